This design comes from an exercise in tuning for small area on the open sky130 flow, not from production work. Only simulation tests tie the RTL to the original design; equivalence was not proved. The runs stand in the order in which they began. Some may have run side by side, so a run need not build on the results above it, and the first need not be the original design. The series may have gaps, and a smaller design here may also do less where the tests do not look. The clock cells of runs 10 to 12 come from the design's own scripts or RTL, not from TritonCTS. The clock port is modelled as an ideal driver, which makes a skipped or thinned clock tree look cheaper than it is; a real chip needs a root buffer or a tree.

==> flow/design.v <==
module irenc (
    input  wire        clk,
    input  wire        rst,           
    input  wire        cmd_valid,
    output wire        cmd_ready,
    input  wire        cmd_proto,     
    input  wire        cfg_power,
    input  wire [2:0]  cfg_mode,
    input  wire [1:0]  cfg_fan,
    input  wire [7:0]  cfg_temp,
    input  wire        cfg_swing,
    input  wire        cfg_sleep,
    output wire        out_valid,
    input  wire        out_ready,
    output wire [15:0] out_data,
    output wire        out_last,
    output wire [8:0]  frm_count,
    output wire [7:0]  frm_freq
);
    reg  [2:0] phase;
    reg  [7:0] p;         
    reg  [1:0] k;         
    reg        cur;       
    reg  [3:0] x;         
    reg       proto;
    reg       power;
    reg [2:0] mode;
    reg [1:0] fan;
    reg [4:0] temp;
    reg       swing;
    reg       sleep;
    wire idle = (phase[2:1] == 2'b00);
    wire pre  = (phase[2:1] == 2'b01);
    wire tail = (phase == 3'd7);
    assign cmd_ready = idle;
    wire accept = cmd_valid && idle;
    always @(posedge clk) begin
        if (accept) begin
            proto <= cmd_proto;
            power <= cfg_power;
            mode  <= cfg_mode;
            fan   <= cfg_fan;
            temp  <= cfg_temp[4:0];
            swing <= cfg_swing;
            sleep <= cfg_sleep;
        end
    end
    reg [2:0] mode_o;
    always @(*) begin
        case (mode)
            3'd0:    mode_o = 3'b001;
            3'd1:    mode_o = 3'b010;
            3'd2:    mode_o = 3'b101;
            3'd3:    mode_o = 3'b100;
            3'd4:    mode_o = 3'b011;
            default: mode_o = 3'b000;
        endcase
    end
    wire [3:0]  temp15 = temp[3:0] - 4'd15;
    wire [33:0] code_o = {power, mode_o, fan, 2'b00, swing, 2'b00,
                          temp15, sleep, 16'h0000, 2'b10};
    wire        bit_o  = (p[6:1] < 6'd34) ? code_o[6'd33 - p[6:1]] : 1'b0;
    reg [2:0] mode_g;
    always @(*) begin
        case (mode)
            3'd0:    mode_g = 3'b001;
            3'd1:    mode_g = 3'b100;
            3'd2:    mode_g = 3'b110;
            3'd3:    mode_g = 3'b010;
            default: mode_g = 3'b000;
        endcase
    end
    reg [2:0] fan_g;
    always @(*) begin
        case (fan)
            2'd0:    fan_g = 3'b011;
            2'd1:    fan_g = 3'b010;
            2'd2:    fan_g = 3'b001;
            default: fan_g = 3'b101;
        endcase
    end
    wire [7:0] gb1  = {temp[4:3] - 2'd1, temp[2:0], {3{~swing}}};
    wire [7:0] gb4  = {fan_g, 5'b00000};
    wire [7:0] gb6  = {mode_g, 2'b00, sleep, 2'b00};
    wire [7:0] gb9  = {2'b00, power, 5'b00000};
    wire [7:0] gb12 = 8'hC3 + gb1 + 8'hE0 + gb4 + gb6 + gb9 + 8'h05;
    wire [127:0] gbuf = {24'h000000, gb12, 8'h05, 8'h00, gb9, 8'h00, 8'h00,
                         gb6, 8'h00, gb4, 8'h00, 8'hE0, gb1, 8'hC3};
    wire         bit_g = gbuf[p[7:1]];
    wire hdr  = (p[7:1] == 7'h7F);
    wire lvl  = p[0] ^ (~proto & ~hdr & bit_o);
    wire diff = lvl ^ cur;
    wire wrap = proto ? (p == 8'd207) : (p == 8'd67);
    wire last = tail & p[0];
    reg [1:0] kn;
    always @(*) begin
        if (hdr) begin
            if (p[0])      kn = proto ? 2'd3 : 2'd2;
            else if (tail) kn = proto ? 2'd0 : 2'd3;
            else           kn = 2'd2;
        end else begin
            kn = {1'b0, proto & p[0] & bit_g};
        end
    end
    assign out_valid = ~idle & ~pre & diff;
    wire consume = ~idle & (~diff | pre | out_ready);
    always @(posedge clk) begin
        if (rst) begin
            phase <= 3'd0;
        end else if (idle) begin
            if (cmd_valid) phase <= {cmd_proto, 1'b1, ~cmd_proto};
        end else if (consume) begin
            if (last)      phase <= 3'd0;
            else if (wrap) phase <= phase + 3'd1;
        end
    end
    always @(posedge clk) begin
        if (idle || (consume && pre && wrap)) begin
            p   <= 8'd254;
            k   <= 2'd1;
            cur <= 1'b0;
        end else if (consume) begin
            p   <= wrap ? 8'd254 : p + 8'd1;
            k   <= diff ? kn : k + 2'd1;
            cur <= lvl;
        end
    end
    always @(posedge clk) begin
        if (idle)                 x <= 4'd12;
        else if (pre && diff)     x <= x + 4'd1;
    end
    reg [15:0] dur;
    always @(*) begin
        if (proto) begin
            case (k)
                2'd0: dur = 16'd560;
                2'd1: dur = 16'd1680;
                2'd2: dur = 16'd9000;
                default: dur = 16'd4500;
            endcase
        end else begin
            dur = ({14'd0, k} + 16'd1) * 16'd992;
        end
    end
    assign out_data  = dur;
    assign out_last  = last;
    assign frm_count = proto ? 9'd211 : 9'd160 + {4'd0, x, 1'b0} + {5'd0, x};
    assign frm_freq  = proto ? 8'd38 : 8'd33;
endmodule
==> flow/run.sh <==
#!/bin/bash
# synth_recipe.tcl (not shown) runs the flow's synth.tcl, then flattens the netlist and writes it again
# the make line also repeats each setting of config.mk as NAME=value (left out here)
make -C /OpenROAD-flow-scripts/flow DESIGN_CONFIG=/design/flow/config.mk WORK_HOME=/design/flow/orfs CLKGATE_MAP_FILE= SYNTH_SCRIPT=/design/flow/synth_recipe.tcl finish
==> flow/config.mk <==
export PLATFORM = sky130hd
export DESIGN_NAME = irenc
export DESIGN_NICKNAME = irenc
export VERILOG_FILES = /design/flow/design.v
export SDC_FILE = /design/flow/constraint.sdc
export NUM_CORES = 4
export LEC_CHECK = 0
export CAP_MARGIN = 20
export CORE_MARGIN = 2
export CORE_UTILIZATION = 40
export SLEW_MARGIN = 20
export SYNTH_MEMORY_MAX_BITS = 8192
==> flow/constraint.sdc <==
create_clock -name core_clock -period 15.0 [get_ports {clk}]
set_input_delay 3.0000 -clock core_clock [delete_from_list [all_inputs] [get_ports {clk}]]
set_output_delay 3.0000 -clock core_clock [all_outputs]
set_load 0.01 [all_outputs]
==> impl_metrics.json, run 1 <==
{
  "ys.warnings.count": 1,
  "cts.clk_slew.worst_paths_ns": 0.07,
  "setup_tns_ns": 0,
  "clockRootBuffer": "clkbuf_8",
  "antenna_found_initial": 0,
  "cp.arrival_ns": 4.06,
  "synth_ff_type": "dfxtp_1",
  "rsz0062_at_grt": "no",
  "cts_setup_buffers": 0,
  "avgViaCountPerCell": 5.163,
  "numCtsBuffers": 5,
  "cts_tree": "built",
  "status": "timing/DRC/antenna clean",
  "syn_area_mm2": 0.003000,
  "layout_common_cells": "42 x clkdlybuf4s50_1, 28 x inv_1, 27 x ha_1, 25 x nor2_1, 20 x nand2_1",
  "setup_viol": 0,
  "hpwl_um": 4865,
  "die_w_um": 90.61,
  "syn_area_per_cell_um2": 8.851,
  "nFillCells": 709,
  "drt_iter0_drc": 109,
  "rows": 31,
  "routedWlPerCell_um": 13.57,
  "synth_edf_count": 14,
  "drt-pass1-iter-count": 4,
  "design.die.area_mm2": 0.008209,
  "worst_skew_pair.late_latency_ns": 0.29,
  "grt_pass1_wl_um": 11330,
  "cts_num_sinks": 32,
  "seqCellArea_um2": 780.7,
  "die_h_um": 90.61,
  "min_path_type": "reg2reg",
  "critPathKind": "reg2out",
  "hold_viol": 0,
  "drive_gt1_frac": 0.06434,
  "grt_pass1_vias": 2349,
  "grt_max_degree": 27,
  "async_reset_ff_frac": 0,
  "relSlewSlack": 0.4481,
  "fin_crit_sh": 0.4703,
  "antenna_cells": 0,
  "skew_ns": 0.007157,
  "gp_congestion": 0.8641,
  "ant_nets": 0,
  "nNetsFinal": 426,
  "drv_slew": 0,
  "crit_fanout": 24,
  "initial_core_util": 0.4137,
  "multi_input_area_mm2": 0.001942,
  "end_kind": "output port",
  "top_level_ports": 57,
  "clk_path_buf_depth": 2,
  "core_mm2": 0.007253,
  "vias": 2437,
  "htree_levels": 2,
  "yosysUniqueCellTypes": 71,
  "layout_commonest_cell": "clkdlybuf4s50_1",
  "drc": 0,
  "areaGrowthSynthToFinish_pct": 16.47,
  "gr-total-overflow": 0,
  "cp-start-kind": "register",
  "ctsHoldBuffers": 0,
  "synthCells": 339,
  "routed_wl_um": 6403,
  "maxCapViolations": 0,
  "grt_usage": 0.1675,
  "io_buffers": 42,
  "tightestPinTransition_ns": 0.8267,
  "fmax_mhz": 141.7,
  "synth-seq-area-share": 0.2602,
  "synth_seq_cells": 32,
  "regToRegSetupSlack_ns": 10.99,
  "required_ns": 12.00,
  "fin_crit_ns": 7.055,
  "post_cts_resized": 0
}
==> Yosys cell counts, types with 2 or more instances <==
| cell type | instances | area (um^2) |
|---|---|---|
| inv_1 | 28 | 105.1 |
| ha_1 | 27 | 337.8 |
| nor2_1 | 25 | 93.84 |
| nand2_1 | 20 | 75.07 |
| xnor2_1 | 19 | 166.4 |
| dfxtp_1 | 18 | 360.4 |
| buf_4 | 16 | 120.1 |
| a21oi_1 | 15 | 75.07 |
| edfxtp_1 | 14 | 420.4 |
| o21ai_0 | 13 | 65.06 |
| nor2b_1 | 10 | 62.56 |
| nand3_1 | 8 | 40.04 |
| nor3_1 | 8 | 40.04 |
| fa_1 | 6 | 120.1 |
| mux2i_1 | 6 | 60.06 |
| nand2b_1 | 6 | 37.54 |
| nand4_1 | 6 | 37.54 |
| a211oi_1 | 5 | 37.54 |
| a31oi_1 | 4 | 25.02 |
| and2_1 | 4 | 25.02 |
| buf_6 | 4 | 45.04 |
| clkbuf_1 | 4 | 15.01 |
| xor2_1 | 4 | 35.03 |
| a211o_1 | 3 | 26.28 |
| a32oi_1 | 3 | 26.28 |
| and3_1 | 3 | 18.77 |
| o22ai_1 | 3 | 18.77 |
| a221oi_1 | 2 | 17.52 |
| a311oi_1 | 2 | 17.52 |
| and3b_1 | 2 | 17.52 |
| buf_2 | 2 | 10.01 |
| conb_1 | 2 | 7.510 |
| inv_2 | 2 | 7.510 |
| mux2_2 | 2 | 22.52 |
| nand3b_1 | 2 | 15.01 |
| nor4_1 | 2 | 12.51 |
| o2111ai_1 | 2 | 17.52 |
| o211ai_1 | 2 | 15.01 |
| or2_2 | 2 | 12.51 |
| or3_1 | 2 | 12.51 |
==> state kept, by name (all words and copies together) (netlist names), 2 cells and up <==
name,cells
fan,2
x,4
mode,3
p,8
temp,5
phase,3
k,2
==> final cells by class <==
type                    count  share of cell area
clock buffers               5             0.01969
clock inverters             3             0.01217
inverters                  31             0.03330
multi-input cells         260              0.5557
flip-flops and latches     32              0.2234
well taps                  99             0.03545
repair buffers             42              0.1203
==> cell families (layout without fill, tap and decap cells) <==
group	after synthesis	count (layout)	synth area share
buf+inv	58	81	0.1063
mux	8	8	0.02752
xor+xnor	24	24	0.07256
fa+ha+maj	33	33	0.1526
flops	32	32	0.2602
simple gates	110	110	0.1985
compound gates	72	72	0.1797
other cells	2	13	0.002503
==> metal layers <==
layer	vias to the layer above	global-route usage	wire [um]
li1	1246	-	-
met1	1131	0.2447	3200
met2	55	0.2550	2838
met3	5	0.02922	297
met4	0	0.04231	66
met5	-	0	0
==> final timing paths <==
| path | startpoint | end | cells after the start |
|---|---|---|---|
| worst max-delay path | p[2]$_SDFFE_PP1P_ | out_valid | 10 |
| worst max register to register | mode[1]$_DFFE_PP_ | k[0]$_SDFFE_PP1P_ | 14 |
| worst min-delay path | x[0]$_SDFFE_PP0P_ | x[0]$_SDFFE_PP0P_ | 1 |
| worst min register to register | x[0]$_SDFFE_PP0P_ | x[0]$_SDFFE_PP0P_ | 1 |
==> per-stage QoR <==
stage | worst slack (ns) | cells | area (um^2) | util | hold slack (ns)
CTS | 7.925 | 472 | 3495 | 0.4818 | 0.5049
global route | 7.633 | 472 | 3495 | 0.4818 | 0.5474
floorplan | 9.503 | 350 | 3042 | - | 0.4610
finish | 7.945 | 472 | 3495 | 0.4818 | 0.5050
detailed placement | 8.261 | 464 | 3383 | 0.4664 | 0.4960
global placement | 8.225 | 464 | 3383 | 0.4664 | 0.4907
==> worst max-delay path, cell delays in order, from the launching register on <==
cell and delay [ns]:
dfxtp_1 0.84, inv_1 0.32, ha_1 0.33, xnor2_1 0.18, a211o_1 0.29, a211oi_1 0.27, o311a_4 0.29, nor2_2 0.07
xnor2_2 0.44, and2_1 0.20, clkdlybuf4s50_1 0.53
Power of run 1 is not shown: the default activity estimate is doubtful for this run.
==> inputs of run 2 (changes only) <==
==> flow/flow/run.sh (new file) <==
#!/bin/bash
# Standard layout, with plain buf_1 cells as the port buffers and no CTS dummy loads.
set -euo pipefail
export BUFFER_PORTS_ARGS="-buffer_cell sky130_fd_sc_hd__buf_1"
export CTS_ARGS="-sink_clustering_enable -repair_clock_nets -buf_list {sky130_fd_sc_hd__clkbuf_2 sky130_fd_sc_hd__clkbuf_4} -dont_use_dummy_load"
bash standard.sh > standard.log 2>&1
==> flow/standard.sh (new file) <==
#!/bin/bash
# synth_recipe.tcl (not shown) runs the flow's synth.tcl, then flattens the netlist and writes it again
# the make line also repeats each setting of config.mk as NAME=value (left out here)
make -C /OpenROAD-flow-scripts/flow DESIGN_CONFIG=/design/flow/config.mk WORK_HOME=/design/flow/orfs CLKGATE_MAP_FILE= SYNTH_SCRIPT=/design/flow/synth_recipe.tcl "${@:-finish}"
--- a/flow/config.mk
+++ b/flow/config.mk
@@ -5,8 +5,10 @@
 export SDC_FILE = /design/flow/constraint.sdc
 export NUM_CORES = 4
 export LEC_CHECK = 0
+export ABC_AREA = 1
 export CAP_MARGIN = 20
 export CORE_MARGIN = 2
 export CORE_UTILIZATION = 40
+export CTS_BUF_LIST = sky130_fd_sc_hd__clkbuf_2 sky130_fd_sc_hd__clkbuf_4
 export SLEW_MARGIN = 20
 export SYNTH_MEMORY_MAX_BITS = 8192
removed: flow/run.sh
==> impl_metrics.json, run 2 <==
{
  "drt-pass1-iter-count": 4,
  "layout_common_cells": "90 x nand2_1, 59 x inv_1, 42 x nand3_1, 42 x buf_1, 32 x nor2_1",
  "cp_num_buf_inv": 4,
  "htree_levels": 2,
  "maxCapViolations": 0,
  "critPathKind": "reg2out",
  "placed_cell_area_mm2": 0.003144,
  "core_mm2": 0.007253,
  "antenna_cells": 0,
  "rows": 31,
  "avgViaCountPerCell": 4.897,
  "skew_ns": 0.01863,
  "cts.clk_slew.worst_paths_ns": 0.09,
  "drive_gt1_frac": 0.07237,
  "synth-seq-area-share": 0.2596,
  "crit_path_top_delay_cell": "dfxtp_1",
  "synth_seq_cells": 32,
  "numCtsBuffers": 5,
  "placedCellCount": 550,
  "post_cts_resized": 0,
  "status": "timing/DRC/antenna clean",
  "reg_top3": "p: 8 flops, temp: 5 flops, x: 4 flops",
  "largest_register": "p",
  "synth_compound_area_frac": 0.1102,
  "largest_register_ffs": 8,
  "tightestPinTransition_ns": 0.6906,
  "drt_iter0_drc": 208,
  "worst_skew_pair.late_latency_ns": 0.33,
  "synth-simple-area-share": 0.2953,
  "r2r_cells": 20,
  "routedWlPerCell_um": 11.87,
  "stdcell_area_mm2": 0.003184,
  "synth_comb_area_leader": "simple AND/OR/NAND/NOR gates",
  "yosys.area_share.adder": 0.1522,
  "top_level_ports": 57,
  "crit_family": "simple AND/OR/NAND/NOR gates",
  "required_ns": 12.00,
  "drv_slew": 0,
  "ctsHoldBuffers": 0,
  "clockRootBuffer": "clkbuf_4",
  "fin_crit_ns": 5.763,
  "initial_core_util": 0.4147,
  "synth_common_cells": "90 x nand2_1, 59 x inv_1, 42 x nand3_1, 33 x nor2_1, 27 x ha_1",
  "grt_max_degree": 20,
  "dpl_worst_slack_ns": 9.629,
  "crit_chain": "inv_1 -> ha_1 -> inv_1 -> nand2_1 -> nand2_1 -> nand3_1 -> nor2_1 -> a21oi_2 -> nand2_1 -> nand2_2 -> nand3_1 -> nand3_2 -> nand2_4 -> inv_1 -> nor2_1 -> buf_1",
  "max_stage_delay_ns": 0.61,
  "nNetsFinal": 512,
  "antenna_found_initial": 0,
  "cp.arrival_ns": 2.76,
  "hold_end": "cur$_SDFFE_PP0P_",
  "crit_fanout": 12,
  "layout_commonest_cell": "nand2_1",
  "die_h_um": 90.72,
  "grt_pass1_vias": 2580,
  "gp_congestion": 0.8372,
  "synthCells": 422,
  "synth_top_area_cell": "edfxtp_1",
  "synthXorXnorAreaFrac": 0.03494,
  "synth.most_common_cell": "nand2_1",
  "hp-start": "cur$_SDFFE_PP0P_",
  "netlist_top_cells_area": "edfxtp_1 14%, dfxtp_1 12%, ha_1 11%",
  "synth_top_area_share": 0.1398,
  "multi_input_area_mm2": 0.001834,
  "routed_wl_um": 6587,
  "setup_tns_ns": 0,
  "muxShareOfSynthArea": 0,
  "setup_viol": 0,
  "syn_area_mm2": 0.003008,
  "cp-start-kind": "register",
  "hpwl_um": 5175,
  "rsz0062_at_grt": "no",
  "ys.warnings.count": 1,
  "whs_path_depth": 2,
  "r2r_end": "k[0]$_SDFFE_PP1P_",
  "final_cells": 555,
  "syn_area_per_cell_um2": 7.128,
  "vias": 2718,
  "synth_edf_count": 14,
  "fmax_mhz": 173.5,
  "design.die.area_mm2": 0.008229,
  "yosysUniqueCellTypes": 39,
  "fin_crit_sh": 0.3842,
  "ant_nets": 0,
  "cts_setup_buffers": 0,
  "synth_ff_type": "dfxtp_1",
  "end_kind": "output port",
  "hold_viol": 0,
  "layout_setup_ws_ns": 9.237,
  "nFillCells": 756,
  "gr-total-overflow": 0,
  "grt_pass1_wl_um": 11550,
  "drc": 0,
  "areaGrowthSynthToFinish_pct": 5.865,
  "r2r-start": "mode[2]$_DFFE_PP_",
  "clk_path_buf_depth": 2,
  "async_reset_ff_frac": 0,
  "seqCellArea_um2": 780.7,
  "regToRegSetupSlack_ns": 11.54,
  "grt_usage": 0.1680,
  "cts_tree": "built",
  "io_buffers": 42,
  "min_path_type": "reg2reg",
  "die_w_um": 90.72,
  "relSlewSlack": 0.5396,
  "cts_num_sinks": 32
}
run 2: cell count changes after synthesis, sizes merged, moves of 6 or more:
cell,previous run,this run
a21oi,15,21
xor2,4,10
mux2i,6,0
xnor2,20,2
nand3,8,46
nor3,9,2
nor2,26,35
nor2b,10,0
nand2,20,101
nand2b,6,0
o21ai,14,27
inv,30,64
run 2: kinds of logic after synthesis:
family                     count (synthesis)
and+or+nand+nor                          194
buffers and inverters                     90
AOI/OAI and AO/OA                         59
adders and majority gates                 33
DFF                                       32
xor gates and xnor gates                  12
other                                      2
run 2: worst max path at each step:
stage	startpoint	to	slack [ns]	depth (start not counted)
CTS	p[3]$_SDFFE_PP1P_	out_valid	9.26	16
floorplan	p[2]$_SDFFE_PP1P_	out_valid	10.09	13
finish	p[3]$_SDFFE_PP1P_	out_valid	9.24	16
global placement	p[3]$_SDFFE_PP1P_	out_valid	9.61	12
detailed placement	p[3]$_SDFFE_PP1P_	out_valid	9.63	12
global route	p[3]$_SDFFE_PP1P_	out_valid	8.99	16
run 2: cell type report:
cell class,instances,share of cell area
multi-input cells,311,0.5760
well taps,99,0.03890
inverters,66,0.07859
repair buffers,42,0.04951
clock buffers,5,0.01179
flip-flops and latches,32,0.2452
run 2: metal layers:
layer	vias up	share of wire	GRT usage
li1	1407	-	-
met1	1241	0.48	0.2287
met2	65	0.45	0.2774
met3	5	0.060	0.02755
met4	0	0.0080	0.04103
met5	-	0	0
run 2: worst reg2reg max path, delay by kind of cell, from the launching register on:
family          cells  cell delay, ns
fa+ha+maj           4            1.43
buf+inv             3            0.25
compound gates      1            0.14
xor+xnor            1            0.22
simple gates       11            0.87
flops               1            0.43
run 2: through the flow:
| stage | hold WS (ns) | util |
|---|---|---|
| after detailed placement | 0.5010 | 0.4335 |
| after global placement | 0.4892 | 0.4335 |
| after global routing | 0.5473 | 0.4390 |
| after CTS | 0.5155 | 0.4387 |
| after floorplan | 0.4711 | - |
| final | 0.5116 | 0.4390 |
Power of run 2 is not shown: the default activity estimate is doubtful for this run.
==> inputs of run 3 (changes only) <==
--- a/flow/design.v
+++ b/flow/design.v
@@ -21,7 +21,7 @@
     reg  [7:0] p;         
     reg  [1:0] k;         
     reg        cur;       
-    reg  [3:0] x;         
+    reg  [5:0] c;         
     reg       proto;
     reg       power;
     reg [2:0] mode;
@@ -29,13 +29,12 @@
     reg [4:0] temp;
     reg       swing;
     reg       sleep;
-    wire idle = (phase[2:1] == 2'b00);
-    wire pre  = (phase[2:1] == 2'b01);
+    wire idle = (phase == 3'd0);
+    wire pre  = ~phase[2] & ~idle;
     wire tail = (phase == 3'd7);
     assign cmd_ready = idle;
-    wire accept = cmd_valid && idle;
     always @(posedge clk) begin
-        if (accept) begin
+        if (idle) begin
             proto <= cmd_proto;
             power <= cfg_power;
             mode  <= cfg_mode;
@@ -56,7 +55,10 @@
             default: mode_o = 3'b000;
         endcase
     end
-    wire [3:0]  temp15 = temp[3:0] - 4'd15;
+    wire [3:0]  temp15 = {temp[3] ^ (temp[2] & temp[1] & temp[0]),
+                          temp[2] ^ (temp[1] & temp[0]),
+                          temp[1] ^ temp[0],
+                          ~temp[0]};
     wire [33:0] code_o = {power, mode_o, fan, 2'b00, swing, 2'b00,
                           temp15, sleep, 16'h0000, 2'b10};
     wire        bit_o  = (p[6:1] < 6'd34) ? code_o[6'd33 - p[6:1]] : 1'b0;
@@ -79,11 +81,15 @@
             default: fan_g = 3'b101;
         endcase
     end
-    wire [7:0] gb1  = {temp[4:3] - 2'd1, temp[2:0], {3{~swing}}};
+    wire       ns   = ~swing;
+    wire [7:0] gb1  = {temp[4] ^ ~temp[3], ~temp[3], temp[2:0], ns, ns, ns};
     wire [7:0] gb4  = {fan_g, 5'b00000};
     wire [7:0] gb6  = {mode_g, 2'b00, sleep, 2'b00};
     wire [7:0] gb9  = {2'b00, power, 5'b00000};
-    wire [7:0] gb12 = 8'hC3 + gb1 + 8'hE0 + gb4 + gb6 + gb9 + 8'h05;
+    wire [2:0] ck_lo = {sleep ^ ns, ns, ns};
+    wire [2:0] ck_f  = fan_g + mode_g + {2'b00, power};
+    wire [4:0] ck_hi = temp + 5'd13 + {4'd0, ns & sleep} + {ck_f, 2'b00};
+    wire [7:0] gb12  = {ck_hi, ck_lo};
     wire [127:0] gbuf = {24'h000000, gb12, 8'h05, 8'h00, gb9, 8'h00, 8'h00,
                          gb6, 8'h00, gb4, 8'h00, 8'hE0, gb1, 8'hC3};
     wire         bit_g = gbuf[p[7:1]];
@@ -108,7 +114,7 @@
         if (rst) begin
             phase <= 3'd0;
         end else if (idle) begin
-            if (cmd_valid) phase <= {cmd_proto, 1'b1, ~cmd_proto};
+            if (cmd_valid) phase <= {cmd_proto, cmd_proto, ~cmd_proto};
         end else if (consume) begin
             if (last)      phase <= 3'd0;
             else if (wrap) phase <= phase + 3'd1;
@@ -126,24 +132,24 @@
         end
     end
     always @(posedge clk) begin
-        if (idle)                 x <= 4'd12;
-        else if (pre && diff)     x <= x + 4'd1;
+        if (idle)             c <= 6'd36;
+        else if (pre && diff) c <= c + 6'd1;
     end
     reg [15:0] dur;
     always @(*) begin
-        if (proto) begin
-            case (k)
-                2'd0: dur = 16'd560;
-                2'd1: dur = 16'd1680;
-                2'd2: dur = 16'd9000;
-                default: dur = 16'd4500;
-            endcase
-        end else begin
-            dur = ({14'd0, k} + 16'd1) * 16'd992;
-        end
+        case ({proto, k})
+            3'd0:    dur = 16'd992;
+            3'd1:    dur = 16'd1984;
+            3'd2:    dur = 16'd2976;
+            3'd3:    dur = 16'd3968;
+            3'd4:    dur = 16'd560;
+            3'd5:    dur = 16'd1680;
+            3'd6:    dur = 16'd9000;
+            default: dur = 16'd4500;
+        endcase
     end
     assign out_data  = dur;
     assign out_last  = last;
-    assign frm_count = proto ? 9'd211 : 9'd160 + {4'd0, x, 1'b0} + {5'd0, x};
+    assign frm_count = proto ? 9'd211 : {2'b01, c[5], ~c[5], c[4:0]};
     assign frm_freq  = proto ? 8'd38 : 8'd33;
 endmodule
==> flow/flow/run.sh (replaced) <==
#!/bin/bash
# The standard layout with three changes:
#  - synthesis maps the logic with an area-only ABC script (flow/abc_area.script:
#    no gate upsizing or buffering, which a 15 ns clock does not need) and leaves
#    the adders to ABC instead of extracting half/full adder cells first;
#    registers, their names and cell types are those of the standard synthesis;
#  - the port buffers are sky130_fd_sc_hd__buf_1 cells;
#  - CTS uses small clock buffers and no dummy loads.
set -euo pipefail
cd "$(dirname "$0")/.."
W=$PWD

# synthesis scripts: ORFS's, with the two changes above
rm -rf "$W/own_scripts"
cp -r "$FLOW_HOME/scripts" "$W/own_scripts"
cp "$W/flow/abc_area.script" "$W/own_scripts/abc_area.script"
python3 - "$W/own_scripts/synth.tcl" <<'PY'
import sys
f = sys.argv[1]
s = open(f).read()
old = "if {\n  [env_var_exists_and_non_empty ADDER_MAP_FILE] &&"
assert s.count(old) == 1
s = s.replace(old, "if {\n  0 &&\n  [env_var_exists_and_non_empty ADDER_MAP_FILE] &&")
open(f, "w").write(s)
PY

SCRIPTS_DIR="$W/own_scripts" bash standard.sh synth > "$W/synth.log" 2>&1

export BUFFER_PORTS_ARGS="-buffer_cell sky130_fd_sc_hd__buf_1"
export CTS_ARGS="-sink_clustering_enable -repair_clock_nets -buf_list {sky130_fd_sc_hd__clkbuf_2 sky130_fd_sc_hd__clkbuf_4} -dont_use_dummy_load"
bash standard.sh > "$W/layout.log" 2>&1
==> flow/flow/abc_area.script (new file) <==
strash
dch -f
amap
topo
--- a/flow/config.mk
+++ b/flow/config.mk
@@ -9,6 +9,5 @@
 export CAP_MARGIN = 20
 export CORE_MARGIN = 2
 export CORE_UTILIZATION = 40
-export CTS_BUF_LIST = sky130_fd_sc_hd__clkbuf_2 sky130_fd_sc_hd__clkbuf_4
 export SLEW_MARGIN = 20
 export SYNTH_MEMORY_MAX_BITS = 8192
==> impl_metrics.json, run 3 <==
{
  "status": "timing/DRC/antenna clean",
  "crit_fanout": 16,
  "largest_register": "p",
  "synth_compound_area_frac": 0.2548,
  "layout_common_cells": "68 x nor2_1, 42 x buf_1, 41 x clkinv_1, 36 x a21oi_1, 32 x o21ai_0",
  "ant_nets": 0,
  "rows": 27,
  "gr-total-overflow": 0,
  "synth_ff_type": "dfxtp_1",
  "yosys.area_share.adder": 0,
  "areaGrowthSynthToFinish_pct": 9.259,
  "synth_seq_cells": 34,
  "gp_congestion": 0.9172,
  "async_reset_ff_frac": 0,
  "io_buffers": 42,
  "layout_commonest_cell": "nor2_1",
  "ctsHoldBuffers": 0,
  "core_mm2": 0.005439,
  "end_kind": "output port",
  "syn_area_per_cell_um2": 6.946,
  "post_cts_resized": 0,
  "syn_area_mm2": 0.002230,
  "skew_ns": 0.01628,
  "hpwl_um": 3987,
  "cp-start-kind": "register",
  "vias": 2183,
  "min_path_type": "reg2reg",
  "clk_path_buf_depth": 2,
  "initial_core_util": 0.4099,
  "synth-seq-area-share": 0.3681,
  "setup_viol": 0,
  "crit_path_top_delay_cell": "dfxtp_1",
  "cts_num_sinks": 34,
  "grt_max_degree": 21,
  "maxCapViolations": 0,
  "crit_family": "buffers and inverters",
  "nNetsFinal": 385,
  "synth_top_area_share": 0.1886,
  "htree_levels": 2,
  "synthCells": 321,
  "critPathKind": "reg2out",
  "cpMostUsedCell": "nor2_1",
  "crit_chain": "clkinv_1 -> nand2_1 -> nor2_1 -> nor3_1 -> a311oi_1 -> o21ai_0 -> a31oi_1 -> nor2_1 -> nor2_1 -> a21oi_1 -> nor2_1 -> a21oi_1 -> clkinv_1 -> nor2_1 -> buf_1",
  "top_level_ports": 57,
  "routedWlPerCell_um": 12.05,
  "drt_iter0_drc": 136,
  "grt_pass1_vias": 1913,
  "cts.clk_slew.worst_paths_ns": 0.10,
  "yosysUniqueCellTypes": 32,
  "ys.warnings.count": 1,
  "drv_slew": 0,
  "synth_top_area_cell": "edfxtp_1",
  "drive_gt1_frac": 0.01381,
  "netlist_top_cells_area": "edfxtp_1 19%, dfxtp_1 18%, nor2_1 11%",
  "routed_wl_um": 5231,
  "fin_crit_sh": 0.4464,
  "drt-pass1-iter-count": 4,
  "cts_tree": "built",
  "largest_register_ffs": 8,
  "cts_setup_buffers": 0,
  "fin_crit_ns": 6.695,
  "nFillCells": 589,
  "worst_skew_pair.late_latency_ns": 0.32,
  "synth_edf_count": 14,
  "cp_num_buf_inv": 3,
  "design.die.area_mm2": 0.006187,
  "synth_comb_area_leader": "compound AO/OA/AOI/OAI gates",
  "clockRootBuffer": "clkbuf_4",
  "antenna_cells": 0,
  "fmax_mhz": 149.4,
  "tightestPinTransition_ns": 0.7103,
  "die_w_um": 78.66,
  "grt_usage": 0.1769,
  "max_stage_delay_ns": 0.66,
  "setup_tns_ns": 0,
  "synth_common_cells": "68 x nor2_1, 41 x clkinv_1, 36 x a21oi_1, 32 x o21ai_0, 28 x nand2_1",
  "antenna_found_initial": 0,
  "reg_top3": "p: 8 flops, c: 6 flops, temp: 5 flops",
  "synth.most_common_cell": "nor2_1",
  "synthXorXnorAreaFrac": 0,
  "required_ns": 12.00,
  "rsz0062_at_grt": "no",
  "cp.arrival_ns": 3.70,
  "avgViaCountPerCell": 5.030,
  "relSlewSlack": 0.5215,
  "drc": 0,
  "die_h_um": 78.66,
  "hold_viol": 0,
  "grt_pass1_wl_um": 8707,
  "muxShareOfSynthArea": 0,
  "numCtsBuffers": 5,
  "synth-simple-area-share": 0.2542
}
==> run 3: kinds of logic (layout without fill, tap and decap cells) <==
kind of cell / Yosys count / count (layout)
compound gates: 97 / 97
buf+inv: 56 / 88
flops: 34 / 34
other cells: 2 / 11
simple gates: 132 / 132
==> run 3: worst reg2reg max path, stage by stage (launching register included) <==
cell and delay, ns:
dfxtp_1 0.66, clkinv_1 0.56, nand2_1 0.23, nor2_1 0.05, nor3_1 0.18, a311oi_1 0.07
o21ai_0 0.20, a31oi_1 0.14, nor2_1 0.15, nor2_1 0.05, a21oi_1 0.23, a21oi_1 0.19
clkinv_1 0.12, nor3_1 0.07, nor2_1 0.14, clkinv_1 0.23, nor2_1 0.21, clkinv_1 0.15
nor2_1 0.15, clkinv_1 0.11, nor2_1 0.14, clkinv_1 0.10, nor2_1 0.13, a21oi_1 0.05
or2_0 0.19
==> run 3: worst paths after layout <==
check | from | endpoint | slack (ns) | cells past startpoint
worst max-delay path | p[1]$_SDFFE_PP1P_ | out_valid | 8.30 | 15
worst min-delay path | c[4]$_SDFFE_PP0P_ | c[4]$_SDFFE_PP0P_ | 0.48 | 1
worst max register to register | p[1]$_SDFFE_PP1P_ | p[3]$_SDFFE_PP1P_ | 10.41 | 24
worst min register to register | c[4]$_SDFFE_PP0P_ | c[4]$_SDFFE_PP0P_ | 0.48 | 1
==> run 3: routing by layer <==
| metal | routed length (um) | vias up | share of wire | GRT usage |
|---|---|---|---|---|
| met5 | 0 | - | 0 | 0 |
| met1 | 2545 | 962 | 0.49 | 0.2384 |
| met2 | 2438 | 49 | 0.47 | 0.2880 |
| met4 | 25 | 0 | 0.0048 | 0.04737 |
| met3 | 220 | 2 | 0.042 | 0.03563 |
| li1 | - | 1170 | - | - |
==> run 3: stage by stage <==
| step | hold slack [ns] | cells | area, um^2 | worst slack [ns] | utilization |
|---|---|---|---|---|---|
| after floorplan | 0.4369 | 330 | 2263 | 9.645 | - |
| after global placement | 0.4543 | 429 | 2399 | 8.753 | 0.4410 |
| after detailed placement | 0.4596 | 429 | 2399 | 8.738 | 0.4410 |
| after CTS | 0.4835 | 434 | 2436 | 8.346 | 0.4479 |
| after global routing | 0.5159 | 434 | 2436 | 7.935 | 0.4479 |
| final | 0.4808 | 434 | 2436 | 8.305 | 0.4479 |
==> run 3: final cells by class <==
class / instances / area (um^2) / share of cell area
clock buffer: 5 / 37.54 / 0.01541
inverter: 41 / 153.9 / 0.06317
multi-input combinational: 240 / 1176 / 0.4828
sequential: 34 / 820.8 / 0.3369
tap: 72 / 90.09 / 0.03698
timing repair buffer: 42 / 157.7 / 0.06471
Power of run 3 is not shown: the default activity estimate is doubtful for this run.
==> inputs of run 4 (changes only) <==
--- a/flow/flow/run.sh
+++ b/flow/flow/run.sh
@@ -27,5 +27,6 @@
 SCRIPTS_DIR="$W/own_scripts" bash standard.sh synth > "$W/synth.log" 2>&1
 
 export BUFFER_PORTS_ARGS="-buffer_cell sky130_fd_sc_hd__buf_1"
-export CTS_ARGS="-sink_clustering_enable -repair_clock_nets -buf_list {sky130_fd_sc_hd__clkbuf_2 sky130_fd_sc_hd__clkbuf_4} -dont_use_dummy_load"
+export CTS_ARGS="-sink_clustering_enable -sink_clustering_size 50 -sink_clustering_max_diameter 300 -repair_clock_nets -buf_list {sky130_fd_sc_hd__clkbuf_4 sky130_fd_sc_hd__clkbuf_8} -dont_use_dummy_load"
+export SKIP_REPAIR_TIE_FANOUT=1
 bash standard.sh > "$W/layout.log" 2>&1
==> impl_metrics.json, run 4 <==
{
  "cts_num_sinks": 34,
  "setup_tns_ns": 0,
  "synth_top_area_share": 0.1886,
  "yosysUniqueCellTypes": 32,
  "areaGrowthSynthToFinish_pct": 9.147,
  "cts_setup_buffers": 0,
  "hold_viol": 0,
  "die_h_um": 78.66,
  "synth_ff_type": "dfxtp_1",
  "initial_core_util": 0.4099,
  "post_cts_resized": 0,
  "antenna_cells": 0,
  "avgViaCountPerCell": 5.158,
  "antenna_found_initial": 0,
  "htree_levels": 2,
  "grt_pass1_wl_um": 8286,
  "drive_gt1_frac": 0.01416,
  "layout_commonest_cell": "nor2_1",
  "rsz0062_at_grt": "no",
  "design.die.area_mm2": 0.006187,
  "syn_area_mm2": 0.002230,
  "skew_ns": 0.01927,
  "drc": 0,
  "synth_seq_cells": 34,
  "synth_top_area_cell": "edfxtp_1",
  "hpwl_um": 3838,
  "layout_setup_ws_ns": 8.547,
  "synth-seq-area-share": 0.3681,
  "clockRootBuffer": "clkbuf_8",
  "setup_viol": 0,
  "synth_edf_count": 14,
  "min_path_type": "reg2reg",
  "grt_max_degree": 21,
  "cp.arrival_ns": 3.45,
  "largest_register_ffs": 8,
  "drt-pass1-iter-count": 5,
  "syn_area_per_cell_um2": 6.946,
  "tightestPinTransition_ns": 0.7467,
  "ctsHoldBuffers": 0,
  "nNetsFinal": 376,
  "relSlewSlack": 0.4969,
  "die_w_um": 78.66,
  "fmax_mhz": 155.0,
  "crit_fanout": 16,
  "routedWlPerCell_um": 11.99,
  "layout_common_cells": "68 x nor2_1, 42 x buf_1, 41 x clkinv_1, 36 x a21oi_1, 32 x o21ai_0",
  "multi_input_area_mm2": 0.001142,
  "cts.clk_slew.worst_paths_ns": 0.08,
  "synth_common_cells": "68 x nor2_1, 41 x clkinv_1, 36 x a21oi_1, 32 x o21ai_0, 28 x nand2_1",
  "drv_slew": 0,
  "vias": 2192,
  "status": "timing/DRC/antenna clean",
  "top_level_ports": 57,
  "netlist_top_cells_area": "edfxtp_1 19%, dfxtp_1 18%, nor2_1 11%",
  "clk_path_buf_depth": 2,
  "largest_register": "p",
  "synthCells": 321,
  "synth.most_common_cell": "nor2_1",
  "cts_tree": "built",
  "gp_congestion": 0.9215,
  "worst_skew_pair.late_latency_ns": 0.29,
  "required_ns": 12.00,
  "seqCellArea_um2": 820.8,
  "reg_top3": "p: 8 flops, c: 6 flops, temp: 5 flops",
  "fin_crit_sh": 0.4302,
  "numCtsBuffers": 5,
  "io_buffers": 42,
  "nFillCells": 556,
  "fin_crit_ns": 6.453,
  "ys.warnings.count": 1,
  "core_mm2": 0.005439,
  "cp-start-kind": "register",
  "dpl_worst_slack_ns": 8.839,
  "grt_pass1_vias": 1897,
  "drt_iter0_drc": 200,
  "maxCapViolations": 0,
  "critPathKind": "reg2out",
  "rows": 27,
  "grt_usage": 0.1719,
  "end_kind": "output port",
  "routed_wl_um": 5097,
  "ant_nets": 0,
  "async_reset_ff_frac": 0,
  "gr-total-overflow": 0
}
==> run 4: cell counts after synthesis <==
No cell type changed its count.
==> run 4: layer usage <==
metal / GRT usage / vias up / part of all wire
met5: 0 / - / 0
met4: 0.08070 / 0 / 0.020
met3: 0.03563 / 11 / 0.051
met2: 0.2821 / 62 / 0.46
met1: 0.2153 / 961 / 0.47
li1: - / 1158 / -
==> run 4: critical path: stages, from the launching register on <==
cell,delay [ns]
dfxtp_1,0.62
clkinv_1,0.51
nand2_1,0.21
nor2_1,0.05
nor3_1,0.22
a311oi_1,0.08
o21ai_0,0.19
a31oi_1,0.12
nor2_1,0.14
nor2_1,0.05
a21oi_1,0.19
nor2_1,0.06
a21oi_1,0.24
clkinv_1,0.19
nor2_1,0.12
buf_1,0.16
==> run 4: final cells by class <==
type | instances | area share
Multi-Input combinational cell | 231 | 0.4694
Sequential cell | 34 | 0.3373
Timing Repair Buffer | 42 | 0.06478
Inverter | 41 | 0.06324
Tap cell | 72 | 0.03702
Clock buffer | 5 | 0.02828
==> run 4: path summary, 6_finish.rpt <==
kind / startpoint / to / slack, ns / depth (start not counted)
worst max-delay path: p[1]$_SDFFE_PP1P_ / out_valid / 8.55 / 15
worst min-delay path: c[3]$_SDFFE_PP0P_ / c[3]$_SDFFE_PP0P_ / 0.47 / 2
worst max register to register: p[1]$_SDFFE_PP1P_ / p[3]$_SDFFE_PP1P_ / 10.49 / 24
worst min register to register: c[3]$_SDFFE_PP0P_ / c[3]$_SDFFE_PP0P_ / 0.47 / 2
==> run 4: logic make-up after synthesis <==
group                  Yosys count  share of synthesized area
AOI/OAI and AO/OA               97                     0.2548
buffers and inverters           56                     0.1195
DFF                             34                     0.3681
other                            2                   0.003368
and+or+nand+nor                132                     0.2542
==> run 4: metrics by stage <==
step	instance area (um^2)	hold slack, ns	cells	util
2_1_floorplan	2230	0.4369	321	-
3_3_place_gp	2365	0.4564	420	0.4348
3_5_place_dp	2365	0.4581	420	0.4348
4_1_cts	2434	0.4718	425	0.4474
5_1_grt	2434	0.4943	425	0.4474
6_report	2434	0.4678	425	0.4474
Power of run 4 is not shown: the default activity estimate is doubtful for this run.
==> inputs of run 5 (changes only) <==
--- a/flow/design.v
+++ b/flow/design.v
@@ -21,7 +21,7 @@
     reg  [7:0] p;         
     reg  [1:0] k;         
     reg        cur;       
-    reg  [5:0] c;         
+    reg  [3:0] c;         
     reg       proto;
     reg       power;
     reg [2:0] mode;
@@ -29,8 +29,8 @@
     reg [4:0] temp;
     reg       swing;
     reg       sleep;
-    wire idle = (phase == 3'd0);
-    wire pre  = ~phase[2] & ~idle;
+    wire idle = ~phase[2] & ~phase[1];
+    wire pre  = ~phase[2] & phase[1];
     wire tail = (phase == 3'd7);
     assign cmd_ready = idle;
     always @(posedge clk) begin
@@ -61,7 +61,9 @@
                           ~temp[0]};
     wire [33:0] code_o = {power, mode_o, fan, 2'b00, swing, 2'b00,
                           temp15, sleep, 16'h0000, 2'b10};
-    wire        bit_o  = (p[6:1] < 6'd34) ? code_o[6'd33 - p[6:1]] : 1'b0;
+    wire [5:0]  oi     = p[6:1];
+    wire [15:0] code_h = code_o[33:18];
+    wire        bit_o  = oi[5] ? ~oi[0] : ~oi[4] & code_h[4'd15 - oi[3:0]];
     reg [2:0] mode_g;
     always @(*) begin
         case (mode)
@@ -93,10 +95,11 @@
     wire [127:0] gbuf = {24'h000000, gb12, 8'h05, 8'h00, gb9, 8'h00, 8'h00,
                          gb6, 8'h00, gb4, 8'h00, 8'hE0, gb1, 8'hC3};
     wire         bit_g = gbuf[p[7:1]];
-    wire hdr  = (p[7:1] == 7'h7F);
+    wire hdr  = p[7] & p[6] & p[5];
     wire lvl  = p[0] ^ (~proto & ~hdr & bit_o);
     wire diff = lvl ^ cur;
-    wire wrap = proto ? (p == 8'd207) : (p == 8'd67);
+    wire wrap = p[6] & p[1] & p[0] &
+                (proto ? (p[7] & ~p[5] & p[3] & p[2]) : ~p[7]);
     wire last = tail & p[0];
     reg [1:0] kn;
     always @(*) begin
@@ -114,7 +117,7 @@
         if (rst) begin
             phase <= 3'd0;
         end else if (idle) begin
-            if (cmd_valid) phase <= {cmd_proto, cmd_proto, ~cmd_proto};
+            if (cmd_valid) phase <= {cmd_proto, 1'b1, ~cmd_proto};
         end else if (consume) begin
             if (last)      phase <= 3'd0;
             else if (wrap) phase <= phase + 3'd1;
@@ -132,8 +135,8 @@
         end
     end
     always @(posedge clk) begin
-        if (idle)             c <= 6'd36;
-        else if (pre && diff) c <= c + 6'd1;
+        if (idle)             c <= 4'd12;
+        else if (pre && diff) c <= c + 4'd1;
     end
     reg [15:0] dur;
     always @(*) begin
@@ -150,6 +153,7 @@
     end
     assign out_data  = dur;
     assign out_last  = last;
-    assign frm_count = proto ? 9'd211 : {2'b01, c[5], ~c[5], c[4:0]};
+    wire [8:0] ocount = 9'd160 + {4'd0, c, 1'b0} + {5'd0, c};    
+    assign frm_count = proto ? 9'd211 : ocount;
     assign frm_freq  = proto ? 8'd38 : 8'd33;
 endmodule
--- a/flow/flow/run.sh
+++ b/flow/flow/run.sh
@@ -27,6 +27,6 @@
 SCRIPTS_DIR="$W/own_scripts" bash standard.sh synth > "$W/synth.log" 2>&1
 
 export BUFFER_PORTS_ARGS="-buffer_cell sky130_fd_sc_hd__buf_1"
-export CTS_ARGS="-sink_clustering_enable -sink_clustering_size 50 -sink_clustering_max_diameter 300 -repair_clock_nets -buf_list {sky130_fd_sc_hd__clkbuf_4 sky130_fd_sc_hd__clkbuf_8} -dont_use_dummy_load"
+export CTS_ARGS="-sink_clustering_enable -sink_clustering_size 40 -sink_clustering_max_diameter 400 -repair_clock_nets -buf_list {sky130_fd_sc_hd__clkbuf_16} -dont_use_dummy_load"
 export SKIP_REPAIR_TIE_FANOUT=1
 bash standard.sh > "$W/layout.log" 2>&1
==> impl_metrics.json, run 5 <==
{
  "syn_area_per_cell_um2": 7.056,
  "cp-start-kind": "register",
  "hpwl_um": 3640,
  "areaGrowthSynthToFinish_pct": 12.33,
  "synth_edf_count": 14,
  "rows": 26,
  "synthCells": 305,
  "synth-seq-area-share": 0.3628,
  "ys.warnings.count": 1,
  "cp_num_buf_inv": 3,
  "netlist_top_cells_area": "edfxtp_1 20%, dfxtp_1 17%, nor2_1 11%",
  "core_mm2": 0.005140,
  "largest_register_ffs": 8,
  "fin_crit_sh": 0.4448,
  "rsz0062_at_grt": "no",
  "maxCapViolations": 0,
  "post_cts_resized": 0,
  "gp_congestion": 0.8001,
  "fmax_mhz": 149.9,
  "top_level_ports": 57,
  "grt_usage": 0.1764,
  "synth_seq_cells": 32,
  "htree_levels": 2,
  "io_buffers": 42,
  "synth.most_common_cell": "nor2_1",
  "clk_path_buf_depth": 2,
  "crit_path_start": "p[1]$_SDFFE_PP1P_",
  "ctsHoldBuffers": 0,
  "crit_family": "simple AND/OR/NAND/NOR gates",
  "critPathKind": "reg2out",
  "layout_common_cells": "65 x nor2_1, 44 x clkinv_1, 42 x buf_1, 30 x o21ai_0, 28 x nand2_1",
  "min_path_type": "reg2reg",
  "multi_input_area_mm2": 0.001094,
  "avgViaCountPerCell": 5.233,
  "grt_pass1_wl_um": 8611,
  "crit_chain": "clkinv_1 -> nor2_1 -> a221oi_1 -> a21oi_1 -> nor2_1 -> a21oi_1 -> a21oi_1 -> a21oi_1 -> and3_1 -> nor2_1 -> nor2b_1 -> nor2_1 -> a21oi_1 -> clkinv_1 -> nor2_1 -> buf_1",
  "synth_common_cells": "65 x nor2_1, 44 x clkinv_1, 30 x o21ai_0, 28 x nand2_1, 26 x a21oi_1",
  "relSlewSlack": 0.5153,
  "critical_path.endpoint": "out_valid",
  "antenna_found_initial": 0,
  "setup_viol": 0,
  "die_w_um": 77.35,
  "largest_register": "p",
  "tightestPinTransition_ns": 0.7261,
  "drt-pass1-iter-count": 4,
  "hold_viol": 0,
  "nFillCells": 547,
  "r2r_end": "p[6]$_SDFFE_PP1P_",
  "worst_skew_pair.late_latency_ns": 0.28,
  "routedWlPerCell_um": 11.77,
  "seqCellArea_um2": 780.7,
  "gr-total-overflow": 0,
  "r2r_cells": 25,
  "required_ns": 12.00,
  "crit_path_top_delay_cell": "dfxtp_1",
  "drc": 0,
  "grt_max_degree": 22,
  "yosysUniqueCellTypes": 33,
  "layout_commonest_cell": "nor2_1",
  "synth_top_area_cell": "edfxtp_1",
  "cp.arrival_ns": 3.67,
  "initial_core_util": 0.4187,
  "vias": 2135,
  "grt_pass1_vias": 1951,
  "drive_gt1_frac": 0.01775,
  "routed_wl_um": 4804,
  "max_stage_delay_ns": 0.78,
  "r2r-start": "p[1]$_SDFFE_PP1P_",
  "clockRootBuffer": "clkbuf_16",
  "cts_setup_buffers": 0,
  "design.die.area_mm2": 0.005983,
  "ant_nets": 0,
  "path_depth": 16,
  "cts_num_sinks": 32,
  "synth_compound_area_frac": 0.2837,
  "numCtsBuffers": 5,
  "die_h_um": 77.35,
  "drv_slew": 0,
  "setup_tns_ns": 0,
  "drt_iter0_drc": 122,
  "cts_tree": "built",
  "muxShareOfSynthArea": 0,
  "status": "timing/DRC/antenna clean",
  "nNetsFinal": 361,
  "skew_ns": 0.01476,
  "antenna_cells": 0,
  "synth_ff_type": "dfxtp_1",
  "synth_comb_area_leader": "compound AO/OA/AOI/OAI gates",
  "crit_fanout": 21,
  "reg_top3": "p: 8 flops, temp: 5 flops, c: 4 flops",
  "synthXorXnorAreaFrac": 0.004070,
  "cts.clk_slew.worst_paths_ns": 0.05,
  "synth-simple-area-share": 0.2169,
  "synth_top_area_share": 0.1953,
  "fin_crit_ns": 6.672,
  "regToRegSetupSlack_ns": 10.23,
  "yosys.area_share.adder": 0,
  "end_kind": "output port",
  "async_reset_ff_frac": 0,
  "syn_area_mm2": 0.002152
}
## run 5: cells by family after synthesis
family          after synthesis
xor+xnor                      1
flops                        32
other cells                   2
buf+inv                      59
simple gates                114
compound gates               97
## run 5: cell type report
cell class / count / share of cell area
clock buffers: 5 / 0.05176
inverters: 44 / 0.06832
repair buffers: 43 / 0.06832
flip-flops and latches: 32 / 0.3230
multi-input cells: 214 / 0.4524
well taps: 70 / 0.03623
## run 5: routing by layer
layer  track usage  vias to the layer above  routed length [um]
met5             0                        -                   0
met4       0.05536                        0                  61
met3       0.04302                        6                 276
met2        0.3026                       52                2236
met1        0.2179                      956                2229
li1              -                     1121                   -
## run 5: stage by stage
step           hold slack, ns  std cells  utilization  setup WS (ns)  area (um^2)
6_report               0.5059        408       0.4703          8.328         2417
5_1_grt                0.5400        408       0.4703          7.928         2417
4_1_cts                0.5103        408       0.4703          8.348         2417
3_5_place_dp           0.5016        403       0.4460          8.647         2292
3_3_place_gp           0.4997        403       0.4460          8.649         2292
2_1_floorplan          0.4758        305            -          9.383         2152
## run 5: worst min-delay path by stage
stage                               start               endpoint  cells after the start
global route        phase[1]$_SDFFE_PP0P_  phase[1]$_SDFFE_PP0P_                      2
global placement        c[1]$_SDFFE_PP0P_      c[1]$_SDFFE_PP0P_                      2
finish                  c[1]$_SDFFE_PP0P_      c[1]$_SDFFE_PP0P_                      2
floorplan               c[1]$_SDFFE_PP0P_      c[1]$_SDFFE_PP0P_                      2
CTS                     c[1]$_SDFFE_PP0P_      c[1]$_SDFFE_PP0P_                      2
detailed placement      c[1]$_SDFFE_PP0P_      c[1]$_SDFFE_PP0P_                      2
## run 5: tightest hold or removal path, cell delays in order (launching register included)
cell	delay, ns
dfxtp_1	0.29
clkinv_1	0.09
a21oi_1	0.07
Power of run 5 is not shown: the default activity estimate is doubtful for this run.
==> inputs of run 6 (changes only) <==
--- a/flow/flow/run.sh
+++ b/flow/flow/run.sh
@@ -27,6 +27,6 @@
 SCRIPTS_DIR="$W/own_scripts" bash standard.sh synth > "$W/synth.log" 2>&1
 
 export BUFFER_PORTS_ARGS="-buffer_cell sky130_fd_sc_hd__buf_1"
-export CTS_ARGS="-sink_clustering_enable -sink_clustering_size 40 -sink_clustering_max_diameter 400 -repair_clock_nets -buf_list {sky130_fd_sc_hd__clkbuf_16} -dont_use_dummy_load"
+export CTS_ARGS="-sink_clustering_enable -repair_clock_nets -buf_list {sky130_fd_sc_hd__clkbuf_2 sky130_fd_sc_hd__clkbuf_4} -dont_use_dummy_load"
 export SKIP_REPAIR_TIE_FANOUT=1
 bash standard.sh > "$W/layout.log" 2>&1
==> impl_metrics.json, run 6 <==
{
  "relSlewSlack": 0.5255,
  "ys.warnings.count": 1,
  "routedWlPerCell_um": 11.56,
  "worst_skew_pair.late_latency_ns": 0.33,
  "layout_commonest_cell": "nor2_1",
  "cp_num_buf_inv": 3,
  "routed_wl_um": 4716,
  "yosysUniqueCellTypes": 33,
  "synth_edf_count": 14,
  "hp-start": "c[1]$_SDFFE_PP0P_",
  "cts_setup_buffers": 0,
  "syn_area_per_cell_um2": 7.056,
  "end_kind": "output port",
  "synth_ff_type": "dfxtp_1",
  "synth-seq-area-share": 0.3628,
  "die_w_um": 77.35,
  "gr-total-overflow": 0,
  "synth.most_common_cell": "nor2_1",
  "cts.clk_slew.worst_paths_ns": 0.11,
  "synth_seq_cells": 32,
  "avgViaCountPerCell": 5.157,
  "drt-pass1-iter-count": 4,
  "drc": 0,
  "syn_area_mm2": 0.002152,
  "design.die.area_mm2": 0.005983,
  "crit_chain": "clkinv_1 -> nor2_1 -> a221oi_1 -> a21oi_1 -> nor2_1 -> a21oi_1 -> a21oi_1 -> a21oi_1 -> and3_1 -> nor2_1 -> nor2b_1 -> nor2_1 -> a21oi_1 -> clkinv_1 -> nor2_1 -> buf_1",
  "htree_levels": 2,
  "post_cts_resized": 0,
  "antenna_cells": 0,
  "rows": 26,
  "reg_top3": "p: 8 flops, temp: 5 flops, c: 4 flops",
  "max_stage_delay_ns": 0.78,
  "grt_usage": 0.1721,
  "gp_congestion": 0.8001,
  "critPathKind": "reg2out",
  "vias": 2104,
  "tightestPinTransition_ns": 0.7108,
  "crit_family": "simple AND/OR/NAND/NOR gates",
  "areaGrowthSynthToFinish_pct": 8.256,
  "nNetsFinal": 361,
  "r2r-start": "p[1]$_SDFFE_PP1P_",
  "fin_crit_ns": 6.698,
  "maxCapViolations": 0,
  "largest_register": "p",
  "hold_viol": 0,
  "synth_top_area_share": 0.1953,
  "drv_slew": 0,
  "fin_crit_sh": 0.4465,
  "core_mm2": 0.005140,
  "setup_tns_ns": 0,
  "netlist_top_cells_area": "edfxtp_1 20%, dfxtp_1 17%, nor2_1 11%",
  "synthCells": 305,
  "layout_common_cells": "65 x nor2_1, 44 x clkinv_1, 42 x buf_1, 30 x o21ai_0, 28 x nand2_1",
  "drt_iter0_drc": 116,
  "crit_path_top_delay_cell": "dfxtp_1",
  "grt_pass1_wl_um": 8459,
  "io_buffers": 42,
  "crit_path_start": "p[1]$_SDFFE_PP1P_",
  "grt_max_degree": 22,
  "synth_common_cells": "65 x nor2_1, 44 x clkinv_1, 30 x o21ai_0, 28 x nand2_1, 26 x a21oi_1",
  "drive_gt1_frac": 0.01775,
  "ctsHoldBuffers": 0,
  "ant_nets": 0,
  "antenna_found_initial": 0,
  "final_util": 0.4533,
  "die_h_um": 77.35,
  "fmax_mhz": 149.3,
  "cp.arrival_ns": 3.70,
  "top_level_ports": 57,
  "rsz0062_at_grt": "no",
  "largest_register_ffs": 8,
  "status": "timing/DRC/antenna clean",
  "required_ns": 12.00,
  "cts_num_sinks": 32,
  "setup_viol": 0,
  "initial_core_util": 0.4187,
  "async_reset_ff_frac": 0,
  "skew_ns": 0.03063,
  "crit_fanout": 21,
  "clk_path_buf_depth": 2,
  "cp-start-kind": "register",
  "cts_tree": "built",
  "synth_top_area_cell": "edfxtp_1",
  "grt_pass1_vias": 1893,
  "min_path_type": "reg2reg",
  "hpwl_um": 3640,
  "clockRootBuffer": "clkbuf_4",
  "nFillCells": 560,
  "numCtsBuffers": 5
}
## run 6: cell counts after synthesis
Identical to the previous run, type by type.
## run 6: worst paths after layout
path	end	slack, ns	depth (start not counted)
worst min register to register	c[1]$_SDFFE_PP0P_	0.51	2
worst max register to register	p[6]$_SDFFE_PP1P_	10.26	25
worst min-delay path	c[1]$_SDFFE_PP0P_	0.51	2
worst max-delay path	out_valid	8.30	16
## run 6: area by class of cell
| cell class | count | area (um^2) | area share |
|---|---|---|---|
| multi-input cells | 214 | 1094 | 0.4694 |
| flip-flops and latches | 32 | 780.7 | 0.3351 |
| repair buffers | 43 | 165.2 | 0.07089 |
| inverters | 44 | 165.2 | 0.07089 |
| clock buffers | 5 | 37.54 | 0.01611 |
| well taps | 70 | 87.58 | 0.03759 |
## run 6: metal layers
metal  share of wire  up-vias  global-route usage  wire length [um]
met1            0.46      925              0.2176              2191
met4           0.012        0             0.04286                55
met2            0.47       52              0.2939              2202
met5               0        -                   0                 0
li1                -     1121                   -                 -
met3           0.056        6             0.04302               266
## run 6: through the flow
step	cell area (um^2)	setup WS [ns]	hold slack, ns	instances
2_1_floorplan	2152	9.383	0.4758	305
3_3_place_gp	2292	8.649	0.4997	403
3_5_place_dp	2292	8.647	0.5016	403
4_1_cts	2330	8.290	0.5185	408
5_1_grt	2330	7.855	0.5493	408
6_report	2330	8.302	0.5135	408
## run 6: worst min-delay path, delay by kind of cell, from the launching register on
family | cells | cell delay (ns)
AO/OA/AOI/OAI | 1 | 0.07
buffers and inverters | 1 | 0.09
flip-flops | 1 | 0.31
## run 6: cell families (layout without fill, tap and decap cells)
kind of cell,Yosys count,in the layout,share of synthesized area
DFF,32,32,0.3628
and+or+nand+nor,114,114,0.2169
other,2,2,0.003490
xor gates and xnor gates,1,1,0.004071
buffers and inverters,59,92,0.1291
AOI/OAI and AO/OA,97,97,0.2837
Power of run 6 is not shown: the default activity estimate is doubtful for this run.
==> inputs of run 7 (changes only) <==
--- a/flow/flow/run.sh
+++ b/flow/flow/run.sh
@@ -5,7 +5,8 @@
 #    the adders to ABC instead of extracting half/full adder cells first;
 #    registers, their names and cell types are those of the standard synthesis;
 #  - the port buffers are sky130_fd_sc_hd__buf_1 cells;
-#  - CTS uses small clock buffers and no dummy loads.
+#  - CTS uses small clock buffers and no dummy loads;
+#  - constant nets keep the single tie cell per value that synthesis makes.
 set -euo pipefail
 cd "$(dirname "$0")/.."
 W=$PWD
==> flow/flow/abc_area.script (replaced) <==
strash
dc2
dch
amap
topo
==> impl_metrics.json, run 7 <==
{
  "antenna_cells": 0,
  "cp.arrival_ns": 3.73,
  "tightestPinTransition_ns": 0.7419,
  "regToRegSetupSlack_ns": 9.74,
  "max_stage_delay_ns": 0.81,
  "drt_iter0_drc": 200,
  "nNetsFinal": 355,
  "hold_viol": 0,
  "fin_crit_ns": 6.727,
  "grt_usage": 0.1725,
  "cp-start-kind": "register",
  "hpwl_um": 3609,
  "layout_commonest_cell": "nor2_1",
  "synth-seq-area-share": 0.3694,
  "path_depth": 12,
  "numCtsBuffers": 5,
  "io_buffers": 42,
  "netlist_top_cells_area": "edfxtp_1 20%, dfxtp_1 17%, nor2_1 9.9%",
  "cts.clk_slew.worst_paths_ns": 0.09,
  "die_w_um": 76.69,
  "fmax_mhz": 148.7,
  "fin_crit_sh": 0.4484,
  "largest_register": "p",
  "drv_slew": 0,
  "layout_common_cells": "56 x nor2_1, 42 x clkinv_1, 42 x buf_1, 38 x nand2_1, 31 x o21ai_0",
  "drc": 0,
  "initial_core_util": 0.4138,
  "antenna_found_initial": 0,
  "worst_skew_pair.late_latency_ns": 0.32,
  "ctsHoldBuffers": 0,
  "routed_wl_um": 4644,
  "required_ns": 12.00,
  "grt_pass1_wl_um": 8307,
  "htree_levels": 2,
  "core_mm2": 0.005107,
  "setup_tns_ns": 0,
  "synth_edf_count": 14,
  "critPathKind": "reg2out",
  "critical_path.endpoint": "out_valid",
  "synth.most_common_cell": "nor2_1",
  "r2r_cells": 22,
  "cp_num_buf_inv": 2,
  "routedWlPerCell_um": 11.55,
  "rsz0062_at_grt": "no",
  "synthCells": 299,
  "synth_common_cells": "56 x nor2_1, 42 x clkinv_1, 38 x nand2_1, 31 x o21ai_0, 19 x a21oi_1",
  "syn_area_mm2": 0.002113,
  "final_util": 0.4486,
  "largest_register_ffs": 8,
  "syn_area_per_cell_um2": 7.068,
  "gp_congestion": 0.8794,
  "async_reset_ff_frac": 0,
  "grt_pass1_vias": 1823,
  "clockRootBuffer": "clkbuf_4",
  "design.die.area_mm2": 0.005881,
  "crit_path_top_delay_cell": "dfxtp_1",
  "vias": 2048,
  "reg_top3": "p: 8 flops, temp: 5 flops, c: 4 flops",
  "status": "timing/DRC/antenna clean",
  "maxCapViolations": 0,
  "gr-total-overflow": 0,
  "synth_top_area_share": 0.1989,
  "cts_setup_buffers": 0,
  "synth_top_area_cell": "edfxtp_1",
  "yosysUniqueCellTypes": 37,
  "r2r-start": "p[1]$_SDFFE_PP1P_",
  "end_kind": "output port",
  "drt-pass1-iter-count": 4,
  "min_path_type": "reg2reg",
  "areaGrowthSynthToFinish_pct": 8.407,
  "drive_gt1_frac": 0.01807,
  "die_h_um": 76.69,
  "top_level_ports": 57,
  "crit_fanout": 22,
  "nFillCells": 547,
  "crit_family": "compound AO/OA/AOI/OAI gates",
  "cts_num_sinks": 32,
  "crit_chain": "clkinv_1 -> nor2_1 -> o311ai_0 -> a311oi_1 -> o31ai_1 -> nand3_1 -> nand4_1 -> nand2_1 -> o21ai_0 -> o21ai_0 -> nor2_1 -> buf_1",
  "seqCellArea_um2": 780.7,
  "synth_ff_type": "dfxtp_1",
  "multi_input_area_mm2": 0.001062,
  "layout_setup_ws_ns": 8.273,
  "dpl_worst_slack_ns": 8.645,
  "rows": 26,
  "r2r_end": "p[7]$_SDFFE_PP1P_",
  "crit_path_start": "p[1]$_SDFFE_PP1P_",
  "avgViaCountPerCell": 5.095,
  "post_cts_resized": 0,
  "cts_tree": "built",
  "setup_viol": 0,
  "relSlewSlack": 0.5001,
  "synth_seq_cells": 32,
  "ant_nets": 0,
  "ys.warnings.count": 1,
  "clk_path_buf_depth": 2,
  "grt_max_degree": 23,
  "skew_ns": 0.01110
}
==> run 7: cell count changes after synthesis, moves of 3 or more <==
cell | before | now
nor3_1 | 7 | 10
a21oi_1 | 26 | 19
nor2_1 | 65 | 56
nand2_1 | 28 | 38
o22ai_1 | 7 | 1
nor2b_1 | 3 | 0
o221ai_1 | 6 | 3
==> run 7: worst min-delay path by stage <==
stage | slack (ns) | endpoint | cells after the start | from
2_1_floorplan | 0.45 | phase[0]$_SDFFE_PP0P_ | 2 | phase[0]$_SDFFE_PP0P_
3_3_place_gp | 0.48 | phase[0]$_SDFFE_PP0P_ | 2 | phase[0]$_SDFFE_PP0P_
3_5_place_dp | 0.48 | phase[0]$_SDFFE_PP0P_ | 2 | phase[0]$_SDFFE_PP0P_
4_1_cts | 0.49 | phase[0]$_SDFFE_PP0P_ | 2 | phase[0]$_SDFFE_PP0P_
5_1_grt | 0.53 | phase[0]$_SDFFE_PP0P_ | 2 | phase[0]$_SDFFE_PP0P_
6_report | 0.49 | phase[0]$_SDFFE_PP0P_ | 2 | phase[0]$_SDFFE_PP0P_
==> run 7: tightest hold or removal path: stages (launching register included) <==
cell	delay [ns]
dfxtp_1	0.33
clkinv_1	0.07
a211oi_1	0.06
==> run 7: cells by family (layout without fill, tap and decap cells) <==
| group | Yosys count | in the layout | synth area share |
|---|---|---|---|
| and+or+nand+nor | 120 | 120 | 0.2357 |
| AOI/OAI and AO/OA | 87 | 87 | 0.2593 |
| buffers and inverters | 57 | 90 | 0.1279 |
| DFF | 32 | 32 | 0.3694 |
| other | 2 | 2 | 0.003554 |
| xor gates and xnor gates | 1 | 1 | 0.004145 |
==> run 7: layer usage <==
layer | vias to the layer above | global-route usage | part of all wire
met1 | 894 | 0.2494 | 0.50
met3 | 6 | 0.03529 | 0.056
li1 | 1107 | - | -
met2 | 41 | 0.2579 | 0.43
met5 | - | 0 | 0
met4 | 0 | 0.05273 | 0.013
==> run 7: per-stage QoR <==
stage	hold slack, ns	instance area [um^2]	instances
2_1_floorplan	0.4501	2113	299
3_3_place_gp	0.4775	2253	397
3_5_place_dp	0.4784	2253	397
4_1_cts	0.4944	2291	402
5_1_grt	0.5277	2291	402
6_report	0.4944	2291	402
==> run 7: layout make-up <==
type,count,share of cell area
clock buffer,5,0.01638
inverter,42,0.06881
multi-input combinational,210,0.4637
sequential,32,0.3408
tap,70,0.03823
timing repair buffer,43,0.07209
Power of run 7 is not shown: the default activity estimate is doubtful for this run.
==> inputs of run 8 (changes only) <==
--- a/flow/design.v
+++ b/flow/design.v
@@ -88,13 +88,30 @@
     wire [7:0] gb4  = {fan_g, 5'b00000};
     wire [7:0] gb6  = {mode_g, 2'b00, sleep, 2'b00};
     wire [7:0] gb9  = {2'b00, power, 5'b00000};
-    wire [2:0] ck_lo = {sleep ^ ns, ns, ns};
-    wire [2:0] ck_f  = fan_g + mode_g + {2'b00, power};
-    wire [4:0] ck_hi = temp + 5'd13 + {4'd0, ns & sleep} + {ck_f, 2'b00};
-    wire [7:0] gb12  = {ck_hi, ck_lo};
-    wire [127:0] gbuf = {24'h000000, gb12, 8'h05, 8'h00, gb9, 8'h00, 8'h00,
-                         gb6, 8'h00, gb4, 8'h00, 8'hE0, gb1, 8'hC3};
-    wire         bit_g = gbuf[p[7:1]];
+    wire [7:0] ga8  = 8'hA8;    
+    wire [2:0] gbit = p[3:1];
+    wire [3:0] gbyt = p[7:4];
+    wire g1 = gb1[gbit];
+    wire g4 = gb4[gbit];
+    wire g6 = gb6[gbit];
+    wire g9 = gb9[gbit];
+    wire [2:0] col = {2'b00, ga8[gbit]} + {2'b00, g1} + {2'b00, g4} +
+                     {2'b00, g6} + {2'b00, g9} + {1'b0, c[1:0]};
+    reg bit_g;
+    always @(*) begin
+        case (gbyt)
+            4'd0:    bit_g = 8'hC3 >> gbit;
+            4'd1:    bit_g = g1;
+            4'd2:    bit_g = 8'hE0 >> gbit;
+            4'd4:    bit_g = g4;
+            4'd6:    bit_g = g6;
+            4'd9:    bit_g = g9;
+            4'd11:   bit_g = 8'h05 >> gbit;
+            4'd12:   bit_g = col[0];
+            default: bit_g = 1'b0;
+        endcase
+    end
+    wire ck_step = (gbyt == 4'd12) & p[0];
     wire hdr  = p[7] & p[6] & p[5];
     wire lvl  = p[0] ^ (~proto & ~hdr & bit_o);
     wire diff = lvl ^ cur;
@@ -135,8 +152,9 @@
         end
     end
     always @(posedge clk) begin
-        if (idle)             c <= 4'd12;
-        else if (pre && diff) c <= c + 4'd1;
+        if (idle)                       c <= 4'd12;
+        else if (pre && diff)           c <= c + 4'd1;
+        else if (proto && consume && ck_step) c[1:0] <= col[2:1];
     end
     reg [15:0] dur;
     always @(*) begin
--- a/flow/flow/run.sh
+++ b/flow/flow/run.sh
@@ -1,5 +1,5 @@
 #!/bin/bash
-# The standard layout with three changes:
+# The standard layout with these changes:
 #  - synthesis maps the logic with an area-only ABC script (flow/abc_area.script:
 #    no gate upsizing or buffering, which a 15 ns clock does not need) and leaves
 #    the adders to ABC instead of extracting half/full adder cells first;
@@ -11,7 +11,7 @@
 cd "$(dirname "$0")/.."
 W=$PWD
 
-# synthesis scripts: ORFS's, with the two changes above
+# synthesis scripts: ORFS's, with the synthesis changes above
 rm -rf "$W/own_scripts"
 cp -r "$FLOW_HOME/scripts" "$W/own_scripts"
 cp "$W/flow/abc_area.script" "$W/own_scripts/abc_area.script"
==> impl_metrics.json, run 8 <==
{
  "areaGrowthSynthToFinish_pct": 8.575,
  "synth_top_area_cell": "edfxtp_1",
  "cts_setup_buffers": 0,
  "hpwl_um": 3526,
  "end_kind": "output port",
  "gp_congestion": 0.8298,
  "synth_seq_cells": 32,
  "fin_crit_ns": 6.496,
  "synthCells": 284,
  "hold_ws_ns": 0.4874,
  "synth_top_area_share": 0.2073,
  "synth-seq-area-share": 0.3849,
  "relSlewSlack": 0.5571,
  "routedWlPerCell_um": 11.91,
  "grt_pass1_wl_um": 7562,
  "max_stage_delay_ns": 0.55,
  "yosysUniqueCellTypes": 35,
  "clk_path_buf_depth": 2,
  "avgViaCountPerCell": 5.094,
  "rsz0062_at_grt": "no",
  "status": "timing/DRC/antenna clean",
  "ant_nets": 0,
  "cp_num_buf_inv": 2,
  "cp-start-kind": "register",
  "die_h_um": 75.21,
  "netlist_top_cells_area": "edfxtp_1 21%, dfxtp_1 18%, nor2_1 13%",
  "gr-total-overflow": 0,
  "worst_skew_pair.late_latency_ns": 0.35,
  "htree_levels": 2,
  "reg_top3": "p: 8 flops, temp: 5 flops, c: 4 flops",
  "drive_gt1_frac": 0.01893,
  "top_level_ports": 57,
  "seqCellArea_um2": 780.7,
  "drt-pass1-iter-count": 4,
  "grt_max_degree": 22,
  "crit_family": "simple AND/OR/NAND/NOR gates",
  "placedCellCount": 379,
  "tightestPinTransition_ns": 0.6593,
  "routed_wl_um": 4572,
  "nNetsFinal": 340,
  "cpMostUsedCell": "nor2_1",
  "numCtsBuffers": 5,
  "synth_ff_type": "dfxtp_1",
  "grt_usage": 0.1755,
  "layout_commonest_cell": "nor2_1",
  "die_w_um": 75.21,
  "maxCapViolations": 0,
  "largest_register": "p",
  "nFillCells": 529,
  "cts.clk_slew.worst_paths_ns": 0.11,
  "largest_register_ffs": 8,
  "hold_viol": 0,
  "crit_chain": "clkinv_1 -> nor2_1 -> nand2_1 -> o32a_1 -> o41ai_1 -> nand3_1 -> nand2_1 -> a41oi_1 -> nor4_1 -> nor2_1 -> nor2b_1 -> nor2_1 -> a21oi_1 -> nor2_1 -> buf_1",
  "initial_core_util": 0.4210,
  "critPathKind": "reg2out",
  "synth_common_cells": "70 x nor2_1, 40 x clkinv_1, 25 x nand2_1, 21 x a21oi_1",
  "required_ns": 12.00,
  "post_cts_resized": 0,
  "clockRootBuffer": "clkbuf_4",
  "fin_crit_sh": 0.4330,
  "setup_viol": 0,
  "cts_tree": "built",
  "fmax_mhz": 153.9,
  "grt_pass1_vias": 1701,
  "antenna_cells": 0,
  "final_cells": 384,
  "min_path_type": "reg2reg",
  "drv_slew": 0,
  "synth_edf_count": 14,
  "ctsHoldBuffers": 0,
  "io_buffers": 42,
  "cp.arrival_ns": 3.50,
  "ys.warnings.count": 1,
  "syn_area_per_cell_um2": 7.142,
  "layout_common_cells": "70 x nor2_1, 42 x buf_1, 40 x clkinv_1, 25 x nand2_1, 21 x a21oi_1",
  "drc": 0,
  "core_mm2": 0.004817,
  "crit_path_top_delay_cell": "dfxtp_1",
  "crit_fanout": 10,
  "design.die.area_mm2": 0.005656,
  "multi_input_area_um2": 984.7,
  "cts_num_sinks": 32,
  "drt_iter0_drc": 156,
  "syn_area_mm2": 0.002028,
  "vias": 1956,
  "skew_ns": 0.03611,
  "async_reset_ff_frac": 0,
  "antenna_found_initial": 0,
  "setup_tns_ns": 0,
  "rows": 25,
  "synth.most_common_cell": "nor2_1"
}
[run 8: final cells by class]
cell class,instances,area share
flip-flops and latches,32,0.3545
repair buffers,43,0.07500
multi-input cells,197,0.4472
inverters,40,0.06818
clock buffers,5,0.01705
well taps,67,0.03807
[run 8: per-stage QoR]
stage	area (um^2)	util	worst slack, ns
floorplan	2028	-	9.634
global placement	2165	0.4494	8.940
detailed placement	2165	0.4494	8.930
CTS	2202	0.4571	8.519
global route	2202	0.4571	8.099
finish	2202	0.4571	8.504
[run 8: worst min-delay path: stages (launching register included)]
cell and delay, ns:
dfxtp_1 0.32, clkinv_1 0.06, a211oi_1 0.06
[run 8: path summary, 6_finish.rpt]
path                           end  cells after the start  slack [ns]                  start
max reg2reg      p[7]$_SDFFE_PP1P_                     24       10.10      p[1]$_SDFFE_PP1P_
min reg2reg  phase[0]$_SDFFE_PP0P_                      2        0.49  phase[0]$_SDFFE_PP0P_
max                      out_valid                     15        8.50      p[1]$_SDFFE_PP1P_
min          phase[0]$_SDFFE_PP0P_                      2        0.49  phase[0]$_SDFFE_PP0P_
[run 8: cells by family after synthesis]
logic type / share of synthesized area
and+or+nand+nor: 0.2350
AOI/OAI and AO/OA: 0.2468
buffers and inverters: 0.1295
DFF: 0.3849
other: 0.003703
[run 8: layer usage]
layer | global-route usage | share of wire | vias up
met5 | 0 | 0 | -
met4 | 0.05458 | 0.014 | 0
met3 | 0.04016 | 0.037 | 6
met2 | 0.2719 | 0.45 | 26
met1 | 0.2444 | 0.50 | 871
li1 | - | - | 1053
Power of run 8 is not shown: the default activity estimate is doubtful for this run.
==> inputs of run 9 (changes only) <==
--- a/flow/config.mk
+++ b/flow/config.mk
@@ -6,8 +6,9 @@
 export NUM_CORES = 4
 export LEC_CHECK = 0
 export ABC_AREA = 1
-export CAP_MARGIN = 20
+export CAP_MARGIN = 0
 export CORE_MARGIN = 2
 export CORE_UTILIZATION = 40
-export SLEW_MARGIN = 20
+export GPL_TIMING_DRIVEN = 0
+export SLEW_MARGIN = 0
 export SYNTH_MEMORY_MAX_BITS = 8192
==> impl_metrics.json, run 9 <==
{
  "reg_top3": "p: 8 flops, temp: 5 flops, c: 4 flops",
  "cts_num_sinks": 32,
  "synth_top_area_share": 0.2073,
  "die_h_um": 75.21,
  "maxCapViolations": 0,
  "synth.most_common_cell": "nor2_1",
  "final_cells": 399,
  "cp-start-kind": "register",
  "largest_register_ffs": 8,
  "netlist_top_cells_area": "edfxtp_1 21%, dfxtp_1 18%, nor2_1 13%",
  "end_kind": "output port",
  "synth_common_cells": "70 x nor2_1, 40 x clkinv_1, 25 x nand2_1, 21 x a21oi_1",
  "io_buffers": 42,
  "grt_usage": 0.1732,
  "tightestPinTransition_ns": 0.6295,
  "synthCells": 284,
  "layout_common_cells": "69 x nor2_1, 42 x buf_1, 40 x clkinv_1, 25 x nand2_1, 21 x a21oi_1",
  "areaGrowthSynthToFinish_pct": 14.62,
  "relSlewSlack": 0.5771,
  "grt_pass1_vias": 1681,
  "rsz0062_at_grt": "no",
  "synth_seq_cells": 32,
  "synth_top_area_cell": "edfxtp_1",
  "worst_skew_pair.late_latency_ns": 0.34,
  "cpMostUsedCell": "nor2_1",
  "whs_path_depth": 2,
  "syn_area_per_cell_um2": 7.142,
  "numCtsBuffers": 5,
  "synth_edf_count": 14,
  "fin_crit_sh": 0.4273,
  "gp_congestion": 0.8486,
  "clk_path_buf_depth": 2,
  "fmax_mhz": 156.0,
  "crit_family": "simple AND/OR/NAND/NOR gates",
  "ctsHoldBuffers": 0,
  "routed_wl_um": 4511,
  "rows": 25,
  "ys.warnings.count": 1,
  "cts_tree": "built",
  "crit_chain": "clkinv_1 -> nor2_1 -> nand2_1 -> o32a_1 -> o41ai_1 -> nand3_1 -> nand2_1 -> a41oi_1 -> nor4_1 -> nor2_1 -> nor2b_1 -> nor2_1 -> a21oi_1 -> nor2_1 -> buf_1",
  "status": "timing/DRC/antenna clean",
  "setup_viol": 0,
  "design.die.area_mm2": 0.005656,
  "die_w_um": 75.21,
  "r2r_cells": 24,
  "syn_area_mm2": 0.002028,
  "nNetsFinal": 355,
  "synth-seq-area-share": 0.3849,
  "layout_commonest_cell": "nor2_1",
  "top_level_ports": 57,
  "cts_setup_buffers": 0,
  "path_depth": 15,
  "ant_nets": 0,
  "async_reset_ff_frac": 0,
  "crit_path_top_delay_cell": "dfxtp_1",
  "cts.clk_slew.worst_paths_ns": 0.10,
  "crit_fanout": 10,
  "fin_crit_ns": 6.409,
  "hpwl_um": 3615,
  "max_stage_delay_ns": 0.55,
  "gr-total-overflow": 0,
  "min_path_type": "reg2reg",
  "placedCellCount": 394,
  "clockRootBuffer": "clkbuf_4",
  "drive_gt1_frac": 0.06627,
  "yosysUniqueCellTypes": 35,
  "htree_levels": 2,
  "drc": 0,
  "avgViaCountPerCell": 5.115,
  "hold_viol": 0,
  "antenna_found_initial": 0,
  "synth_ff_type": "dfxtp_1",
  "grt_pass1_wl_um": 7445,
  "cp.arrival_ns": 3.41,
  "required_ns": 12.00,
  "grt_max_degree": 19,
  "final_util": 0.4826,
  "routedWlPerCell_um": 11.31,
  "drt_iter0_drc": 82,
  "largest_register": "p",
  "antenna_cells": 0,
  "drt-pass1-iter-count": 6,
  "core_mm2": 0.004817,
  "initial_core_util": 0.4210,
  "drv_slew": 0,
  "vias": 2041,
  "skew_ns": 0.01984,
  "critPathKind": "reg2out",
  "setup_tns_ns": 0,
  "post_cts_resized": 0,
  "cp_num_buf_inv": 2
}
==> run 9: worst paths after layout <==
| path | slack [ns] | startpoint | to |
|---|---|---|---|
| worst max-delay path | 8.59 | p[1]$_SDFFE_PP1P_ | out_valid |
| worst min-delay path | 0.49 | phase[0]$_SDFFE_PP0P_ | phase[0]$_SDFFE_PP0P_ |
| worst max register to register | 10.19 | p[1]$_SDFFE_PP1P_ | p[7]$_SDFFE_PP1P_ |
| worst min register to register | 0.49 | phase[0]$_SDFFE_PP0P_ | phase[0]$_SDFFE_PP0P_ |
==> run 9: layout make-up <==
cell class	count	area (um^2)
clock buffer	5	37.54
inverter	40	150.1
sequential	32	780.7
multi-input combinational	197	987.2
tap	67	83.83
fill	520	2492
buffer	15	112.6
timing repair buffer	43	172.7
==> run 9: through the flow <==
stage / hold WS [ns] / setup WS [ns] / area (um^2)
after floorplan: 0.4501 / 9.634 / 2028
final: 0.4922 / 8.591 / 2325
after global placement: 0.4814 / 8.992 / 2270
after CTS: 0.4981 / 8.591 / 2325
after global routing: 0.5249 / 8.157 / 2325
after detailed placement: 0.4816 / 8.996 / 2287
==> run 9: worst register-to-register path, cell delays in order (launching register included) <==
cell and delay [ns]:
dfxtp_1 0.55, clkinv_1 0.32, nor2_1 0.34, nand2_1 0.12, o32a_1 0.17, o41ai_1 0.08, nand3_1 0.12, nand2_1 0.08
a41oi_1 0.05, nor4_1 0.29, nor2_1 0.07, nor2b_1 0.20, nor2_1 0.06, a21oi_1 0.40, nor3_1 0.17, nor2_1 0.38
clkinv_1 0.20, nor2_1 0.22, nand2_1 0.12, nor2_1 0.19, nand2_1 0.10, nor2_1 0.17, nand2_1 0.10, clkinv_1 0.06
o221ai_1 0.10
==> run 9: layer usage <==
layer,routed length [um],part of all wire,GRT usage,vias up
met5,0,0,0,-
met4,74,0.016,0.06433,0
met3,244,0.054,0.04016,7
met2,1998,0.44,0.2612,50
met1,2193,0.49,0.2425,904
li1,-,-,-,1080
==> run 9: kinds of logic (layout without fill, tap and decap cells) <==
family | after synthesis | in the layout | share of synthesized area
flip-flops | 32 | 32 | 0.3849
AND/OR/NAND/NOR | 117 | 117 | 0.2350
other | 2 | 2 | 0.003703
buffers and inverters | 55 | 103 | 0.1295
AO/OA/AOI/OAI | 78 | 78 | 0.2468
Power of run 9 is not shown: the default activity estimate is doubtful for this run.
==> inputs of run 10 (changes only) <==
--- a/flow/flow/run.sh
+++ b/flow/flow/run.sh
@@ -5,7 +5,7 @@
 #    the adders to ABC instead of extracting half/full adder cells first;
 #    registers, their names and cell types are those of the standard synthesis;
 #  - the port buffers are sky130_fd_sc_hd__buf_1 cells;
-#  - CTS uses small clock buffers and no dummy loads;
+#  - instead of a clock tree, one clock buffer drives all the registers;
 #  - constant nets keep the single tie cell per value that synthesis makes.
 set -euo pipefail
 cd "$(dirname "$0")/.."
@@ -27,7 +27,20 @@
 
 SCRIPTS_DIR="$W/own_scripts" bash standard.sh synth > "$W/synth.log" 2>&1
 
+# clock: one clock buffer drives every register (the design has 32); the
+# clock port drives that buffer alone
+python3 - "$W/own_scripts/cts.tcl" "$W/flow/cts_one_buffer.tcl" <<'PY'
+import sys
+f = sys.argv[1]
+s = open(f).read()
+old = "log_cmd clock_tree_synthesis {*}$cts_args"
+assert s.count(old) == 1
+s = s.replace(old, "source {%s}" % sys.argv[2])
+open(f, "w").write(s)
+PY
+
 export BUFFER_PORTS_ARGS="-buffer_cell sky130_fd_sc_hd__buf_1"
-export CTS_ARGS="-sink_clustering_enable -repair_clock_nets -buf_list {sky130_fd_sc_hd__clkbuf_2 sky130_fd_sc_hd__clkbuf_4} -dont_use_dummy_load"
 export SKIP_REPAIR_TIE_FANOUT=1
+bash standard.sh place > "$W/place.log" 2>&1
+SCRIPTS_DIR="$W/own_scripts" bash standard.sh cts > "$W/cts.log" 2>&1
 bash standard.sh > "$W/layout.log" 2>&1
==> flow/flow/cts_one_buffer.tcl (new file) <==
# Clock distribution for a design with few registers: one clkbuf_16 between
# the clock port and all the clock pins, placed at the registers' centre.
set block [ord::get_db_block]
set clk_net [[$block findBTerm clk] getNet]
set xs 0
set ys 0
set n 0
foreach it [$clk_net getITerms] {
  lassign [[$it getInst] getLocation] x y
  set xs [expr {$xs + $x}]
  set ys [expr {$ys + $y}]
  incr n
}
set dbu [$block getDbUnitsPerMicron]
set cx [expr {double($xs) / $n / $dbu}]
set cy [expr {double($ys) / $n / $dbu}]
puts "clock: $n sinks, buffer at ($cx, $cy)"
insert_buffer -buffer_cell sky130_fd_sc_hd__clkbuf_16 -net [$clk_net getName] \
  -location [list $cx $cy] -buffer_name clkbuf_root -net_name clk_root
set_propagated_clock [all_clocks]
--- a/flow/config.mk
+++ b/flow/config.mk
@@ -6,9 +6,8 @@
 export NUM_CORES = 4
 export LEC_CHECK = 0
 export ABC_AREA = 1
-export CAP_MARGIN = 0
+export CAP_MARGIN = 20
 export CORE_MARGIN = 2
 export CORE_UTILIZATION = 40
-export GPL_TIMING_DRIVEN = 0
-export SLEW_MARGIN = 0
+export SLEW_MARGIN = 20
 export SYNTH_MEMORY_MAX_BITS = 8192
==> impl_metrics.json, run 10 <==
{
  "gp_congestion": 0.8298,
  "hold_viol": 0,
  "drive_gt1_frac": 0.006390,
  "grt_pass1_vias": 1681,
  "synth_top_area_cell": "edfxtp_1",
  "synthCells": 284,
  "cpMostUsedCell": "nor2_1",
  "largest_register": "p",
  "cp_num_buf_inv": 2,
  "cp-start-kind": "register",
  "rsz0062_at_grt": "no",
  "synth_compound_area_frac": 0.2468,
  "die_w_um": 75.21,
  "crit_chain": "clkinv_1 -> nor2_1 -> nand2_1 -> o32a_1 -> o41ai_1 -> nand3_1 -> nand2_1 -> a41oi_1 -> nor4_1 -> nor2_1 -> nor2b_1 -> nor2_1 -> a21oi_1 -> nor2_1 -> buf_1",
  "worst_skew_pair.late_latency_ns": 0.18,
  "min_path_type": "reg2reg",
  "synth-simple-area-share": 0.2350,
  "setup_tns_ns": 0,
  "skew_ns": 0.005052,
  "drv_slew": 0,
  "fin_crit_ns": 6.322,
  "syn_area_per_cell_um2": 7.142,
  "drc": 0,
  "synth_top_area_share": 0.2073,
  "synth_comb_area_leader": "compound AO/OA/AOI/OAI gates",
  "crit_fanout": 10,
  "design.die.area_mm2": 0.005656,
  "yosys.area_share.adder": 0,
  "post_cts_resized": 0,
  "drt-pass1-iter-count": 4,
  "avgViaCountPerCell": 5.111,
  "synth-seq-area-share": 0.3849,
  "largest_register_ffs": 8,
  "async_reset_ff_frac": 0,
  "layout_common_cells": "70 x nor2_1, 42 x buf_1, 40 x clkinv_1, 25 x nand2_1, 21 x a21oi_1",
  "crit_path_top_delay_cell": "dfxtp_1",
  "required_ns": 12.00,
  "vias": 1942,
  "muxShareOfSynthArea": 0,
  "end_kind": "output port",
  "tightestPinTransition_ns": 0.6728,
  "final_cells": 380,
  "ctsHoldBuffers": 0,
  "stdcell_area_mm2": 0.002190,
  "initial_core_util": 0.4210,
  "routed_wl_um": 4513,
  "die_h_um": 75.21,
  "synth_common_cells": "70 x nor2_1, 40 x clkinv_1, 25 x nand2_1, 21 x a21oi_1",
  "grt_usage": 0.1627,
  "routedWlPerCell_um": 11.88,
  "core_mm2": 0.004817,
  "cts_setup_buffers": 0,
  "yosysUniqueCellTypes": 35,
  "maxCapViolations": 0,
  "synth_seq_cells": 32,
  "max_stage_delay_ns": 0.55,
  "reg_top3": "p: 8 flops, temp: 5 flops, c: 4 flops",
  "crit_family": "simple AND/OR/NAND/NOR gates",
  "antenna_cells": 0,
  "cts.clk_slew.worst_paths_ns": 0.12,
  "layout_commonest_cell": "nor2_1",
  "placedCellCount": 379,
  "io_buffers": 42,
  "hpwl_um": 3526,
  "placed_cell_area_mm2": 0.002165,
  "status": "timing/DRC/antenna clean",
  "final_util": 0.4545,
  "areaGrowthSynthToFinish_pct": 7.958,
  "ant_nets": 0,
  "fin_crit_sh": 0.4214,
  "antenna_found_initial": 0,
  "gr-total-overflow": 0,
  "top_level_ports": 57,
  "syn_area_mm2": 0.002028,
  "setup_viol": 0,
  "rows": 25,
  "synthXorXnorAreaFrac": 0,
  "cp.arrival_ns": 3.32,
  "synth_edf_count": 14,
  "relSlewSlack": 0.5480,
  "fmax_mhz": 158.2,
  "critPathKind": "reg2out",
  "drt_iter0_drc": 158,
  "grt_pass1_wl_um": 7458,
  "grt_max_degree": 33,
  "nNetsFinal": 336,
  "synth_ff_type": "dfxtp_1",
  "ys.warnings.count": 1,
  "netlist_top_cells_area": "edfxtp_1 21%, dfxtp_1 18%, nor2_1 13%",
  "synth.most_common_cell": "nor2_1"
}
## run 10: cell counts after synthesis
Identical to the previous run, type by type.
## run 10: kinds of logic after synthesis
| group | Yosys count |
|---|---|
| other cells | 2 |
| simple gates | 117 |
| buf+inv | 55 |
| compound gates | 78 |
| flops | 32 |
## run 10: tightest hold or removal path: cells and delay by family (launching register included)
family,cells,cell delay (ns)
flip-flops,1,0.33
buffers and inverters,1,0.07
AO/OA/AOI/OAI,1,0.06
## run 10: path summary, 6_finish.rpt
path | start | endpoint | slack, ns | cells past startpoint
max | p[1]$_SDFFE_PP1P_ | out_valid | 8.68 | 15
min | phase[0]$_SDFFE_PP0P_ | phase[0]$_SDFFE_PP0P_ | 0.49 | 2
max reg2reg | p[1]$_SDFFE_PP1P_ | p[7]$_SDFFE_PP1P_ | 10.11 | 24
min reg2reg | phase[0]$_SDFFE_PP0P_ | phase[0]$_SDFFE_PP0P_ | 0.49 | 2
## run 10: area by class of cell, without the clock buffers
| type | count | area, um^2 |
|---|---|---|
| Fill cell | 531 | 2628 |
| Inverter | 40 | 150.1 |
| Multi-Input combinational cell | 197 | 984.7 |
| Sequential cell | 32 | 780.7 |
| Tap cell | 67 | 83.83 |
| Timing Repair Buffer | 43 | 165.2 |
## run 10: per-stage QoR
step | hold WS, ns | setup WS [ns]
final | 0.4932 | 8.679
after floorplan | 0.4501 | 9.634
after global placement | 0.4708 | 8.940
after global routing | 0.5247 | 8.274
after detailed placement | 0.4735 | 8.930
after CTS | 0.4936 | 8.689
## run 10: metal layers
metal  GRT usage  share of wire
met4     0.01754          0.011
met1      0.2461           0.50
met2      0.2700           0.46
met3    0.004016          0.037
met5           0              0
Power of run 10 is not shown: the default activity estimate is doubtful for this run.
==> inputs of run 11 (changes only) <==
--- a/flow/flow/run.sh
+++ b/flow/flow/run.sh
@@ -6,7 +6,9 @@
 #    registers, their names and cell types are those of the standard synthesis;
 #  - the port buffers are sky130_fd_sc_hd__buf_1 cells;
 #  - instead of a clock tree, one clock buffer drives all the registers;
-#  - constant nets keep the single tie cell per value that synthesis makes.
+#  - constant nets keep the single tie cell per value that synthesis makes;
+#  - the buffers synthesis puts on output nets are removed at floorplan, and
+#    placement is not timing driven (GPL_TIMING_DRIVEN 0, in config.mk).
 set -euo pipefail
 cd "$(dirname "$0")/.."
 W=$PWD
@@ -41,6 +43,7 @@
 
 export BUFFER_PORTS_ARGS="-buffer_cell sky130_fd_sc_hd__buf_1"
 export SKIP_REPAIR_TIE_FANOUT=1
+export REMOVE_ABC_BUFFERS=1
 bash standard.sh place > "$W/place.log" 2>&1
 SCRIPTS_DIR="$W/own_scripts" bash standard.sh cts > "$W/cts.log" 2>&1
 bash standard.sh > "$W/layout.log" 2>&1
--- a/flow/config.mk
+++ b/flow/config.mk
@@ -9,5 +9,6 @@
 export CAP_MARGIN = 20
 export CORE_MARGIN = 2
 export CORE_UTILIZATION = 40
+export GPL_TIMING_DRIVEN = 0
 export SLEW_MARGIN = 20
 export SYNTH_MEMORY_MAX_BITS = 8192
==> impl_metrics.json, run 11 <==
{
  "core_mm2": 0.004817,
  "antenna_cells": 0,
  "fmax_mhz": 157.7,
  "fin_crit_ns": 6.340,
  "layout_commonest_cell": "nor2_1",
  "status": "timing/DRC/antenna clean",
  "path_depth": 16,
  "crit_path_start": "p[1]$_SDFFE_PP1P_",
  "min_path_type": "reg2reg",
  "max_stage_delay_ns": 0.56,
  "async_reset_ff_frac": 0,
  "tightestPinTransition_ns": 0.6651,
  "r2r_cells": 25,
  "grt_max_degree": 33,
  "reg_top3": "p: 8 flops, temp: 5 flops, c: 4 flops",
  "drive_gt1_frac": 0.009585,
  "hpwl_um": 3596,
  "crit_family": "simple AND/OR/NAND/NOR gates",
  "cp_num_buf_inv": 2,
  "crit_path_top_delay_cell": "dfxtp_1",
  "cp.arrival_ns": 3.34,
  "crit_fanout": 10,
  "skew_ns": 0.01009,
  "gr-total-overflow": 0,
  "synth_top_area_cell": "edfxtp_1",
  "drt-pass1-iter-count": 4,
  "cpMostUsedCell": "nor2_1",
  "grt_pass1_wl_um": 7900,
  "syn_area_mm2": 0.002028,
  "cts_setup_buffers": 0,
  "ctsHoldBuffers": 0,
  "synth_common_cells": "70 x nor2_1, 40 x clkinv_1, 25 x nand2_1, 21 x a21oi_1",
  "antenna_found_initial": 0,
  "routedWlPerCell_um": 12.02,
  "drt_iter0_drc": 147,
  "synth_edf_count": 14,
  "r2r_end": "p[7]$_SDFFE_PP1P_",
  "areaGrowthSynthToFinish_pct": 8.267,
  "rows": 25,
  "nFillCells": 524,
  "critical_path.endpoint": "out_valid",
  "synth_ff_type": "dfxtp_1",
  "layout_common_cells": "69 x nor2_1, 42 x buf_1, 40 x clkinv_1, 25 x nand2_1, 21 x a21oi_1",
  "avgViaCountPerCell": 5.166,
  "layout_setup_ws_ns": 8.660,
  "syn_area_per_cell_um2": 7.142,
  "ys.warnings.count": 1,
  "gp_congestion": 0.8473,
  "die_w_um": 75.21,
  "netlist_top_cells_area": "edfxtp_1 21%, dfxtp_1 18%, nor2_1 13%",
  "end_kind": "output port",
  "largest_register_ffs": 8,
  "ant_nets": 0,
  "synth-seq-area-share": 0.3849,
  "worst_skew_pair.late_latency_ns": 0.18,
  "nNetsFinal": 336,
  "regToRegSetupSlack_ns": 10.12,
  "dpl_worst_slack_ns": 8.916,
  "r2r-start": "p[1]$_SDFFE_PP1P_",
  "die_h_um": 75.21,
  "rsz0062_at_grt": "no",
  "synth_top_area_share": 0.2073,
  "drc": 0,
  "drv_slew": 0,
  "setup_viol": 0,
  "maxCapViolations": 0,
  "top_level_ports": 57,
  "critPathKind": "reg2out",
  "initial_core_util": 0.4210,
  "largest_register": "p",
  "routed_wl_um": 4567,
  "setup_tns_ns": 0,
  "grt_usage": 0.1737,
  "cts.clk_slew.worst_paths_ns": 0.12,
  "io_buffers": 42,
  "synth.most_common_cell": "nor2_1",
  "vias": 1963,
  "hold_viol": 0,
  "fin_crit_sh": 0.4227,
  "synth_seq_cells": 32,
  "cp-start-kind": "register",
  "synthCells": 284,
  "grt_pass1_vias": 1771,
  "required_ns": 12.00,
  "relSlewSlack": 0.5532,
  "crit_chain": "clkinv_1 -> nor2_1 -> a21oi_1 -> nor2_1 -> nor2_1 -> o41ai_1 -> nand3_1 -> nand2_1 -> a41oi_1 -> nor4_1 -> nor2_1 -> nor2b_1 -> nor2_1 -> a21oi_1 -> nor2_1 -> buf_1",
  "yosysUniqueCellTypes": 35,
  "design.die.area_mm2": 0.005656,
  "post_cts_resized": 0
}
==> run 11: layer usage <==
metal	part of all wire	global-route usage	routed length (um)	vias to the layer above
li1	-	-	-	1046
met1	0.50	0.2625	2261	886
met2	0.45	0.2885	2066	27
met3	0.041	0.005355	185	4
met4	0.012	0.01754	54	0
met5	0	0	0	-
==> run 11: cells by family (layout without fill, tap and decap cells) <==
| logic type | count (synthesis) | in the layout | share of synthesized area |
|---|---|---|---|
| DFF | 32 | 32 | 0.3849 |
| and+or+nand+nor | 117 | 117 | 0.2350 |
| buffers and inverters | 55 | 84 | 0.1295 |
| AOI/OAI and AO/OA | 78 | 78 | 0.2468 |
| other | 2 | 2 | 0.003703 |
==> run 11: layout make-up, without the clock buffers <==
| cell class | count | area, um^2 | area share |
|---|---|---|---|
| repair buffers | 43 | 168.9 | 0.07692 |
| well taps | 67 | 83.83 | 0.03818 |
| flip-flops and latches | 32 | 780.7 | 0.3556 |
| inverters | 40 | 150.1 | 0.06838 |
| multi-input cells | 197 | 987.2 | 0.4496 |
==> run 11: worst reg2reg max path, stage by stage, from the launching register on <==
cell      delay, ns
dfxtp_1        0.56
clkinv_1       0.34
nor2_1         0.18
a21oi_1        0.05
nor2_1         0.10
nor2_1         0.05
o41ai_1        0.36
nand3_1        0.12
nand2_1        0.08
a41oi_1        0.05
nor4_1         0.28
nor2_1         0.07
nor2b_1        0.22
nor2_1         0.06
a21oi_1        0.41
nor3_1         0.17
nor2_1         0.39
clkinv_1       0.21
nor2_1         0.22
nand2_1        0.12
nor2_1         0.19
nand2_1        0.10
nor2_1         0.17
nand2_1        0.10
clkinv_1       0.06
o221ai_1       0.10
==> run 11: metrics by stage <==
step	cell area (um^2)	util	std cells	hold WS (ns)
4_1_cts	2196	0.4558	380	0.5028
5_1_grt	2196	0.4558	380	0.5285
6_report	2196	0.4558	380	0.5051
3_3_place_gp	2157	0.4478	378	0.4781
3_5_place_dp	2171	0.4506	379	0.4819
2_1_floorplan	1916	-	269	0.4501
==> run 11: worst min path at each step <==
stage,slack [ns],from,depth (start not counted),endpoint
6_report,0.51,phase[0]$_SDFFE_PP0P_,2,phase[0]$_SDFFE_PP0P_
5_1_grt,0.53,phase[0]$_SDFFE_PP0P_,2,phase[0]$_SDFFE_PP0P_
4_1_cts,0.50,phase[0]$_SDFFE_PP0P_,2,phase[0]$_SDFFE_PP0P_
3_5_place_dp,0.48,phase[0]$_SDFFE_PP0P_,2,phase[0]$_SDFFE_PP0P_
3_3_place_gp,0.48,phase[0]$_SDFFE_PP0P_,2,phase[0]$_SDFFE_PP0P_
2_1_floorplan,0.45,phase[0]$_SDFFE_PP0P_,2,phase[0]$_SDFFE_PP0P_
Power of run 11 is not shown: the default activity estimate is doubtful for this run.
==> inputs of run 12 (changes only) <==
--- a/flow/design.v
+++ b/flow/design.v
@@ -19,23 +19,21 @@
 );
     reg  [2:0] phase;
     reg  [7:0] p;         
-    reg  [1:0] k;         
-    reg        cur;       
+    reg        pb;        
     reg  [3:0] c;         
-    reg       proto;
     reg       power;
     reg [2:0] mode;
     reg [1:0] fan;
     reg [4:0] temp;
     reg       swing;
     reg       sleep;
-    wire idle = ~phase[2] & ~phase[1];
-    wire pre  = ~phase[2] & phase[1];
-    wire tail = (phase == 3'd7);
+    wire idle  = (phase == 3'd0);
+    wire pre   = (phase == 3'd1);
+    wire tail  = phase[2] & phase[0];
+    wire proto = phase[2] & phase[1];
     assign cmd_ready = idle;
     always @(posedge clk) begin
         if (idle) begin
-            proto <= cmd_proto;
             power <= cfg_power;
             mode  <= cfg_mode;
             fan   <= cfg_fan;
@@ -61,9 +59,11 @@
                           ~temp[0]};
     wire [33:0] code_o = {power, mode_o, fan, 2'b00, swing, 2'b00,
                           temp15, sleep, 16'h0000, 2'b10};
-    wire [5:0]  oi     = p[6:1];
-    wire [15:0] code_h = code_o[33:18];
-    wire        bit_o  = oi[5] ? ~oi[0] : ~oi[4] & code_h[4'd15 - oi[3:0]];
+    wire [6:0]  g      = p[7:1];
+    wire [15:0] code_m = code_o[32:17];
+    wire        ob     = g[6] ? power :
+                         g[5] ? 1'b0 :
+                         g[4] ? (g[3:0] == 4'd15) : code_m[4'd15 - g[3:0]];
     reg [2:0] mode_g;
     always @(*) begin
         case (mode)
@@ -96,7 +96,7 @@
     wire g6 = gb6[gbit];
     wire g9 = gb9[gbit];
     wire [2:0] col = {2'b00, ga8[gbit]} + {2'b00, g1} + {2'b00, g4} +
-                     {2'b00, g6} + {2'b00, g9} + {1'b0, c[1:0]};
+                     {2'b00, g6} + {2'b00, g9} + {1'b0, ~c[1:0]};
     reg bit_g;
     always @(*) begin
         case (gbyt)
@@ -112,62 +112,65 @@
         endcase
     end
     wire ck_step = (gbyt == 4'd12) & p[0];
-    wire hdr  = p[7] & p[6] & p[5];
-    wire lvl  = p[0] ^ (~proto & ~hdr & bit_o);
-    wire diff = lvl ^ cur;
-    wire wrap = p[6] & p[1] & p[0] &
-                (proto ? (p[7] & ~p[5] & p[3] & p[2]) : ~p[7]);
-    wire last = tail & p[0];
-    reg [1:0] kn;
-    always @(*) begin
-        if (hdr) begin
-            if (p[0])      kn = proto ? 2'd3 : 2'd2;
-            else if (tail) kn = proto ? 2'd0 : 2'd3;
-            else           kn = 2'd2;
-        end else begin
-            kn = {1'b0, proto & p[0] & bit_g};
-        end
-    end
-    assign out_valid = ~idle & ~pre & diff;
-    wire consume = ~idle & (~diff | pre | out_ready);
+    wire sub   = p[0];
+    wire hdr   = p[7] & p[6] & p[5];
+    wire hdr_m = hdr & ~p[1];
+    wire hdr_s = hdr & p[1];
+    wire g33   = ~proto & ~p[7] & p[6] & p[1];
+    wire merge = hdr_s ? ob : ob ^ pb;         
+    wire single = hdr_m | g33 | (proto ? hdr_s : merge);
+    wire wrap  = proto ? (p[7] & p[6] & ~p[5] & p[3] & p[2] & p[1] & sub) : g33;
+    wire last  = tail;
+    wire adv   = sub | single;                 
+    assign out_valid = ~idle & ~pre;
+    wire consume = ~idle & (pre | out_ready);
     always @(posedge clk) begin
         if (rst) begin
             phase <= 3'd0;
         end else if (idle) begin
-            if (cmd_valid) phase <= {cmd_proto, 1'b1, ~cmd_proto};
+            if (cmd_valid) phase <= {cmd_proto, cmd_proto, ~cmd_proto};
         end else if (consume) begin
             if (last)      phase <= 3'd0;
             else if (wrap) phase <= phase + 3'd1;
         end
     end
     always @(posedge clk) begin
-        if (idle || (consume && pre && wrap)) begin
-            p   <= 8'd254;
-            k   <= 2'd1;
-            cur <= 1'b0;
+        if (idle) begin
+            p <= 8'd252;
         end else if (consume) begin
-            p   <= wrap ? 8'd254 : p + 8'd1;
-            k   <= diff ? kn : k + 2'd1;
-            cur <= lvl;
+            if (wrap)     p <= 8'd252;
+            else if (adv) p <= {g + 7'd1, 1'b0};
+            else          p <= {g, 1'b1};
+            if (adv) pb <= ob;
         end
     end
     always @(posedge clk) begin
-        if (idle)                       c <= 4'd12;
-        else if (pre && diff)           c <= c + 4'd1;
-        else if (proto && consume && ck_step) c[1:0] <= col[2:1];
+        if (idle)                       c <= 4'd11;
+        else if (pre)                   c <= c + 4'd1;
+        else if (proto && consume && ck_step) c[1:0] <= ~col[2:1];
+    end
+    reg [1:0] ou;
+    always @(*) begin
+        if (tail)       ou = 2'd3;
+        else if (hdr_m) ou = 2'd2;
+        else if (hdr_s) ou = sub ? 2'd0 : {1'b1, ob};
+        else            ou = {1'b0, ~sub & ~g33 & merge};
     end
     reg [15:0] dur;
     always @(*) begin
-        case ({proto, k})
-            3'd0:    dur = 16'd992;
-            3'd1:    dur = 16'd1984;
-            3'd2:    dur = 16'd2976;
-            3'd3:    dur = 16'd3968;
-            3'd4:    dur = 16'd560;
-            3'd5:    dur = 16'd1680;
-            3'd6:    dur = 16'd9000;
-            default: dur = 16'd4500;
-        endcase
+        if (proto) begin
+            if (tail)       dur = 16'd560;
+            else if (hdr_m) dur = 16'd9000;
+            else if (hdr_s) dur = 16'd4500;
+            else            dur = (sub & bit_g) ? 16'd1680 : 16'd560;
+        end else begin
+            case (ou)
+                2'd0:    dur = 16'd992;
+                2'd1:    dur = 16'd1984;
+                2'd2:    dur = 16'd2976;
+                default: dur = 16'd3968;
+            endcase
+        end
     end
     assign out_data  = dur;
     assign out_last  = last;
--- a/flow/flow/run.sh
+++ b/flow/flow/run.sh
@@ -6,9 +6,7 @@
 #    registers, their names and cell types are those of the standard synthesis;
 #  - the port buffers are sky130_fd_sc_hd__buf_1 cells;
 #  - instead of a clock tree, one clock buffer drives all the registers;
-#  - constant nets keep the single tie cell per value that synthesis makes;
-#  - the buffers synthesis puts on output nets are removed at floorplan, and
-#    placement is not timing driven (GPL_TIMING_DRIVEN 0, in config.mk).
+#  - constant nets keep the single tie cell per value that synthesis makes.
 set -euo pipefail
 cd "$(dirname "$0")/.."
 W=$PWD
@@ -43,7 +41,6 @@
 
 export BUFFER_PORTS_ARGS="-buffer_cell sky130_fd_sc_hd__buf_1"
 export SKIP_REPAIR_TIE_FANOUT=1
-export REMOVE_ABC_BUFFERS=1
 bash standard.sh place > "$W/place.log" 2>&1
 SCRIPTS_DIR="$W/own_scripts" bash standard.sh cts > "$W/cts.log" 2>&1
 bash standard.sh > "$W/layout.log" 2>&1
--- a/flow/config.mk
+++ b/flow/config.mk
@@ -9,6 +9,5 @@
 export CAP_MARGIN = 20
 export CORE_MARGIN = 2
 export CORE_UTILIZATION = 40
-export GPL_TIMING_DRIVEN = 0
 export SLEW_MARGIN = 20
 export SYNTH_MEMORY_MAX_BITS = 8192
==> impl_metrics.json, run 12 <==
{
  "vias": 1914,
  "synthCells": 268,
  "nNetsFinal": 321,
  "io_buffers": 42,
  "whs_path_depth": 2,
  "die_h_um": 73.81,
  "synth_comb_area_leader": "compound AO/OA/AOI/OAI gates",
  "rows": 25,
  "synth-simple-area-share": 0.2336,
  "synth_common_cells": "51 x nor2_1, 34 x clkinv_1, 27 x nand2_1, 25 x o21ai_0, 20 x a21oi_1",
  "antenna_found_initial": 0,
  "antenna_cells": 0,
  "yosys.area_share.adder": 0,
  "cp.arrival_ns": 4.16,
  "skew_ns": 0.002263,
  "layout_commonest_cell": "nor2_1",
  "largest_register": "p",
  "design.die.area_mm2": 0.005448,
  "core_mm2": 0.004723,
  "routed_wl_um": 4510,
  "top_level_ports": 57,
  "synth.most_common_cell": "nor2_1",
  "cts.clk_slew.worst_paths_ns": 0.12,
  "worst_skew_pair.late_latency_ns": 0.17,
  "reg_top3": "p: 8 flops, temp: 5 flops, c: 4 flops",
  "maxCapViolations": 0,
  "muxShareOfSynthArea": 0,
  "gp_congestion": 0.8445,
  "drt-pass1-iter-count": 4,
  "synth_seq_cells": 29,
  "grt_pass1_wl_um": 7838,
  "hold_viol": 0,
  "cp-start-kind": "register",
  "layout_common_cells": "50 x nor2_1, 42 x buf_1, 34 x clkinv_1, 27 x nand2_1, 25 x o21ai_0",
  "grt_pass1_vias": 1749,
  "initial_core_util": 0.4127,
  "synth_top_area_cell": "edfxtp_1",
  "synth_compound_area_frac": 0.2696,
  "syn_area_mm2": 0.001949,
  "gr-total-overflow": 0,
  "status": "timing/DRC/antenna clean",
  "drt_iter0_drc": 128,
  "synthXorXnorAreaFrac": 0,
  "fmax_mhz": 139.7,
  "async_reset_ff_frac": 0,
  "setup_viol": 0,
  "hpwl_um": 3444,
  "routedWlPerCell_um": 12.36,
  "ctsHoldBuffers": 0,
  "critPathKind": "reg2out",
  "post_cts_resized": 0,
  "drc": 0,
  "die_w_um": 73.81,
  "avgViaCountPerCell": 5.244,
  "synth_edf_count": 14,
  "required_ns": 12.00,
  "ant_nets": 0,
  "fin_crit_sh": 0.4771,
  "rsz0062_at_grt": "no",
  "drive_gt1_frac": 0.01342,
  "tightestPinTransition_ns": 0.6013,
  "synth_top_area_share": 0.2157,
  "crit_fanout": 16,
  "yosysUniqueCellTypes": 35,
  "ys.warnings.count": 1,
  "netlist_top_cells_area": "edfxtp_1 22%, dfxtp_1 15%, nor2_1 9.8%",
  "end_kind": "output port",
  "r2r_cells": 15,
  "synth_ff_type": "dfxtp_1",
  "min_path_type": "reg2reg",
  "setup_tns_ns": 0,
  "fin_crit_ns": 7.157,
  "drv_slew": 0,
  "syn_area_per_cell_um2": 7.274,
  "relSlewSlack": 0.5986,
  "cts_setup_buffers": 0,
  "synth-seq-area-share": 0.3697,
  "largest_register_ffs": 8,
  "grt_usage": 0.1747,
  "grt_max_degree": 30,
  "areaGrowthSynthToFinish_pct": 8.793
}
[run 12: logic make-up (layout without fill, tap and decap cells)]
logic type / after synthesis / count (layout)
buffers and inverters: 49 / 79
flip-flops: 29 / 29
other: 2 / 2
AO/OA/AOI/OAI: 82 / 82
AND/OR/NAND/NOR: 106 / 106
[run 12: path summary, 6_finish.rpt]
check / start / endpoint / slack, ns
worst max-delay path: p[1]$_SDFFE_PP0P_ / out_data[5] / 7.84
worst min-delay path: c[2]$_SDFFE_PP0P_ / c[2]$_SDFFE_PP0P_ / 0.52
worst max register to register: p[1]$_SDFFE_PP0P_ / p[7]$_SDFFE_PP1P_ / 10.84
worst min register to register: c[2]$_SDFFE_PP0P_ / c[2]$_SDFFE_PP0P_ / 0.52
[run 12: final cells by class, without the clock buffers]
type                       count  area (um^2)
multi-input combinational    190        991.0
timing repair buffer          44        172.7
tap                           67        83.83
inverter                      34        127.6
sequential                    29        720.7
fill                         510         2603
[run 12: worst max-delay path, cell delays in order, from the launching register on]
cell and delay (ns):
dfxtp_1 0.72, clkinv_1 0.49, or2_0 0.38, a311oi_1 0.25, a31o_1 0.23, nor2_1 0.06, a21oi_1 0.16, nand2_1 0.09
o21a_1 0.14, o21ai_0 0.25, nand2_1 0.08, o21ai_0 0.11, nor2_1 0.11, a211oi_1 0.24, nor3_1 0.09, nor4_1 0.18
nor2_1 0.09, nor2_1 0.14, nor2_1 0.06, buf_1 0.12
[run 12: metal layers]
metal,wire length [um],vias up,GRT usage,part of all wire
met5,0,-,0,0
met2,2065,39,0.2847,0.46
met1,2174,867,0.2620,0.48
met3,206,4,0.006859,0.046
li1,-,1004,-,-
met4,64,0,0.02424,0.014
[run 12: metrics by stage]
stage | hold WS [ns] | setup WS [ns] | utilization | cells | area, um^2
floorplan | 0.4691 | 8.842 | - | 268 | 1949
global placement | 0.4897 | 8.069 | 0.4437 | 364 | 2096
detailed placement | 0.5061 | 8.075 | 0.4437 | 364 | 2096
CTS | 0.5192 | 7.819 | 0.4490 | 365 | 2121
global route | 0.5696 | 7.527 | 0.4490 | 365 | 2121
finish | 0.5216 | 7.843 | 0.4490 | 365 | 2121
Power of run 12 is not shown: the default activity estimate is doubtful for this run.

-- what the ideal ports hide --
Ports are ideal in the flow. The routed layouts listed here were re-timed in OpenROAD. Step 1 assumes that a clkbuf_16 drives the clock port and a buf_2 every other input. Step 2, shift: input delay + t, output delay - t, t = (earliest + latest rising clock arrival at the registers) / 2. This alone moves slack from input paths to output paths. a / b / c = ideal / step 1 / step 2; a / b = the first two.
run | shift t [ns] | slack for setup (ns) | worst hold slack (ns)
run 1 | 0.315 | 7.945 / 7.916 / 8.231 | 0.505 / 0.505 / 0.505
run 2 | 0.352 | 9.237 / 9.209 / 9.561 | 0.512 / 0.512 / 0.512
run 3 | 0.339 | 8.305 / 8.279 / 8.618 | 0.481 / 0.481 / 0.481
run 4 | 0.312 | 8.547 / 8.519 / 8.831 | 0.468 / 0.468 / 0.468
run 5 | 0.300 | 8.328 / 8.295 / 8.596 | 0.506 / 0.506 / 0.506
run 6 | 0.341 | 8.302 / 8.276 / 8.617 | 0.513 / 0.513 / 0.513
run 7 | 0.346 | 8.273 / 8.247 / 8.593 | 0.494 / 0.494 / 0.494
run 8 | 0.355 | 8.504 / 8.478 / 8.833 | 0.487 / 0.487 / 0.487
run 9 | 0.352 | 8.591 / 8.566 / 8.918 | 0.492 / 0.492 / 0.492
run 10 | 0.209 | 8.679 / 8.647 / 8.857 | 0.493 / 0.493 / 0.493
run 11 | 0.208 | 8.660 / 8.629 / 8.836 | 0.505 / 0.505 / 0.505
run 12 | 0.204 | 7.843 / 7.811 / 8.015 | 0.522 / 0.522 / 0.522
After both steps setup and hold are still met in every run listed.
